What follows belongs to an exercise in optimizing a design on an open flow for small area; a production flow would make more cautious choices. Only simulation tests tie the RTL to the original design; equivalence was not proved. The runs stand in the order in which they began. Some may have run side by side, so a run need not build on the results above it, and the first need not be the original design. Some runs may be left out. An edit can pass the tests and still lose a function that they never use. No activity file was given, so power comes from the tool's default toggle rates. The clock port is modelled as an ideal driver; clocking choices that lean on that would not hold on a real chip.

===== config.mk =====
export PLATFORM = sky130hd
export DESIGN_NAME = mjmux_rx
export DESIGN_NICKNAME = mjmux_rx
export VERILOG_FILES = /design/flow/design.v
export SDC_FILE = /design/flow/constraint.sdc
export NUM_CORES = 4
export LEC_CHECK = 0
export CAP_MARGIN = 20
export CORE_MARGIN = 2
export CORE_UTILIZATION = 40
export SLEW_MARGIN = 20

===== constraint.sdc =====
create_clock -name core_clock -period 10.0 [get_ports {clk}]
set_input_delay 2.0000 -clock core_clock [delete_from_list [all_inputs] [get_ports {clk}]]
set_output_delay 2.0000 -clock core_clock [all_outputs]
set_load 0.01 [all_outputs]

===== design.v =====
module mjmux_rx #(
    parameter integer BUFFER_SIZE = 128,
    parameter [6:0]   DEFAULT_ID  = 7'd1
) (
    input  wire        clk,
    input  wire        rst,           
    input  wire        rx_valid,
    input  wire [7:0]  rx_data,
    output wire        rx_ready,
    input  wire        rx_close,      
    input  wire        cfg_we,
    input  wire [7:0]  cfg_wdata,
    output wire [6:0]  node_id,
    output wire        out_valid,
    output wire [7:0]  out_data,
    output wire        out_last,
    input  wire        out_ready,
    output wire [15:0] stat_wrong_id,
    output wire [15:0] stat_checksum,
    output wire [15:0] stat_overrun
);
    localparam [3:0] S_H0       = 4'd0,
                     S_H1       = 4'd1,
                     S_SRC      = 4'd2,
                     S_DST      = 4'd3,
                     S_LEN      = 4'd4,
                     S_PAY      = 4'd5,
                     S_CRC0     = 4'd6,
                     S_CRC1     = 4'd7,
                     S_VALIDATE = 4'd8,
                     S_DELIVER  = 4'd9;
    localparam [15:0] CRC_INIT = 16'hFFFF;
    localparam [15:0] CRC_POLY = 16'h1021;
    function [15:0] crc_step;
        input [15:0] c_in;
        input [7:0]  b;
        integer i;
        reg [15:0] c;
        begin
            c = c_in ^ {b, 8'h00};
            for (i = 0; i < 8; i = i + 1) begin
                if (c[15])
                    c = (c << 1) ^ CRC_POLY;
                else
                    c = c << 1;
            end
            crc_step = c;
        end
    endfunction
    reg [3:0]  state;
    reg [6:0]  id_q;
    reg [7:0]  src_q;
    reg [7:0]  dst_q;
    reg [31:0] len_q;
    reg [2:0]  len_n;
    reg [7:0]  wr_idx;
    reg [7:0]  rd_idx;
    reg [15:0] crc_q;
    reg [15:0] rx_crc;
    reg [15:0] cnt_wrong_id;
    reg [15:0] cnt_checksum;
    reg [15:0] cnt_overrun;
    reg [7:0]  pay_mem [0:BUFFER_SIZE-1];
    wire take = rx_valid && rx_ready;
    wire [31:0] len_next = len_q + ({25'd0, rx_data[6:0]} << (7 * len_n));
    assign rx_ready  = (state != S_VALIDATE) && (state != S_DELIVER);
    assign node_id   = id_q;
    assign out_valid = (state == S_DELIVER);
    assign out_data  = (rd_idx == 8'd0) ? src_q : pay_mem[rd_idx - 8'd1];
    assign out_last  = ({24'd0, rd_idx} == len_q);
    assign stat_wrong_id = cnt_wrong_id;
    assign stat_checksum = cnt_checksum;
    assign stat_overrun  = cnt_overrun;
    always @(posedge clk) begin
        if (rst) begin
            id_q <= DEFAULT_ID;
        end else if (cfg_we) begin
            id_q <= cfg_wdata[6:0];
        end
    end
    always @(posedge clk) begin
        if (take && state == S_PAY)
            pay_mem[wr_idx] <= rx_data;
    end
    always @(posedge clk) begin
        if (rst) begin
            state        <= S_H0;
            cnt_wrong_id <= 16'd0;
            cnt_checksum <= 16'd0;
            cnt_overrun  <= 16'd0;
        end else if (rx_close && rx_ready) begin
            state <= S_H0;
        end else begin
            case (state)
                S_H0: if (take) begin
                    if (rx_data == 8'h54) begin
                        crc_q <= crc_step(CRC_INIT, 8'h54);
                        state <= S_H1;
                    end
                end
                S_H1: if (take) begin
                    if (rx_data == 8'hAB) begin
                        crc_q <= crc_step(crc_q, rx_data);
                        state <= S_SRC;
                    end else if (rx_data == 8'h54) begin
                        crc_q <= crc_step(CRC_INIT, 8'h54);
                    end else begin
                        state <= S_H0;
                    end
                end
                S_SRC: if (take) begin
                    crc_q <= crc_step(crc_q, rx_data);
                    src_q <= rx_data;
                    state <= S_DST;
                end
                S_DST: if (take) begin
                    crc_q <= crc_step(crc_q, rx_data);
                    dst_q <= rx_data;
                    len_q <= 32'd0;
                    len_n <= 3'd0;
                    state <= S_LEN;
                end
                S_LEN: if (take) begin
                    crc_q <= crc_step(crc_q, rx_data);
                    len_q <= len_next;
                    len_n <= len_n + 3'd1;
                    wr_idx <= 8'd0;
                    if (rx_data[7]) begin
                        if (len_n == 3'd4) begin
                            if (cnt_overrun != 16'hFFFF)
                                cnt_overrun <= cnt_overrun + 16'd1;
                            state <= S_H0;
                        end
                    end else if (len_next > BUFFER_SIZE) begin
                        if (cnt_overrun != 16'hFFFF)
                            cnt_overrun <= cnt_overrun + 16'd1;
                        state <= S_H0;
                    end else if (len_next == 32'd0) begin
                        state <= S_CRC0;
                    end else begin
                        state <= S_PAY;
                    end
                end
                S_PAY: if (take) begin
                    crc_q  <= crc_step(crc_q, rx_data);
                    wr_idx <= wr_idx + 8'd1;
                    if ({24'd0, wr_idx + 8'd1} == len_q)
                        state <= S_CRC0;
                end
                S_CRC0: if (take) begin
                    crc_q       <= crc_step(crc_q, 8'h00);
                    rx_crc[7:0] <= rx_data;
                    state       <= S_CRC1;
                end
                S_CRC1: if (take) begin
                    crc_q        <= crc_step(crc_q, 8'h00);
                    rx_crc[15:8] <= rx_data;
                    state        <= S_VALIDATE;
                end
                S_VALIDATE: begin
                    rd_idx <= 8'd0;
                    if (crc_q != rx_crc) begin
                        if (cnt_checksum != 16'hFFFF)
                            cnt_checksum <= cnt_checksum + 16'd1;
                        state <= S_H0;
                    end else if (dst_q != {1'b0, id_q}) begin
                        if (cnt_wrong_id != 16'hFFFF)
                            cnt_wrong_id <= cnt_wrong_id + 16'd1;
                        state <= S_H0;
                    end else begin
                        state <= S_DELIVER;
                    end
                end
                S_DELIVER: if (out_ready) begin
                    if (out_last)
                        state <= S_H0;
                    else
                        rd_idx <= rd_idx + 8'd1;
                end
                default: state <= S_H0;
            endcase
        end
    end
endmodule

===== run.sh =====
#!/bin/bash
# synth_recipe.tcl (not shown) runs the flow's synth.tcl, then flattens the netlist and writes it again
# the make line also repeats each setting of config.mk as NAME=value (left out here)
make -C /OpenROAD-flow-scripts/flow DESIGN_CONFIG=/design/flow/config.mk WORK_HOME=/design/flow/orfs CLKGATE_MAP_FILE= SYNTH_SCRIPT=/design/flow/synth_recipe.tcl finish

==> flow_metrics.env, run 1 <==
export IMPL_cts_setup_buffers=0
export IMPL_core_um2=123600
export IMPL_drt_initial_drc_count=2907
export IMPL_yosysSeqAreaShare_pct=70.03
export IMPL_internal_power_uw=8043
export IMPL_cp_top_family="multiplexers"
export IMPL_synth_edf_count=1123
export IMPL_synth_top_area_share_pct=67.66
export IMPL_track_usage_pct=18.71
export IMPL_p_leak_uw=0.01760
export IMPL_clock_path_buffers=3
export IMPL_ctsResizeCount=0
export IMPL_fp_row_count=129
export IMPL_io_pins=88
export IMPL_critical_path_class="register to primary output"
export IMPL_routabilityCongestion=0.8342
export IMPL_worstMarginPinSlew_ps=1129
export IMPL_area_growth_pct=13.62
export IMPL_synth_main_ff_cell="edfxtp_1"
export IMPL_syn_mean_instance_area_um2=17.92
export IMPL_slew_violations=0
export IMPL_critPathLaunchType="register"
export IMPL_drc_errors=0
export IMPL_cp_required_ps=8000
export IMPL_cts_buffers=119
export IMPL_synth_area_um2=49840
export IMPL_total_power_uw=10080
export IMPL_critPathCaptureType="primary output"
export IMPL_via_count=26390
export IMPL_slew_headroom_pct=24.73
export IMPL_powerDensity_nw_per_um2=178.0
export IMPL_syn_num_nets=2844
export IMPL_die_w_um=357.0
export IMPL_clock_sinks=1182
export IMPL_peakVddDrop_mv=0.1568
export IMPL_yosys_warnings=1
export IMPL_fmax_mhz=130.4
export IMPL_gr_total_overflow=0
export IMPL_finalSetupViolCount=0
export IMPL_crit_buf_inv=3
export IMPL_combPwrFrac_pct=1.5
export IMPL_grt_setup_unrepaired="no"
export IMPL_cpMostUsedCell="mux4_2"
export IMPL_grt_pass1_vias=26740
export IMPL_skew_ps=82.33
export IMPL_grt_pass1_wl_um=176200
export IMPL_crit_chain="inv_1 -> ha_4 -> buf_12 -> mux4_2 -> mux4_2 -> mux4_2 -> mux2i_1 -> a21oi_1 -> clkdlybuf4s50_1"
export IMPL_start_util_pct=40.31
export IMPL_cts_htree_levels=3
export IMPL_tritoncts="built"
export IMPL_grt_antenna_before_repair=4
export IMPL_hp_class="register to register"
export IMPL_syn_instance_count=2781
export IMPL_die_h_um=357.0
export IMPL_switching_share_pct=20.20
export IMPL_p_switching_uw=2036
export IMPL_cap_violations=0
export IMPL_grt_max_degree=136
export IMPL_clock_latency_ps=750
export IMPL_vias_per_cell=5.717
export IMPL_status="timing/DRC/antenna clean"
export IMPL_p_clk_share_pct=44.7
export IMPL_fillers=10480
export IMPL_async_reset_ff_share_pct=0
export IMPL_path_clk_slew_ps=60
export IMPL_yosys_cell_types_count=77
export IMPL_portBuffers=86
export IMPL_wire_per_inst_um=25.90
export IMPL_nets=2949
export IMPL_slowest_stage="ha_4"
export IMPL_root_buffer="clkbuf_16"
export IMPL_fin_crit_sh_pct=76.69
export IMPL_min_period_ps=7669
export IMPL_ant_nets=0
export IMPL_synth_top_cells_by_area="edfxtp_1 68%, mux4_2 15%, dfxtp_1 2.4%"
export IMPL_n_antenna_cell=0
export IMPL_arrival_ps=5670
export IMPL_hold_violations=0
export IMPL_hold_buffers=0
export IMPL_totalWireLength_um=119600
export IMPL_synth_top_cell_by_area="edfxtp_1"
export IMPL_dp_hpwl_um=74260
export IMPL_cp_max_fo=129
export IMPL_p_seq_share_pct=53.8
export IMPL_first_pass_iters=5
export IMPL_synth_ff_latch_count=1182
export IMPL_dieArea_um2=127400
export IMPL_drive_gt1_share_pct=20.54
export IMPL_tns_ps=0
export IMPL_max_stage_delay_ps=910
==> synthesized netlist by cell type, types with 27 or more instances <==
cell type	n
edfxtp_1	1123
nand4_1	42
dfxtp_1	59
and3_1	27
clkbuf_1	118
nand3_1	41
xor2_1	47
o21ai_0	47
xnor2_1	84
buf_1	27
nand2_1	87
mux4_2	336
ha_1	40
nor3_1	33
a21oi_1	78
nor2_1	288
==> cells by family (layout without fill, tap and decap cells) <==
| kind of cell | after synthesis | count (layout) | share of synthesized area [%] |
|---|---|---|---|
| muxes | 372 | 372 | 15.96 |
| xor gates and xnor gates | 131 | 131 | 2.302 |
| and+or+nand+nor | 643 | 643 | 6.148 |
| buffers and inverters | 173 | 371 | 1.323 |
| AOI/OAI and AO/OA | 238 | 238 | 3.181 |
| DFF | 1182 | 1182 | 70.03 |
| adders and majority gates | 42 | 42 | 1.064 |
==> power by group through the flow <==
| stage | Sequential (µW) | Clock, µW | Combinational, µW |
|---|---|---|---|
| 6_report | 5420 | 4510 | 152 |
| 5_1_grt | 5410 | 4770 | 166 |
| 2_1_floorplan | 5520 | 0 | 40.0 |
| 3_5_place_dp | 5520 | 0 | 153 |
| 4_1_cts | 5420 | 4580 | 154 |
| 3_3_place_gp | 5520 | 0 | 145 |
==> per-stage QoR <==
stage	std cells	instance area (µm²)	utilization, %	setup WS (ps)	hold WS (ps)
final	4616	56630	45.81	2331	512.2
after global routing	4616	56630	45.81	2138	545.5
after CTS	4616	56600	45.78	2333	512.8
after detailed placement	4402	52630	42.57	3120	501.1
after global placement	4402	52630	42.57	3164	489.4
after floorplan	2781	49840	-	3981	514.5
==> cell usage in the layout (no fill, tap or decap), types with 39 or more instances in the layout <==
| cell | count |
|---|---|
| xor2_1 | 45 |
| dfxtp_1 | 59 |
| clkbuf_16 | 121 |
| clkdlybuf4s50_1 | 77 |
| o21ai_0 | 47 |
| a21oi_1 | 78 |
| mux4_2 | 336 |
| ha_1 | 39 |
| nand4_1 | 42 |
| xnor2_1 | 80 |
| edfxtp_1 | 1123 |
| nand3_1 | 40 |
| nand2_1 | 87 |
| buf_4 | 50 |
| nor2_1 | 288 |
==> metal layers <==
| layer | vias up | part of all wire, % | global-route usage [%] |
|---|---|---|---|
| met4 | 2 | 2.4 | 4.966 |
| met1 | 13800 | 43 | 26.58 |
| met2 | 992 | 47 | 29.38 |
| met3 | 182 | 7.5 | 4.020 |
| met5 | - | 0.011 | 0 |
| li1 | 11420 | - | - |
==> final timing paths <==
path	startpoint	to	slack, ps	cells past startpoint
worst max-delay path	rd_idx[1]	out_data[4]	2330	9
worst min-delay path	cnt_wrong_id[8]	cnt_wrong_id[8]	510	2
worst max register to register	len_n[0]	cnt_overrun[0]	4480	16
worst min register to register	cnt_wrong_id[8]	cnt_wrong_id[8]	510	2
==> worst register-to-register path: stages (launching register included) <==
cell and delay (ps):
edfxtp_1 730, inv_1 350, nand2_1 230, nor2_1 80, ha_1 230, fa_1 450, a21o_1 230, a221o_1 450
a21oi_2 490, o31ai_1 220, xor2_1 200, a311oi_1 420, nand4_1 210, nor4_4 310, buf_4 310, a21boi_1 160
mux2_1 350
==> cell type report <==
class | count | area, µm² | area share, %
Timing Repair Buffer | 132 | 1231 | 2.174
Clock inverter | 75 | 843.3 | 1.489
Clock buffer | 139 | 3127 | 5.521
Multi-Input combinational cell | 1426 | 14390 | 25.40
Inverter | 25 | 93.84 | 0.1657
Sequential cell | 1182 | 34900 | 61.63
Tap cell | 1637 | 2048 | 3.617
==> sequential cells by signal, summed over array words and instances (netlist names), 16 cells and up <==
name,flops
pay_mem,1024
crc_q,16
cnt_wrong_id,16
len_q,32
cnt_overrun,16
rx_crc,16
cnt_checksum,16
==> run 2: changes to the inputs <==
==> design.v (replaced) <==
module mjmux_rx #(
    parameter integer BUFFER_SIZE = 128,
    parameter [6:0]   DEFAULT_ID  = 7'd1
) (
    input  wire        clk,
    input  wire        rst,           
    input  wire        rx_valid,
    input  wire [7:0]  rx_data,
    output wire        rx_ready,
    input  wire        rx_close,      
    input  wire        cfg_we,
    input  wire [7:0]  cfg_wdata,
    output wire [6:0]  node_id,
    output wire        out_valid,
    output wire [7:0]  out_data,
    output wire        out_last,
    input  wire        out_ready,
    output wire [15:0] stat_wrong_id,
    output wire [15:0] stat_checksum,
    output wire [15:0] stat_overrun
);
    localparam [3:0] S_H0      = 4'd0,
                     S_H1      = 4'd1,
                     S_SRC     = 4'd2,
                     S_DST     = 4'd3,
                     S_LEN     = 4'd4,
                     S_PAY     = 4'd5,
                     S_CRC0    = 4'd6,
                     S_CRC1    = 4'd7,
                     S_DELIVER = 4'd8;
    localparam [15:0] CRC_POLY = 16'h1021;
    function [15:0] crc_step;
        input [15:0] c_in;
        input [7:0]  b;
        integer i;
        reg [15:0] c;
        begin
            c = c_in ^ {b, 8'h00};
            for (i = 0; i < 8; i = i + 1) begin
                if (c[15])
                    c = (c << 1) ^ CRC_POLY;
                else
                    c = c << 1;
            end
            crc_step = c;
        end
    endfunction
    localparam [15:0] CRC_HDR = crc_step(crc_step(16'hFFFF, 8'h54), 8'hAB);
    reg [3:0]  state;
    reg [6:0]  id_q;
    reg [6:0]  ph;         
    reg [7:0]  idx;        
    reg [7:0]  len_q;
    reg [15:0] crc_q;
    reg        dst_ok;
    reg        lo_ok;
    reg [7:0]  obuf;
    reg        ov;
    reg [15:0] cnt_wrong_id;
    reg [15:0] cnt_checksum;
    reg [15:0] cnt_overrun;
    reg [7:0]  ring [0:BUFFER_SIZE-1];
    wire take = rx_valid && rx_ready;
    assign rx_ready  = (state != S_DELIVER) && ((state != S_PAY) || (ph == idx[6:0]));
    assign node_id   = id_q;
    assign out_valid = ov;
    assign out_data  = obuf;
    assign out_last  = (idx == len_q);
    assign stat_wrong_id = cnt_wrong_id;
    assign stat_checksum = cnt_checksum;
    assign stat_overrun  = cnt_overrun;
    wire        crc_tail = (state == S_CRC0) || (state == S_CRC1);
    wire [15:0] crc_next = crc_step(crc_q, crc_tail ? 8'h00 : rx_data);
    wire [15:0] crc_fin  = crc_step(crc_next, 8'h00);
    wire [2:0]  len_n   = idx[2:0];
    wire [7:0]  len_new = (len_n == 3'd0) ? {1'b0, rx_data[6:0]} : {(len_n == 3'd1) ? rx_data[0] : len_q[7], len_q[6:0]};
    wire        hi_new  = idx[7] |
                          ((len_n == 3'd1) ? (|rx_data[6:1]) :
                           (len_n == 3'd4) ? (|rx_data[3:0]) :
                           (len_n != 3'd0) ? (|rx_data[6:0]) : 1'b0);
    wire        len_over = hi_new || (len_new[7] && (|len_new[6:0]));
    wire [6:0]  dlt   = ph - idx[6:0];
    wire        avail = (idx != len_q) && (dlt[3:0] == 4'd0);
    wire [2:0]  tap   = dlt[6:4] - 3'd1;
    wire [7:0]  tapv  = ring[{tap, 4'hF}];
    always @(posedge clk) begin
        if (rst) begin
            id_q <= DEFAULT_ID;
        end else if (cfg_we) begin
            id_q <= cfg_wdata[6:0];
        end
    end
    integer k;
    always @(posedge clk) begin
        ring[0] <= (take && state == S_PAY) ? rx_data : ring[BUFFER_SIZE-1];
        for (k = 1; k < BUFFER_SIZE; k = k + 1)
            ring[k] <= ring[k-1];
    end
    always @(posedge clk) begin
        if (take && state == S_LEN && !rx_data[7] && !len_over)
            ph <= 7'd0;
        else
            ph <= ph + 7'd1;
    end
    always @(posedge clk) begin
        if (rst) begin
            state        <= S_H0;
            ov           <= 1'b0;
            cnt_wrong_id <= 16'd0;
            cnt_checksum <= 16'd0;
            cnt_overrun  <= 16'd0;
        end else if (rx_close && rx_ready) begin
            state <= S_H0;
        end else begin
            case (state)
                S_H0: if (take) begin
                    if (rx_data == 8'h54)
                        state <= S_H1;
                end
                S_H1: if (take) begin
                    if (rx_data == 8'hAB) begin
                        crc_q <= CRC_HDR;
                        state <= S_SRC;
                    end else if (rx_data != 8'h54) begin
                        state <= S_H0;
                    end
                end
                S_SRC: if (take) begin
                    crc_q <= crc_next;
                    obuf  <= rx_data;
                    state <= S_DST;
                end
                S_DST: if (take) begin
                    crc_q  <= crc_next;
                    dst_ok <= (rx_data == {1'b0, id_q});
                    idx    <= 8'd0;
                    state  <= S_LEN;
                end
                S_LEN: if (take) begin
                    crc_q  <= crc_next;
                    len_q  <= len_new;
                    idx    <= {hi_new, 4'd0, len_n + 3'd1};
                    if (rx_data[7]) begin
                        if (len_n == 3'd4) begin
                            if (cnt_overrun != 16'hFFFF)
                                cnt_overrun <= cnt_overrun + 16'd1;
                            state <= S_H0;
                        end
                    end else if (len_over) begin
                        if (cnt_overrun != 16'hFFFF)
                            cnt_overrun <= cnt_overrun + 16'd1;
                        state <= S_H0;
                    end else begin
                        idx   <= 8'd0;
                        state <= (len_new == 8'd0) ? S_CRC0 : S_PAY;
                    end
                end
                S_PAY: if (take) begin
                    crc_q <= crc_next;
                    idx   <= idx + 8'd1;
                    if (idx + 8'd1 == len_q)
                        state <= S_CRC0;
                end
                S_CRC0: if (take) begin
                    crc_q <= crc_next;
                    lo_ok <= (crc_fin[7:0] == rx_data);
                    state <= S_CRC1;
                end
                S_CRC1: if (take) begin
                    idx <= 8'd0;
                    if (!lo_ok || crc_next[15:8] != rx_data) begin
                        if (cnt_checksum != 16'hFFFF)
                            cnt_checksum <= cnt_checksum + 16'd1;
                        state <= S_H0;
                    end else if (!dst_ok) begin
                        if (cnt_wrong_id != 16'hFFFF)
                            cnt_wrong_id <= cnt_wrong_id + 16'd1;
                        state <= S_H0;
                    end else begin
                        ov    <= 1'b1;
                        state <= S_DELIVER;
                    end
                end
                S_DELIVER: if (!ov || out_ready) begin
                    if (ov && out_last) begin
                        ov    <= 1'b0;
                        state <= S_H0;
                    end else if (avail) begin
                        obuf <= tapv;
                        ov   <= 1'b1;
                        idx  <= idx + 8'd1;
                    end else begin
                        ov <= 1'b0;
                    end
                end
                default: state <= S_H0;
            endcase
        end
    end
endmodule
==> flow_metrics.env, run 2 <==
export IMPL_layout_commonest_cell="dfxtp_1"
export IMPL_fp_row_count=97
export IMPL_grt_max_degree=69
export IMPL_critPathLaunchType="register"
export IMPL_clock_path_buffers=3
export IMPL_vias_per_cell=4.429
export IMPL_worst_r2r_setup_slack_ps=6150
export IMPL_synth_top_cells_by_area="dfxtp_1 77%, edfxtp_1 4.5%, xnor2_1 1.6%"
export IMPL_yosys_cell_types_count=85
export IMPL_die_w_um=269.8
export IMPL_first_pass_iters=5
export IMPL_clock_sinks=1133
export IMPL_critical_path_class="register to primary output"
export IMPL_p_switching_uw=1793
export IMPL_drive_gt1_share_pct=11.68
export IMPL_syn_instance_count=1886
export IMPL_final_cell_mix="1091 x dfxtp_1, 106 x clkbuf_16, 86 x nor2_1, 85 x clkdlybuf4s50_1, 60 x nand2_1"
export IMPL_p_leak_uw=0.01294
export IMPL_totalWireLength_um=45790
export IMPL_finalSetupViolCount=0
export IMPL_portBuffers=86
export IMPL_synthTopCellsByCount="1091 x dfxtp_1, 86 x nor2_1, 60 x nand2_1"
export IMPL_dp_cells=2867
export IMPL_grt_antenna_before_repair=1
export IMPL_path_clk_slew_ps=60
export IMPL_synth_edf_count=42
export IMPL_synth_top_cell_by_area="dfxtp_1"
export IMPL_synth_top_area_share_pct=77.28
export IMPL_grt_pass1_vias=13570
export IMPL_r2r_start="state[1]"
export IMPL_switching_share_pct=20.63
export IMPL_min_period_ps=5549
export IMPL_status="timing/DRC/antenna clean"
export IMPL_syn_mean_instance_area_um2=14.99
export IMPL_slew_headroom_pct=31.65
export IMPL_hold_violations=0
export IMPL_cp_max_fo=22
export IMPL_yosys_warnings=2
export IMPL_arrival_ps=3550
export IMPL_ant_nets=0
export IMPL_worstMarginPinSlew_ps=1018
export IMPL_ff2ff_path_depth=6
export IMPL_hold_ws_ps=300.0
export IMPL_area_growth_pct=19.17
export IMPL_synth_main_ff_cell="dfxtp_1"
export IMPL_grt_pass1_wl_um=73710
export IMPL_drt_initial_drc_count=913
export IMPL_reg2reg_to="idx[1]"
export IMPL_drc_errors=0
export IMPL_max_stage_delay_ps=800
export IMPL_start_util_pct=40.36
export IMPL_slew_violations=0
export IMPL_endpoint="rx_ready"
export IMPL_cap_violations=0
export IMPL_io_pins=88
export IMPL_synth_area_um2=28260
export IMPL_final_area_um2=33680
export IMPL_synth_ff_latch_count=1133
export IMPL_crit_chain="nor3_1 -> and2_0 -> a21oi_2 -> clkdlybuf4s50_1"
export IMPL_critPathCaptureType="primary output"
export IMPL_grt_setup_unrepaired="no"
export IMPL_synth_most_common_cell="dfxtp_1"
export IMPL_largest_reg_flops=1024
export IMPL_yosysSeqAreaShare_pct=81.74
export IMPL_final_cell_count_no_fill=3056
export IMPL_dieArea_um2=72800
export IMPL_fin_crit_sh_pct=55.49
export IMPL_cts_buffers=100
export IMPL_via_count=13540
export IMPL_gr_total_overflow=0
export IMPL_p_clk_share_pct=45.1
export IMPL_clock_latency_ps=660
export IMPL_dp_hpwl_um=27810
export IMPL_tns_ps=0
export IMPL_largest_register="ring"
export IMPL_wire_per_inst_um=14.98
export IMPL_slowest_stage="dfxtp_1"
export IMPL_async_reset_ff_share_pct=0
export IMPL_ctsResizeCount=0
export IMPL_placed_area_um2=30130
export IMPL_startpoint="state[1]"
export IMPL_fmax_mhz=180.2
export IMPL_fillers=5924
export IMPL_peakVddDrop_mv=0.1584
export IMPL_core_um2=70030
export IMPL_syn_num_nets=1922
export IMPL_cts_htree_levels=3
export IMPL_cts_setup_buffers=0
export IMPL_hold_buffers=0
export IMPL_routabilityCongestion=0.8227
export IMPL_track_usage_pct=12.62
export IMPL_cp_required_ps=8000
export IMPL_combPwrFrac_pct=2.6
export IMPL_nets=2065
export IMPL_p_seq_share_pct=52.3
export IMPL_root_buffer="clkbuf_16"
export IMPL_powerDensity_nw_per_um2=258.1
export IMPL_tritoncts="built"
export IMPL_hp_class="register to register"
export IMPL_skew_ps=42.47
export IMPL_internal_power_uw=6900
export IMPL_die_h_um=269.8
-- run 2: cell count changes after synthesis, moves of 47 or more --
| cell | before | now |
|---|---|---|
| clkbuf_1 | 118 | 27 |
| dfxtp_1 | 59 | 1091 |
| edfxtp_1 | 1123 | 42 |
| a21oi_1 | 78 | 31 |
| nor2_1 | 288 | 86 |
| mux4_2 | 336 | 4 |
-- run 2: worst min path at each step --
| stage | startpoint | to | slack, ps | depth (start not counted) |
|---|---|---|---|---|
| 2_1_floorplan | ring[99][0] | ring[100][0] | 310 | 0 |
| 3_3_place_gp | ring[48][1] | ring[49][1] | 310 | 0 |
| 3_5_place_dp | ring[123][3] | ring[124][3] | 310 | 0 |
| 4_1_cts | ring[61][3] | ring[62][3] | 300 | 0 |
| 5_1_grt | ring[61][3] | ring[62][3] | 300 | 0 |
| 6_report | ring[112][3] | ring[113][3] | 300 | 0 |
-- run 2: critical path, delay by kind of cell, from the launching register on --
| family | cells | cell delay [ps] |
|---|---|---|
| DFF | 1 | 800 |
| and+or+nand+nor | 2 | 780 |
| AOI/OAI and AO/OA | 1 | 670 |
| buffers and inverters | 1 | 670 |
-- run 2: metrics by stage --
step / utilization, % / setup slack [ps] / total power [µW]
final: 48.10 / 4451 / 8693
after global routing: 48.09 / 4264 / 9006
after CTS: 48.09 / 4451 / 8801
after detailed placement: 43.02 / 4328 / 4873
after global placement: 43.02 / 4439 / 4871
after floorplan: - / 5457 / 4787
-- run 2: area by class of cell --
type	count	area (µm²)	area share, %
Antenna cell	2	5.005	0.01486
Timing Repair Buffer	95	923.4	2.742
Tap cell	940	1176	3.492
Inverter	26	97.59	0.2898
Sequential cell	1133	23100	68.59
Multi-Input combinational cell	673	4830	14.34
Clock inverter	51	561.8	1.668
Clock buffer	136	2985	8.864
-- run 2: layer usage --
metal	part of all wire, %	routed length, µm	up-vias	global-route usage [%]
met5	0	0	-	0
met4	3.3	1506	0	5.863
met3	4.1	1874	98	2.596
met2	42	19230	279	18.39
met1	51	23180	6518	17.99
li1	-	-	6641	-
-- run 2: power by group through the flow --
stage	Clock, µW	Sequential (µW)	Combinational [µW]
finish	3920	4550	223
global route	4220	4540	240
CTS	4030	4550	226
detailed placement	0	4650	225
global placement	0	4650	224
floorplan	0	4650	140
-- run 2: cell families (layout without fill, tap and decap cells) --
logic type	after synthesis	count (layout)	share of synthesized area [%]
flops	1133	1133	81.74
simple gates	348	348	6.592
compound gates	145	145	3.732
xor+xnor	91	91	3.019
buf+inv	80	308	1.293
mux	75	75	2.975
fa+ha+maj	14	14	0.6464
other cells	0	2	0
==> run 3: changes to the inputs <==
--- a/design.v
+++ b/design.v
@@ -49,5 +49,5 @@
     reg [3:0]  state;
     reg [6:0]  id_q;
-    reg [6:0]  ph;         
+    reg [6:0]  ph;
     reg [7:0]  idx;        
     reg [7:0]  len_q;
@@ -60,28 +60,42 @@
     reg [15:0] cnt_checksum;
     reg [15:0] cnt_overrun;
-    reg [7:0]  ring [0:BUFFER_SIZE-1];
-    wire take = rx_valid && rx_ready;
-    assign rx_ready  = (state != S_DELIVER) && ((state != S_PAY) || (ph == idx[6:0]));
+    reg [8*BUFFER_SIZE-1:0] ring;    
+    wire st_pay = (state == S_PAY);
+    wire st_del = (state == S_DELIVER);
+    wire at_end = (idx == len_q);
+    assign rx_ready  = !st_del && (!st_pay || (ph == idx[6:0] && !at_end));
     assign node_id   = id_q;
     assign out_valid = ov;
     assign out_data  = obuf;
-    assign out_last  = (idx == len_q);
+    assign out_last  = at_end;
     assign stat_wrong_id = cnt_wrong_id;
     assign stat_checksum = cnt_checksum;
     assign stat_overrun  = cnt_overrun;
+    wire take = rx_valid && rx_ready;
     wire        crc_tail = (state == S_CRC0) || (state == S_CRC1);
     wire [15:0] crc_next = crc_step(crc_q, crc_tail ? 8'h00 : rx_data);
     wire [15:0] crc_fin  = crc_step(crc_next, 8'h00);
     wire [2:0]  len_n   = idx[2:0];
-    wire [7:0]  len_new = (len_n == 3'd0) ? {1'b0, rx_data[6:0]} : {(len_n == 3'd1) ? rx_data[0] : len_q[7], len_q[6:0]};
     wire        hi_new  = idx[7] |
                           ((len_n == 3'd1) ? (|rx_data[6:1]) :
                            (len_n == 3'd4) ? (|rx_data[3:0]) :
                            (len_n != 3'd0) ? (|rx_data[6:0]) : 1'b0);
+    wire [7:0]  len_new = (len_n == 3'd0) ? {1'b0, rx_data[6:0]} :
+                          {(len_n == 3'd1) ? rx_data[0] : len_q[7], len_q[6:0]};
     wire        len_over = hi_new || (len_new[7] && (|len_new[6:0]));
-    wire [6:0]  dlt   = ph - idx[6:0];
-    wire        avail = (idx != len_q) && (dlt[3:0] == 4'd0);
-    wire [2:0]  tap   = dlt[6:4] - 3'd1;
-    wire [7:0]  tapv  = ring[{tap, 4'hF}];
+    wire        load = st_del && (!ov || out_ready) && !(ov && at_end) && !at_end && (ph[3:0] == 4'd0);
+    reg  [7:0]  tapv;
+    always @(*) begin
+        case (ph[6:4])
+            3'd0:    tapv = ring[8*127+7:8*127];
+            3'd1:    tapv = ring[8*15+7:8*15];
+            3'd2:    tapv = ring[8*31+7:8*31];
+            3'd3:    tapv = ring[8*47+7:8*47];
+            3'd4:    tapv = ring[8*63+7:8*63];
+            3'd5:    tapv = ring[8*79+7:8*79];
+            3'd6:    tapv = ring[8*95+7:8*95];
+            default: tapv = ring[8*111+7:8*111];
+        endcase
+    end
     always @(posedge clk) begin
         if (rst) begin
@@ -91,14 +105,13 @@
         end
     end
-    integer k;
-    always @(posedge clk) begin
-        ring[0] <= (take && state == S_PAY) ? rx_data : ring[BUFFER_SIZE-1];
-        for (k = 1; k < BUFFER_SIZE; k = k + 1)
-            ring[k] <= ring[k-1];
-    end
-    always @(posedge clk) begin
-        if (take && state == S_LEN && !rx_data[7] && !len_over)
+    always @(posedge clk) begin
+        ring <= {ring[8*BUFFER_SIZE-9:0],
+                 (take && st_pay) ? rx_data : ring[8*BUFFER_SIZE-1:8*BUFFER_SIZE-8]};
+    end
+    wire pay_start = take && (state == S_LEN) && !rx_data[7] && !len_over;
+    always @(posedge clk) begin
+        if (pay_start)
             ph <= 7'd0;
-        else
+        else if (!load)
             ph <= ph + 7'd1;
     end
@@ -140,5 +153,5 @@
                     crc_q  <= crc_next;
                     len_q  <= len_new;
-                    idx    <= {hi_new, 4'd0, len_n + 3'd1};
+                    idx    <= {hi_new, idx[6:0] + 7'd1};
                     if (rx_data[7]) begin
                         if (len_n == 3'd4) begin
@@ -153,12 +166,14 @@
                     end else begin
                         idx   <= 8'd0;
-                        state <= (len_new == 8'd0) ? S_CRC0 : S_PAY;
-                    end
-                end
-                S_PAY: if (take) begin
-                    crc_q <= crc_next;
-                    idx   <= idx + 8'd1;
-                    if (idx + 8'd1 == len_q)
+                        state <= S_PAY;
+                    end
+                end
+                S_PAY: begin
+                    if (at_end) begin
                         state <= S_CRC0;
+                    end else if (take) begin
+                        crc_q <= crc_next;
+                        idx   <= idx + 8'd1;
+                    end
                 end
                 S_CRC0: if (take) begin
@@ -182,13 +197,13 @@
                     end
                 end
-                S_DELIVER: if (!ov || out_ready) begin
-                    if (ov && out_last) begin
+                S_DELIVER: begin
+                    if (ov && out_ready && at_end) begin
                         ov    <= 1'b0;
                         state <= S_H0;
-                    end else if (avail) begin
+                    end else if (load) begin
                         obuf <= tapv;
                         ov   <= 1'b1;
                         idx  <= idx + 8'd1;
-                    end else begin
+                    end else if (out_ready) begin
                         ov <= 1'b0;
                     end
--- a/config.mk
+++ b/config.mk
@@ -8,4 +8,6 @@
 export CAP_MARGIN = 20
 export CORE_MARGIN = 2
-export CORE_UTILIZATION = 40
+export CORE_UTILIZATION = 60
+export CTS_CLUSTER_DIAMETER = 160
+export CTS_CLUSTER_SIZE = 30
 export SLEW_MARGIN = 20
==> flow_metrics.env, run 3 <==
export IMPL_yosys_cell_types_count=64
export IMPL_nets=1915
export IMPL_worstMarginPinSlew_ps=1030
export IMPL_clock_path_buffers=3
export IMPL_grt_setup_unrepaired="no"
export IMPL_start_util_pct=60.66
export IMPL_critPathLaunchType="register"
export IMPL_skew_ps=21.72
export IMPL_synthTopCellsByCount="1091 x dfxtp_1, 91 x nor2_1, 78 x xnor2_1"
export IMPL_synth_edf_count=42
export IMPL_peakVddDrop_mv=0.2304
export IMPL_fmax_mhz=199.7
export IMPL_clock_latency_ps=610
export IMPL_critPathCaptureType="primary output"
export IMPL_root_buffer="clkbuf_16"
export IMPL_fp_row_count=78
export IMPL_n_antenna_cell=0
export IMPL_largest_reg_flops=1024
export IMPL_largest_register="ring"
export IMPL_synth_main_ff_cell="dfxtp_1"
export IMPL_gr_total_overflow=0
export IMPL_arrival_ps=3010
export IMPL_syn_mean_instance_area_um2=15.35
export IMPL_hold_buffers=0
export IMPL_fillers=3218
export IMPL_syn_num_nets=1819
export IMPL_via_count=12000
export IMPL_min_period_ps=5007
export IMPL_core_um2=45280
export IMPL_cts_htree_levels=2
export IMPL_cts_setup_buffers=0
export IMPL_finalSetupViolCount=0
export IMPL_drive_gt1_share_pct=5.432
export IMPL_grt_pass1_wl_um=64040
export IMPL_io_pins=88
export IMPL_final_area_um2=30160
export IMPL_final_cell_mix="1090 x dfxtp_1, 91 x nor2_1, 85 x clkdlybuf4s50_1, 78 x xnor2_1, 59 x nand2_1"
export IMPL_yosys_warnings=1
export IMPL_portBuffers=86
export IMPL_track_usage_pct=17.21
export IMPL_ctsResizeCount=0
export IMPL_cp_required_ps=8000
export IMPL_clock_sinks=1133
export IMPL_dp_hpwl_um=24120
export IMPL_layout_commonest_cell="dfxtp_1"
export IMPL_critical_path_class="register to primary output"
export IMPL_async_reset_ff_share_pct=0
export IMPL_synth_top_area_share_pct=79.51
export IMPL_hold_violations=0
export IMPL_die_w_um=218.0
export IMPL_max_stage_delay_ps=670
export IMPL_vias_per_cell=4.808
export IMPL_cts_buffers=43
export IMPL_crit_chain="xor2_1 -> nor4_1 -> o211ai_1 -> a21oi_2 -> clkdlybuf4s50_1"
export IMPL_synth_most_common_cell="dfxtp_1"
export IMPL_grt_antenna_before_repair=0
export IMPL_fin_util_pct=66.59
export IMPL_cap_violations=0
export IMPL_yosysSeqAreaShare_pct=84.10
export IMPL_powerDensity_nw_per_um2=226.5
export IMPL_totalWireLength_um=39790
export IMPL_tns_ps=0
export IMPL_status="timing/DRC/antenna clean"
export IMPL_grt_pass1_vias=11790
export IMPL_die_h_um=218.0
export IMPL_dieArea_um2=47510
export IMPL_drt_initial_drc_count=684
export IMPL_routabilityCongestion=0.8479
export IMPL_tritoncts="built"
export IMPL_synth_ff_latch_count=1133
export IMPL_path_clk_slew_ps=110
export IMPL_slew_headroom_pct=31.18
export IMPL_p_leak_uw=0.01152
export IMPL_cp_max_fo=9
export IMPL_fin_crit_sh_pct=50.07
export IMPL_hp_class="register to register"
export IMPL_synth_top_cell_by_area="dfxtp_1"
export IMPL_wire_per_inst_um=15.94
export IMPL_drc_errors=0
export IMPL_grt_max_degree=64
export IMPL_slowest_stage="clkdlybuf4s50_1"
export IMPL_slew_violations=0
export IMPL_first_pass_iters=5
export IMPL_area_growth_pct=9.780
export IMPL_synth_top_cells_by_area="dfxtp_1 80%, edfxtp_1 4.6%, xnor2_1 2.5%"
export IMPL_syn_instance_count=1789
export IMPL_synth_area_um2=27470
export IMPL_placed_area_um2=28960
export IMPL_ant_nets=0
## run 3: cell types whose count changed in the layout (fill, tap and decap cells not counted), sizes merged, moves of 12 or more
| cell | previous run | this run |
|---|---|---|
| or4 | 17 | 0 |
| nor3 | 13 | 27 |
| clkbuf | 136 | 54 |
| a21oi | 32 | 20 |
| xnor2 | 53 | 78 |
| inv | 32 | 17 |
| o31ai | 13 | 0 |
| clkinv | 37 | 0 |
## run 3: where the power goes
part,internal (µW),total [µW],switching [µW],leakage [µW]
clock network,832,2070,1240,0.000579
logic,75.8,203,127,0.00176
registers,4550,4560,12.6,0.00918
## run 3: worst paths after layout
kind	start	end	slack, ps	depth (start not counted)
hold / removal	ring[839]	ring[847]	330	0
hold reg to reg	ring[839]	ring[847]	330	0
setup / recovery	idx[2]	rx_ready	4990	5
setup reg to reg	state[2]	cnt_wrong_id[9]	6470	9
## run 3: logic make-up (layout without fill, tap and decap cells)
group	count (synthesis)	count (layout)	synth area share, %
DFF	1133	1133	84.10
and+or+nand+nor	303	303	5.566
xor gates and xnor gates	116	116	3.799
AOI/OAI and AO/OA	106	106	2.564
muxes	62	62	2.633
buffers and inverters	61	168	0.9702
adders and majority gates	8	8	0.3644
## run 3: final cells by class
class | instances | area, µm² | share of cell area (%)
multi-input combinational | 595 | 4118 | 13.66
timing repair buffer | 97 | 938.4 | 3.112
inverter | 15 | 56.30 | 0.1867
clock inverter | 2 | 28.78 | 0.09543
sequential | 1133 | 23100 | 76.61
tap | 600 | 750.7 | 2.490
clock buffer | 54 | 1160 | 3.846
## run 3: per-stage QoR
| stage | total power, µW | hold WS, ps | instances | worst slack, ps |
|---|---|---|---|---|
| global placement | 4868 | 310.6 | 2440 | 4685 |
| global route | 7091 | 329.4 | 2496 | 4843 |
| CTS | 6905 | 323.2 | 2496 | 4964 |
| finish | 6831 | 328.3 | 2496 | 4993 |
| detailed placement | 4869 | 312.1 | 2440 | 4615 |
| floorplan | 4793 | 309.6 | 1789 | 5884 |
## run 3: layer usage
metal,global-route usage [%],wire [µm]
met2,25.03,16780
met4,5.011,900
met3,3.152,1407
met1,26.34,20700
met5,0,0
## run 3: worst max-delay path: cells and delay by family (launching register included)
| family | cells | cell delay (ps) |
|---|---|---|
| simple gates | 1 | 250 |
| buf+inv | 1 | 670 |
| xor+xnor | 1 | 200 |
| flops | 1 | 540 |
| compound gates | 2 | 750 |
==> run 4: changes to the inputs <==
--- a/config.mk
+++ b/config.mk
@@ -8,6 +8,6 @@
 export CAP_MARGIN = 20
 export CORE_MARGIN = 2
-export CORE_UTILIZATION = 60
-export CTS_CLUSTER_DIAMETER = 160
+export CORE_UTILIZATION = 40
+export CTS_CLUSTER_DIAMETER = 100
 export CTS_CLUSTER_SIZE = 30
 export SLEW_MARGIN = 20
==> flow_metrics.env, run 4 <==
export IMPL_status="timing/DRC/antenna clean"
export IMPL_drc_errors=0
export IMPL_root_buffer="clkbuf_16"
export IMPL_cp_required_ps=8000
export IMPL_fillers=5933
export IMPL_grt_pass1_wl_um=65260
export IMPL_core_um2=68350
export IMPL_first_pass_iters=5
export IMPL_synth_top_area_share_pct=79.51
export IMPL_synth_area_um2=27470
export IMPL_clock_path_buffers=3
export IMPL_async_reset_ff_share_pct=0
export IMPL_syn_instance_count=1789
export IMPL_crit_chain="buf_4 -> xor2_1 -> nor4_1 -> o211ai_1 -> a21oi_2 -> clkdlybuf4s50_1"
export IMPL_hp_class="register to register"
export IMPL_fin_crit_sh_pct=53.41
export IMPL_hold_end="ring[189]"
export IMPL_fp_row_count=96
export IMPL_grt_max_degree=63
export IMPL_fmax_mhz=187.2
export IMPL_grt_antenna_before_repair=0
export IMPL_routabilityCongestion=0.8435
export IMPL_area_growth_pct=11.01
export IMPL_ant_nets=0
export IMPL_yosys_cell_types_count=64
export IMPL_arrival_ps=3340
export IMPL_nets=1914
export IMPL_largest_reg_flops=1024
export IMPL_dieArea_um2=70790
export IMPL_skew_ps=22.51
export IMPL_cts_htree_levels=2
export IMPL_slew_headroom_pct=26.13
export IMPL_slowest_stage="clkdlybuf4s50_1"
export IMPL_dp_hpwl_um=25210
export IMPL_synth_edf_count=42
export IMPL_peakVddDrop_mv=0.1163
export IMPL_ff2ff_path_depth=8
export IMPL_tritoncts="built"
export IMPL_wire_per_inst_um=14.84
export IMPL_r2r_start="ph[5]"
export IMPL_finalSetupViolCount=0
export IMPL_die_h_um=266.1
export IMPL_hold_buffers=0
export IMPL_io_pins=88
export IMPL_critPathLaunchType="register"
export IMPL_cp_max_fo=29
export IMPL_cts_setup_buffers=0
export IMPL_clock_sinks=1133
export IMPL_hold_ws_ps=319.1
export IMPL_worstMarginPinSlew_ps=1105
export IMPL_synth_top_cells_by_area="dfxtp_1 80%, edfxtp_1 4.6%, xnor2_1 2.5%"
export IMPL_synth_ff_latch_count=1133
export IMPL_final_cell_mix="1090 x dfxtp_1, 91 x nor2_1, 85 x clkdlybuf4s50_1, 78 x xnor2_1, 59 x nand2_1"
export IMPL_start_util_pct=40.19
export IMPL_max_stage_delay_ps=670
export IMPL_drive_gt1_share_pct=5.371
export IMPL_synth_top_cell_by_area="dfxtp_1"
export IMPL_synthTopCellsByCount="1091 x dfxtp_1, 91 x nor2_1, 78 x xnor2_1"
export IMPL_reg2reg_to="idx[5]"
export IMPL_p_leak_uw=0.01149
export IMPL_syn_num_nets=1819
export IMPL_path_clk_slew_ps=120
export IMPL_grt_pass1_vias=11860
export IMPL_tns_ps=0
export IMPL_largest_register="ring"
export IMPL_synth_most_common_cell="dfxtp_1"
export IMPL_hold_violations=0
export IMPL_fin_util_pct=44.62
export IMPL_clock_latency_ps=620
export IMPL_holdPathStages=0
export IMPL_critical_path_class="register to primary output"
export IMPL_gr_total_overflow=0
export IMPL_cts_buffers=43
export IMPL_syn_mean_instance_area_um2=15.35
export IMPL_portBuffers=86
export IMPL_via_count=12070
export IMPL_track_usage_pct=11.65
export IMPL_layout_commonest_cell="dfxtp_1"
export IMPL_hold_start="ring[181]"
export IMPL_synth_main_ff_cell="dfxtp_1"
export IMPL_n_antenna_cell=0
export IMPL_cap_violations=0
export IMPL_grt_setup_unrepaired="no"
export IMPL_totalWireLength_um=41280
export IMPL_drt_initial_drc_count=633
export IMPL_ctsResizeCount=0
export IMPL_worst_r2r_setup_slack_ps=5550
export IMPL_powerDensity_nw_per_um2=224.3
export IMPL_min_period_ps=5341
export IMPL_vias_per_cell=4.341
export IMPL_die_w_um=266.1
export IMPL_yosysSeqAreaShare_pct=84.10
export IMPL_slew_violations=0
export IMPL_critPathCaptureType="primary output"
export IMPL_yosys_warnings=1
-- run 4: cell count changes in the layout (fill, tap and decap cells not counted) --
cell	before	now
buf_4	11	10
clkbuf_16	45	43
clkinv_16	0	1
clkinv_8	0	1
nor3_2	1	2
inv_16	1	0
nor3_4	1	0
clkbuf_1	9	13
inv_6	1	2
-- run 4: worst max path at each step --
stage,startpoint,to,slack (ps)
after global routing,ph[5],rx_ready,4540
after detailed placement,rx_data[7],cnt_wrong_id[7],4640
after CTS,ph[5],rx_ready,4620
final,ph[5],rx_ready,4660
after global placement,rx_valid,idx[5],4590
after floorplan,rx_valid,cnt_wrong_id[15],5880
-- run 4: final cells by class --
cell class                      count  area, µm²  share of cell area [%]
Sequential cell                  1133      23100                   75.76
Multi-Input combinational cell    595       4111                   13.48
Clock buffer                       56       1125                   3.689
Tap cell                          882       1104                   3.619
Timing Repair Buffer               96      930.9                   3.053
Clock inverter                      4      63.81                  0.2093
Inverter                           15      56.30                  0.1846
-- run 4: metrics by stage --
stage                     power, µW  setup slack [ps]  std cells  cell area (µm²)
after global routing           7079              4540       2781            30490
after global placement         4876              4594       2721            29310
after detailed placement       4879              4642       2721            29310
after floorplan                4793              5884       1789            27470
after CTS                      6915              4615       2781            30490
final                          6840              4659       2781            30490
-- run 4: power breakdown --
group	internal [µW]	switching (µW)	total (µW)
registers	4550	11.4	4560
clock network	812	1260	2070
logic	75.6	137	213
total	5430	1410	6840
-- run 4: kinds of logic (layout without fill, tap and decap cells) --
kind of cell | after synthesis | in the layout | synth area share, %
flops | 1133 | 1133 | 84.10
simple gates | 303 | 303 | 5.566
xor+xnor | 116 | 116 | 3.799
compound gates | 106 | 106 | 2.564
mux | 62 | 62 | 2.633
buf+inv | 61 | 171 | 0.9702
fa+ha+maj | 8 | 8 | 0.3644
-- run 4: worst max-delay path, delay by kind of cell (launching register included) --
family,cells,cell delay (ps)
buffers and inverters,2,1130
AOI/OAI and AO/OA,2,820
DFF,1,330
and+or+nand+nor,1,310
xor gates and xnor gates,1,130
-- run 4: routing by layer --
metal	track usage (%)	vias up	part of all wire, %
li1	-	6018	-
met3	2.061	73	3.4
met4	3.826	0	2.3
met2	17.46	169	43
met5	0	-	0
met1	17.05	5812	52
==> run 5: changes to the inputs <==
==> flow/run.sh (new file) <==
#!/bin/bash
# Own layout flow: the standard synthesis, then the combinational logic re-mapped by ABC's
# default script (registers untouched), then the standard ORFS flow with CTS without dummy loads
# and with small port buffers.
set -euo pipefail
W=$(pwd)
R=$W/orfs/results/$FLOW_PLATFORM/mjmux_rx/base
LIB=$FLOW_HOME/platforms/$FLOW_PLATFORM/lib/sky130_fd_sc_hd__tt_025C_1v80.lib

# 1. the standard synthesis, unchanged
bash standard.sh synth > $W/flow_synth.log 2>&1

# 2. re-map the combinational logic
cp $R/1_2_yosys.v $W/1_2_yosys_std.v
SEQ=$(grep -oE "sky130_fd_sc_hd__(e?dfx[a-z0-9_]*|dfr[a-z0-9_]*|dfs[a-z0-9_]*|sdf[a-z0-9_]*|dl[a-z0-9_]*|conb_1)" $W/1_2_yosys_std.v | sort -u | tr '\n' ' ')
DU=""
for c in $(grep -oE "cell \(\"sky130_fd_sc_hd__(lpflow|probe)[a-z0-9_]*" $LIB | grep -oE "sky130_fd_sc_hd__[a-z0-9_]*" | sort -u); do DU="$DU -dont_use $c"; done
sed -e "s#LIBFILE#$LIB#g" -e "s#SEQCELLS#$SEQ#" -e "s#NETLIST#$R/1_2_yosys.v#g" -e "s#TOP#$FLOW_TOP#" -e "s#DONTUSE#$DU#" \
    flow/remap.ys > $W/remap.ys
yosys -s $W/remap.ys > $W/remap.log 2>&1
rm -f $R/1_synth.odb $R/1_synth.sdc

# 3. the rest of the standard flow
export CTS_ARGS="-sink_clustering_enable -repair_clock_nets -dont_use_dummy_load -sink_clustering_size 30 -sink_clustering_max_diameter 100"
export BUFFER_PORTS_ARGS="-buffer_cell sky130_fd_sc_hd__buf_1"
bash standard.sh > $W/flow_finish.log 2>&1
==> flow/remap.ys (new file) <==
# Re-map the combinational logic of the standard synthesis's netlist with ABC's default
# script. Registers and tie cells stay as they are (same instances, names and cells).
read_liberty -ignore_miss_func LIBFILE
blackbox SEQCELLS
read_verilog NETLIST
hierarchy -top TOP
flatten
opt -purge
abc -liberty LIBFILE DONTUSE
opt_clean -purge
setundef -zero
hilomap -singleton -hicell sky130_fd_sc_hd__conb_1 HI -locell sky130_fd_sc_hd__conb_1 LO
splitnets
opt_clean -purge
stat -liberty LIBFILE
write_verilog -noattr -nohex -nodec -selected NETLIST
==> standard.sh (new file) <==
#!/bin/bash
# synth_recipe.tcl (not shown) runs the flow's synth.tcl, then flattens the netlist and writes it again
# the make line also repeats each setting of config.mk as NAME=value (left out here)
make -C /OpenROAD-flow-scripts/flow DESIGN_CONFIG=/design/flow/config.mk WORK_HOME=/design/flow/orfs CLKGATE_MAP_FILE= SYNTH_SCRIPT=/design/flow/synth_recipe.tcl "${@:-finish}"
--- a/config.mk
+++ b/config.mk
@@ -9,5 +9,3 @@
 export CORE_MARGIN = 2
 export CORE_UTILIZATION = 40
-export CTS_CLUSTER_DIAMETER = 100
-export CTS_CLUSTER_SIZE = 30
 export SLEW_MARGIN = 20
removed: run.sh
==> flow_metrics.env, run 5 <==
export IMPL_status="timing/DRC/antenna clean"
export IMPL_worstMarginPinSlew_ps=1009
export IMPL_cts_htree_levels=2
export IMPL_cts_setup_buffers=0
export IMPL_wire_per_inst_um=14.80
export IMPL_dieArea_um2=68520
export IMPL_cp_max_fo=6
export IMPL_layout_commonest_cell="dfxtp_1"
export IMPL_grt_pass1_vias=11690
export IMPL_grt_setup_unrepaired="no"
export IMPL_yosys_warnings=1
export IMPL_final_cell_mix="1091 x dfxtp_1, 85 x buf_1, 72 x nor2_1, 60 x a21oi_1, 49 x o21ai_0"
export IMPL_synth_area_um2=26580
export IMPL_die_h_um=261.8
export IMPL_fin_crit_sh_pct=49.07
export IMPL_largest_reg_flops=1024
export IMPL_grt_antenna_before_repair=1
export IMPL_cts_buffers=43
export IMPL_slew_violations=0
export IMPL_routabilityCongestion=0.8444
export IMPL_first_pass_iters=5
export IMPL_grt_max_degree=43
export IMPL_powerDensity_nw_per_um2=232.8
export IMPL_grt_pass1_wl_um=63630
export IMPL_die_w_um=261.8
export IMPL_core_um2=65750
export IMPL_start_util_pct=40.42
export IMPL_path_clk_slew_ps=100
export IMPL_area_growth_pct=9.769
export IMPL_drive_gt1_share_pct=3.386
export IMPL_total_power_uw=6791
export IMPL_p_leak_uw=0.01100
export IMPL_ff2ff_path_depth=10
export IMPL_hold_ws_ps=308.9
export IMPL_startpoint="rx_data[7]"
export IMPL_io_pins=88
export IMPL_gr_total_overflow=0
export IMPL_ctsResizeCount=0
export IMPL_syn_mean_instance_area_um2=15.73
export IMPL_track_usage_pct=11.79
export IMPL_arrival_ps=5350
export IMPL_syn_num_nets=1711
export IMPL_cap_violations=0
export IMPL_fp_row_count=94
export IMPL_tns_ps=0
export IMPL_drt_initial_drc_count=709
export IMPL_portBuffers=86
export IMPL_hp_class="register to register"
export IMPL_critPathLaunchType="input pin"
export IMPL_vias_per_cell=4.389
export IMPL_hold_buffers=0
export IMPL_clock_latency_ps=600
export IMPL_critPathCaptureType="register"
export IMPL_ant_nets=0
export IMPL_critical_path_class="input pin to register"
export IMPL_n_antenna_cell=0
export IMPL_clock_path_buffers=3
export IMPL_finalSetupViolCount=0
export IMPL_fmax_mhz=203.8
export IMPL_slew_headroom_pct=32.74
export IMPL_largest_register="ring"
export IMPL_skew_ps=28.42
export IMPL_hold_violations=0
export IMPL_totalWireLength_um=39880
export IMPL_peakVddDrop_mv=0.1584
export IMPL_tritoncts="built"
export IMPL_clock_sinks=1133
export IMPL_r2r_start="state[2]"
export IMPL_nets=1855
export IMPL_fillers=5749
export IMPL_min_period_ps=4907
export IMPL_syn_instance_count=1689
export IMPL_via_count=11830
export IMPL_cp_required_ps=10440
export IMPL_endpoint="cnt_wrong_id[12]"
export IMPL_drc_errors=0
export IMPL_dp_hpwl_um=25230
export IMPL_reg2reg_to="cnt_wrong_id[12]"
export IMPL_worst_r2r_setup_slack_ps=6100
export IMPL_root_buffer="clkbuf_16"
run 5: how the worst min path moves through the flow:
| stage | startpoint | endpoint | slack [ps] | cells past startpoint |
|---|---|---|---|---|
| global route | ring[975] | ring[983] | 310 | 0 |
| global placement | ring[373] | ring[381] | 310 | 0 |
| CTS | ring[950] | ring[958] | 310 | 0 |
| detailed placement | ring[98] | ring[106] | 310 | 0 |
| floorplan | ring[992] | ring[1000] | 310 | 0 |
| finish | ring[950] | ring[958] | 310 | 0 |
run 5: power by group:
part | internal, µW | switching (µW)
combinational | 74.7 | 167
sequential | 4550 | 15.7
clock | 779 | 1210
run 5: layout make-up:
type	instances	area, µm²	area share [%]
Sequential cell	1133	23100	79.19
Multi-Input combinational cell	537	3420	11.72
Tap cell	864	1081	3.706
Clock buffer	43	1076	3.689
Timing Repair Buffer	99	421.7	1.445
Inverter	19	71.32	0.2445
run 5: metrics by stage:
step / setup WS, ps / instance area, µm² / instances / utilization (%)
2_1_floorplan: 5443 / 26580 / 1689 / -
3_3_place_gp: 4638 / 28090 / 2652 / 42.73
3_5_place_dp: 4519 / 28090 / 2652 / 42.73
4_1_cts: 5127 / 29170 / 2695 / 44.36
5_1_grt: 4809 / 29170 / 2695 / 44.37
6_report: 5093 / 29170 / 2695 / 44.37
run 5: layer usage:
metal / vias to the layer above / track usage, % / share of wire, % / wire length, µm
met1: 5649 / 17.05 / 51 / 20260
met3: 64 / 2.758 / 5.1 / 2019
met5: - / 0 / 0 / 0
met4: 0 / 3.693 / 2.5 / 1001
li1: 5893 / - / - / -
met2: 223 / 17.52 / 42 / 16610
run 5: critical path, stage by stage:
cell      delay [ps]
buf_1            220
clkinv_1         360
nor2_1           360
xor3_1           580
xnor3_1          240
nand2_1          160
nor3_1           510
and4_1           360
and4_1           300
and3_1           200
nor3_1            60
==> run 6: changes to the inputs <==
--- a/design.v
+++ b/design.v
@@ -84,5 +84,5 @@
                           {(len_n == 3'd1) ? rx_data[0] : len_q[7], len_q[6:0]};
     wire        len_over = hi_new || (len_new[7] && (|len_new[6:0]));
-    wire        load = st_del && (!ov || out_ready) && !(ov && at_end) && !at_end && (ph[3:0] == 4'd0);
+    wire        load = st_del && (!ov || out_ready) && !at_end && (ph[3:0] == 4'd0);
     reg  [7:0]  tapv;
     always @(*) begin
--- a/flow/run.sh
+++ b/flow/run.sh
@@ -22,5 +22,5 @@
 
 # 3. the rest of the standard flow
-export CTS_ARGS="-sink_clustering_enable -repair_clock_nets -dont_use_dummy_load -sink_clustering_size 30 -sink_clustering_max_diameter 100"
+export CTS_ARGS="-sink_clustering_enable -repair_clock_nets -dont_use_dummy_load -sink_clustering_size 30 -sink_clustering_max_diameter 80"
 export BUFFER_PORTS_ARGS="-buffer_cell sky130_fd_sc_hd__buf_1"
 bash standard.sh > $W/flow_finish.log 2>&1
==> flow_metrics.env, run 6 <==
export IMPL_yosys_warnings=1
export IMPL_fin_ws_ps=4743
export IMPL_skew_ps=81.44
export IMPL_cp_max_fo=11
export IMPL_fp_row_count=94
export IMPL_min_period_ps=5257
export IMPL_syn_instance_count=1697
export IMPL_area_growth_pct=9.963
export IMPL_start_util_pct=40.46
export IMPL_die_w_um=262.1
export IMPL_startpoint="rx_data[7]"
export IMPL_root_buffer="clkbuf_16"
export IMPL_hold_violations=0
export IMPL_vias_per_cell=4.422
export IMPL_status="timing/DRC/antenna clean"
export IMPL_via_count=11960
export IMPL_grt_met2_usage_pct=17.13
export IMPL_grt_busiest_layer="met2"
export IMPL_place_ws_ps=3877
export IMPL_cts_setup_buffers=0
export IMPL_dp_hpwl_um=24260
export IMPL_totalWireLength_um=39620
export IMPL_fmax_mhz=190.2
export IMPL_grt_max_degree=48
export IMPL_internal_power_uw=5454
export IMPL_nets=1863
export IMPL_gr_total_overflow=0
export IMPL_tns_ps=0
export IMPL_drt_initial_drc_count=746
export IMPL_grt_pass1_vias=11470
export IMPL_dieArea_um2=68700
export IMPL_track_usage_pct=11.51
export IMPL_wire_per_inst_um=14.65
export IMPL_cts_buffers=46
export IMPL_critPathCaptureType="register"
export IMPL_ctsResizeCount=0
export IMPL_ff2ff_path_depth=10
export IMPL_slew_headroom_pct=34.69
export IMPL_tritoncts="built"
export IMPL_fillers=5814
export IMPL_max_stage_delay_ps=720
export IMPL_grt_setup_unrepaired="no"
export IMPL_p_switching_uw=1394
export IMPL_cap_violations=0
export IMPL_largest_register="ring"
export IMPL_clock_sinks=1133
export IMPL_finalSetupViolCount=0
export IMPL_core_um2=65860
export IMPL_die_h_um=262.1
export IMPL_path_clk_slew_ps=100
export IMPL_grt_pass1_wl_um=62460
export IMPL_switching_share_pct=20.35
export IMPL_crit_buf_inv=1
export IMPL_holdPathStages=0
export IMPL_slew_violations=0
export IMPL_arrival_ps=5660
export IMPL_cp_depth=10
export IMPL_use_met3_pct=2.884
export IMPL_clock_latency_ps=630
export IMPL_critPathLaunchType="input pin"
export IMPL_fin_crit_sh_pct=52.57
export IMPL_hold_start="ring[404]"
export IMPL_cpMostUsedCell="nor3_1"
export IMPL_cp_top_family="simple AND/OR/NAND/NOR gates"
export IMPL_r2r_start="state[3]"
export IMPL_p_clk_share_pct=29.9
export IMPL_powerDensity_nw_per_um2=233.7
export IMPL_p_seq_share_pct=66.6
export IMPL_slowest_stage="nor4b_1"
export IMPL_combPwrFrac_pct=3.5
export IMPL_crit_chain="buf_1 -> o21ai_0 -> a21oi_1 -> xnor3_1 -> xnor2_1 -> nor4b_1 -> nand4_1 -> nor3_1 -> and4_1 -> nor3_1"
export IMPL_synth_area_um2=26650
export IMPL_portBuffers=86
export IMPL_syn_mean_instance_area_um2=15.70
export IMPL_routabilityCongestion=0.8432
export IMPL_io_pins=88
export IMPL_syn_num_nets=1719
export IMPL_worstMarginPinSlew_ps=979.6
export IMPL_clock_path_buffers=3
export IMPL_largest_reg_flops=1024
export IMPL_final_cell_mix="1091 x dfxtp_1, 85 x buf_1, 64 x nor2_1, 63 x nand2_1, 54 x a21oi_1"
export IMPL_cts_htree_levels=2
export IMPL_critical_path_class="input pin to register"
export IMPL_peakVddDrop_mv=0.1829
export IMPL_first_pass_iters=5
export IMPL_drc_errors=0
export IMPL_use_met1_pct=16.27
export IMPL_drive_gt1_share_pct=3.535
export IMPL_hp_class="register to register"
export IMPL_ant_nets=0
export IMPL_hold_buffers=0
export IMPL_layout_commonest_cell="dfxtp_1"
export IMPL_total_power_uw=6848
export IMPL_p_leak_uw=0.01110
export IMPL_cp_required_ps=10410
export IMPL_grt_antenna_before_repair=1
[run 6: power by group through the flow]
stage | registers, µW | logic (µW) | clock network [µW]
floorplan | 4700 | 108 | 0
global placement | 4670 | 242 | 0
detailed placement | 4670 | 244 | 0
CTS | 4560 | 244 | 2120
global route | 4570 | 260 | 2280
finish | 4560 | 240 | 2050
[run 6: final cells by class]
| class | instances | area, µm² | share of cell area (%) |
|---|---|---|---|
| repair buffers | 96 | 399.1 | 1.362 |
| diodes | 1 | 2.502 | 0.008540 |
| flip-flops and latches | 1133 | 23100 | 78.84 |
| multi-input cells | 548 | 3507 | 11.97 |
| well taps | 864 | 1081 | 3.689 |
| inverters | 16 | 60.06 | 0.2050 |
| clock buffers | 46 | 1151 | 3.928 |
[run 6: worst paths after layout]
kind                endpoint  slack (ps)
max          cnt_wrong_id[9]        4740
min                ring[412]         280
max reg2reg  cnt_wrong_id[9]        5790
min reg2reg        ring[412]         280
[run 6: worst reg2reg max path, cell delays in order, from the launching register on]
cell,delay (ps)
dfxtp_1,440
nand3b_1,510
o21ai_0,180
a21oi_1,330
xnor3_1,340
xnor2_1,170
nor4b_1,720
nand4_1,340
nor3_1,660
and4_1,310
nor3_1,60
[run 6: metrics by stage]
stage               hold slack, ps  std cells  util [%]  area [µm²]
finish                       282.5       2704     44.49       29300
CTS                          275.6       2703     44.48       29290
detailed placement           312.1       2657     42.73       28140
floorplan                    309.6       1697         -       26650
global placement             310.5       2657     42.73       28140
global route                 278.8       2703     44.49       29300
[run 6: per-layer routing]
layer / vias up / part of all wire [%]
met5: - / 0.040
met4: 2 / 2.6
met3: 77 / 4.8
met2: 227 / 44
met1: 5715 / 49
li1: 5935 / -
==> run 7: changes to the inputs <==
--- a/flow/run.sh
+++ b/flow/run.sh
@@ -1,5 +1,5 @@
 #!/bin/bash
-# Own layout flow: the standard synthesis, then the combinational logic re-mapped by ABC's
-# default script (registers untouched), then the standard ORFS flow with CTS without dummy loads
+# Own layout flow: the standard synthesis, then the combinational logic re-mapped by ABC (remap.abc,
+# registers untouched), then the standard ORFS flow with CTS without dummy loads
 # and with small port buffers.
 set -euo pipefail
@@ -16,5 +16,5 @@
 DU=""
 for c in $(grep -oE "cell \(\"sky130_fd_sc_hd__(lpflow|probe)[a-z0-9_]*" $LIB | grep -oE "sky130_fd_sc_hd__[a-z0-9_]*" | sort -u); do DU="$DU -dont_use $c"; done
-sed -e "s#LIBFILE#$LIB#g" -e "s#SEQCELLS#$SEQ#" -e "s#NETLIST#$R/1_2_yosys.v#g" -e "s#TOP#$FLOW_TOP#" -e "s#DONTUSE#$DU#" \
+sed -e "s#LIBFILE#$LIB#g" -e "s#SEQCELLS#$SEQ#" -e "s#NETLIST#$R/1_2_yosys.v#g" -e "s#TOP#$FLOW_TOP#" -e "s#DONTUSE#$DU#" -e "s#ABCSCRIPT#$W/flow/remap.abc#" \
     flow/remap.ys > $W/remap.ys
 yosys -s $W/remap.ys > $W/remap.log 2>&1
==> flow/remap.abc (new file) <==
strash; ifraig; scorr; dc2; strash; &get -n; &dch -f; &nf -R 1000; &put
==> flow/remap.ys (replaced) <==
# Re-map the combinational logic of the standard synthesis's netlist with an area-minded ABC
# script (remap.abc). Registers and tie cells stay as they are (same instances, names and cells).
read_liberty -ignore_miss_func LIBFILE
blackbox SEQCELLS
read_verilog NETLIST
hierarchy -top TOP
flatten
opt -purge
abc -script ABCSCRIPT -liberty LIBFILE DONTUSE
opt_clean -purge
setundef -zero
hilomap -singleton -hicell sky130_fd_sc_hd__conb_1 HI -locell sky130_fd_sc_hd__conb_1 LO
splitnets
opt_clean -purge
stat -liberty LIBFILE
write_verilog -noattr -nohex -nodec -selected NETLIST
==> flow_metrics.env, run 7 <==
export IMPL_fp_row_count=94
export IMPL_status="timing/DRC/antenna clean"
export IMPL_hold_buffers=0
export IMPL_internal_power_uw=5454
export IMPL_io_pins=88
export IMPL_powerDensity_nw_per_um2=235.0
export IMPL_hp_class="register to register"
export IMPL_p_leak_uw=0.01101
export IMPL_largest_register="ring"
export IMPL_cp_required_ps=10520
export IMPL_p_clk_share_pct=29.9
export IMPL_ctsResizeCount=0
export IMPL_drt_initial_drc_count=661
export IMPL_syn_mean_instance_area_um2=15.65
export IMPL_cp_max_fo=11
export IMPL_finalSetupViolCount=0
export IMPL_final_cell_mix="1091 x dfxtp_1, 85 x buf_1, 83 x nor2_1, 56 x a21oi_1, 51 x nand2_1"
export IMPL_nets=1859
export IMPL_clock_sinks=1133
export IMPL_place_ws_ps=3890
export IMPL_syn_num_nets=1715
export IMPL_cts_htree_levels=2
export IMPL_path_clk_slew_ps=100
export IMPL_core_um2=65630
export IMPL_vias_per_cell=4.379
export IMPL_tns_ps=0
export IMPL_fin_ws_ps=4424
export IMPL_critical_path_class="input pin to register"
export IMPL_fillers=5814
export IMPL_start_util_pct=40.37
export IMPL_dp_hpwl_um=23130
export IMPL_total_power_uw=6849
export IMPL_grt_pass1_vias=11670
export IMPL_die_w_um=261.4
export IMPL_syn_instance_count=1693
export IMPL_fmax_mhz=179.3
export IMPL_ant_nets=0
export IMPL_clock_path_buffers=3
export IMPL_routabilityCongestion=0.8626
export IMPL_cts_buffers=46
export IMPL_worstMarginPinSlew_ps=1031
export IMPL_grt_setup_unrepaired="no"
export IMPL_critPathLaunchType="input pin"
export IMPL_slew_headroom_pct=31.27
export IMPL_yosys_warnings=1
export IMPL_clock_latency_ps=610
export IMPL_arrival_ps=6100
export IMPL_dp_cells=2653
export IMPL_min_period_ps=5576
export IMPL_critPathCaptureType="register"
export IMPL_switching_share_pct=20.37
export IMPL_drive_gt1_share_pct=3.488
export IMPL_n_antenna_cell=0
export IMPL_grt_max_degree=49
export IMPL_p_seq_share_pct=66.6
export IMPL_track_usage_pct=11.42
export IMPL_tritoncts="built"
export IMPL_portBuffers=86
export IMPL_via_count=11820
export IMPL_totalWireLength_um=38390
export IMPL_skew_ps=62.12
export IMPL_final_cell_count_no_fill=2699
export IMPL_wire_per_inst_um=14.22
export IMPL_cts_setup_buffers=0
export IMPL_combPwrFrac_pct=3.5
export IMPL_first_pass_iters=6
export IMPL_hold_ws_ps=271.0
export IMPL_grt_antenna_before_repair=1
export IMPL_synth_area_um2=26500
export IMPL_p_switching_uw=1395
export IMPL_dieArea_um2=68320
export IMPL_cap_violations=0
export IMPL_fin_crit_sh_pct=55.76
export IMPL_drc_errors=0
export IMPL_gr_total_overflow=0
export IMPL_hold_violations=0
export IMPL_slew_violations=0
export IMPL_die_h_um=261.4
export IMPL_layout_commonest_cell="dfxtp_1"
export IMPL_peakVddDrop_mv=0.1394
export IMPL_root_buffer="clkbuf_16"
export IMPL_largest_reg_flops=1024
export IMPL_grt_pass1_wl_um=62240
export IMPL_area_growth_pct=9.997
[run 7: cell count changes in the layout (fill, tap and decap cells not counted), moves of 6 or more]
cell      before  now
xor2_1        28   37
nor2_1        64   83
and3_1        19   27
clkinv_1      16   10
o21ai_0       36   43
nand2_1       63   51
[run 7: layer usage]
layer,wire length (µm),share of wire [%],track usage (%)
met1,19730,51,16.62
met2,15480,40,16.45
met3,2157,5.6,3.068
met4,1026,2.7,3.788
met5,0,0,0
[run 7: worst paths after layout]
path / slack [ps] / depth (start not counted) / endpoint / from
setup reg to reg: 5160 / 15 / cnt_wrong_id[14] / state[1]
hold reg to reg: 270 / 0 / ring[895] / ring[887]
hold / removal: 270 / 0 / ring[895] / ring[887]
setup / recovery: 4420 / 15 / cnt_wrong_id[14] / rx_data[3]
[run 7: area by class of cell]
cell class	count	area (µm²)	area share, %
Sequential cell	1133	23100	79.27
Multi-Input combinational cell	550	3374	11.58
Clock buffer	46	1151	3.949
Tap cell	864	1081	3.709
Timing Repair Buffer	96	399.1	1.369
Inverter	10	37.54	0.1288
[run 7: critical path, cell delays in order]
cell	delay (ps)
buf_1	560
xnor2_1	340
o311ai_0	390
a31oi_1	80
nor2_1	110
nand3_1	100
or4_1	520
nor2_1	280
and3_1	290
and3_1	260
nor2b_1	420
and3_1	280
and3_1	240
o21ai_0	90
a21oi_1	120
[run 7: per-stage QoR]
stage / util [%] / area, µm²
after floorplan: - / 26500
after global placement: 42.66 / 27990
after detailed placement: 42.66 / 27990
after CTS: 44.41 / 29150
after global routing: 44.41 / 29150
final: 44.41 / 29150
[run 7: power groups by stage]
stage	registers [µW]	logic [µW]	clock network (µW)
final	4560	237	2050
after floorplan	4700	107	0
after CTS	4560	240	2140
after global routing	4570	262	2280
after detailed placement	4670	239	0
after global placement	4670	234	0
==> run 8: changes to the inputs <==
--- a/flow/run.sh
+++ b/flow/run.sh
@@ -22,5 +22,5 @@
 
 # 3. the rest of the standard flow
-export CTS_ARGS="-sink_clustering_enable -repair_clock_nets -dont_use_dummy_load -sink_clustering_size 30 -sink_clustering_max_diameter 80"
+export CTS_ARGS="-sink_clustering_enable -repair_clock_nets -dont_use_dummy_load -buf_list sky130_fd_sc_hd__clkbuf_4 -sink_clustering_size 11 -sink_clustering_max_diameter 40"
 export BUFFER_PORTS_ARGS="-buffer_cell sky130_fd_sc_hd__buf_1"
 bash standard.sh > $W/flow_finish.log 2>&1
==> flow_metrics.env, run 8 <==
export IMPL_syn_num_nets=1715
export IMPL_use_met1_pct=16.59
export IMPL_root_buffer="clkbuf_4"
export IMPL_reg2reg_to="cnt_wrong_id[14]"
export IMPL_critical_path_class="input pin to register"
export IMPL_tns_ps=0
export IMPL_clock_sinks=1133
export IMPL_dieArea_um2=68320
export IMPL_routabilityCongestion=0.8626
export IMPL_dp_hpwl_um=23130
export IMPL_hp_class="register to register"
export IMPL_die_w_um=261.4
export IMPL_drc_errors=0
export IMPL_p_leak_uw=0.01105
export IMPL_critPathLaunchType="input pin"
export IMPL_hold_violations=0
export IMPL_grt_met2_usage_pct=16.90
export IMPL_path_clk_slew_ps=80
export IMPL_finalSetupViolCount=0
export IMPL_switching_share_pct=21.60
export IMPL_grt_max_degree=49
export IMPL_hold_end="ring[736]"
export IMPL_ant_nets=0
export IMPL_fmax_mhz=187.5
export IMPL_cts_buffers=131
export IMPL_powerDensity_nw_per_um2=230.2
export IMPL_p_seq_share_pct=68.4
export IMPL_p_clk_share_pct=28.1
export IMPL_hold_start="ring[728]"
export IMPL_grt_pass1_wl_um=64890
export IMPL_clock_latency_ps=970
export IMPL_totalWireLength_um=39510
export IMPL_slew_violations=0
export IMPL_start_util_pct=40.37
export IMPL_syn_instance_count=1693
export IMPL_skew_ps=75.47
export IMPL_fin_ws_ps=4666
export IMPL_worst_r2r_setup_slack_ps=5070
export IMPL_cp_max_fo=11
export IMPL_drt_initial_drc_count=544
export IMPL_internal_power_uw=5231
export IMPL_wire_per_inst_um=14.18
export IMPL_nets=1944
export IMPL_drive_gt1_share_pct=7.760
export IMPL_clock_path_buffers=3
export IMPL_first_pass_iters=5
export IMPL_die_h_um=261.4
export IMPL_hold_buffers=0
export IMPL_io_pins=88
export IMPL_synth_area_um2=26500
export IMPL_slew_headroom_pct=32.05
export IMPL_hold_ws_ps=258.6
export IMPL_status="timing/DRC/antenna clean"
export IMPL_core_um2=65630
export IMPL_ctsResizeCount=0
export IMPL_ff2ff_path_depth=14
export IMPL_peakVddDrop_mv=0.1268
export IMPL_min_period_ps=5334
export IMPL_grt_busiest_layer="met2"
export IMPL_fin_crit_sh_pct=53.34
export IMPL_r2r_start="state[3]"
export IMPL_use_met3_pct=4.597
export IMPL_cts_setup_buffers=0
export IMPL_grt_pass1_vias=12460
export IMPL_via_count=12370
export IMPL_cap_violations=0
export IMPL_final_area_um2=28990
export IMPL_layout_commonest_cell="dfxtp_1"
export IMPL_combPwrFrac_pct=3.5
export IMPL_p_switching_uw=1441
export IMPL_syn_mean_instance_area_um2=15.65
export IMPL_portBuffers=86
export IMPL_arrival_ps=6180
export IMPL_largest_reg_flops=1024
export IMPL_worstMarginPinSlew_ps=1019
export IMPL_vias_per_cell=4.439
export IMPL_place_ws_ps=3890
export IMPL_critPathCaptureType="register"
export IMPL_fp_row_count=94
export IMPL_placed_area_um2=27990
export IMPL_holdPathStages=0
export IMPL_final_cell_mix="1091 x dfxtp_1, 131 x clkbuf_4, 85 x buf_1, 83 x nor2_1, 56 x a21oi_1"
export IMPL_largest_register="ring"
export IMPL_grt_antenna_before_repair=1
export IMPL_area_growth_pct=9.392
export IMPL_grt_setup_unrepaired="no"
export IMPL_tritoncts="built"
export IMPL_cts_htree_levels=4
export IMPL_yosys_warnings=1
export IMPL_cp_required_ps=10840
export IMPL_gr_total_overflow=0
export IMPL_track_usage_pct=12.17
## run 8: critical path, stage by stage
cell and delay, ps:
buf_1 570, xnor2_1 340, mux2i_1 270, o21ai_0 120, a22oi_1 210, nand3_1 120
or4_1 530, nor2_1 280, and3_1 290, and3_1 270, nor2b_1 420, and3_1 280
and3_1 240, o21ai_0 110, a21oi_1 130
## run 8: worst max path at each step
stage,endpoint,startpoint
finish,cnt_wrong_id[14],rx_data[3]
global route,cnt_wrong_id[14],rx_data[3]
CTS,cnt_wrong_id[14],rx_data[3]
detailed placement,cnt_wrong_id[14],rx_data[3]
global placement,cnt_wrong_id[14],rx_data[0]
floorplan,cnt_checksum[9],rx_data[5]
## run 8: power groups by stage
| stage | Clock [µW] | Combinational [µW] | Sequential [µW] |
|---|---|---|---|
| after CTS | 1980 | 240 | 4560 |
| after detailed placement | 0 | 239 | 4670 |
| final | 1870 | 236 | 4560 |
| after global placement | 0 | 234 | 4670 |
| after floorplan | 0 | 107 | 4700 |
| after global routing | 2150 | 263 | 4570 |
## run 8: cell type report
cell class                 count  area, µm²
antenna                        3      7.507
timing repair buffer          96      399.1
inverter                      10      37.54
multi-input combinational    550       3374
tap                          864       1081
fill                        5867      36640
clock buffer                 131      983.4
sequential                  1133      23100
## run 8: stage by stage
step | power, µW | utilization (%) | std cells
CTS | 6786 | 44.15 | 2784
global placement | 4900 | 42.66 | 2653
detailed placement | 4906 | 42.66 | 2653
floorplan | 4802 | - | 1693
finish | 6672 | 44.17 | 2787
global route | 6983 | 44.16 | 2785
## run 8: per-layer routing
| metal | up-vias | part of all wire [%] | wire (µm) |
|---|---|---|---|
| li1 | 6102 | - | - |
| met4 | 0 | 3.2 | 1270 |
| met3 | 106 | 6.6 | 2618 |
| met5 | - | 0 | 0 |
| met2 | 307 | 41 | 16160 |
| met1 | 5856 | 49 | 19470 |
==> run 9: changes to the inputs <==
--- a/design.v
+++ b/design.v
@@ -109,7 +109,8 @@
                  (take && st_pay) ? rx_data : ring[8*BUFFER_SIZE-1:8*BUFFER_SIZE-8]};
     end
-    wire pay_start = take && (state == S_LEN) && !rx_data[7] && !len_over;
-    always @(posedge clk) begin
-        if (pay_start)
+    wire st_len  = (state == S_LEN);
+    wire len_end = take && st_len && !rx_data[7];
+    always @(posedge clk) begin
+        if (st_len)
             ph <= 7'd0;
         else if (!load)
@@ -117,10 +118,53 @@
     end
     always @(posedge clk) begin
+        if (state == S_H0 || state == S_H1)
+            crc_q <= CRC_HDR;
+        else if (take)
+            crc_q <= crc_next;
+    end
+    always @(posedge clk) begin
+        if (state == S_SRC)
+            obuf <= rx_data;
+        else if (load)
+            obuf <= tapv;
+    end
+    always @(posedge clk) begin
+        if (state == S_DST)
+            dst_ok <= (rx_data == {1'b0, id_q});
+        if (state == S_CRC0)
+            lo_ok <= (crc_fin[7:0] == rx_data);
+        if (st_len)
+            len_q <= len_new;
+    end
+    always @(posedge clk) begin
+        if (state == S_DST || len_end || state == S_CRC1)
+            idx <= 8'd0;
+        else if (take && st_len)
+            idx <= {hi_new, idx[6:0] + 7'd1};
+        else if ((take && st_pay) || load)
+            idx <= idx + 8'd1;
+    end
+    wire crc_ok = lo_ok && (crc_next[15:8] == rx_data);
+    wire inc_over = take && st_len && (rx_data[7] ? (len_n == 3'd4) : len_over);
+    wire inc_crc  = take && (state == S_CRC1) && !crc_ok;
+    wire inc_id   = take && (state == S_CRC1) && crc_ok && !dst_ok;
+    always @(posedge clk) begin
         if (rst) begin
-            state        <= S_H0;
-            ov           <= 1'b0;
             cnt_wrong_id <= 16'd0;
             cnt_checksum <= 16'd0;
             cnt_overrun  <= 16'd0;
+        end else begin
+            if (inc_over && cnt_overrun != 16'hFFFF)
+                cnt_overrun <= cnt_overrun + 16'd1;
+            if (inc_crc && cnt_checksum != 16'hFFFF)
+                cnt_checksum <= cnt_checksum + 16'd1;
+            if (inc_id && cnt_wrong_id != 16'hFFFF)
+                cnt_wrong_id <= cnt_wrong_id + 16'd1;
+        end
+    end
+    always @(posedge clk) begin
+        if (rst) begin
+            state <= S_H0;
+            ov    <= 1'b0;
         end else if (rx_close && rx_ready) begin
             state <= S_H0;
@@ -132,63 +176,25 @@
                 end
                 S_H1: if (take) begin
-                    if (rx_data == 8'hAB) begin
-                        crc_q <= CRC_HDR;
+                    if (rx_data == 8'hAB)
                         state <= S_SRC;
-                    end else if (rx_data != 8'h54) begin
-                        state <= S_H0;
-                    end
-                end
-                S_SRC: if (take) begin
-                    crc_q <= crc_next;
-                    obuf  <= rx_data;
-                    state <= S_DST;
-                end
-                S_DST: if (take) begin
-                    crc_q  <= crc_next;
-                    dst_ok <= (rx_data == {1'b0, id_q});
-                    idx    <= 8'd0;
-                    state  <= S_LEN;
-                end
+                    else if (rx_data != 8'h54)
+                        state <= S_H0;
+                end
+                S_SRC: if (take) state <= S_DST;
+                S_DST: if (take) state <= S_LEN;
                 S_LEN: if (take) begin
-                    crc_q  <= crc_next;
-                    len_q  <= len_new;
-                    idx    <= {hi_new, idx[6:0] + 7'd1};
                     if (rx_data[7]) begin
-                        if (len_n == 3'd4) begin
-                            if (cnt_overrun != 16'hFFFF)
-                                cnt_overrun <= cnt_overrun + 16'd1;
+                        if (len_n == 3'd4)
                             state <= S_H0;
-                        end
                     end else if (len_over) begin
-                        if (cnt_overrun != 16'hFFFF)
-                            cnt_overrun <= cnt_overrun + 16'd1;
                         state <= S_H0;
                     end else begin
-                        idx   <= 8'd0;
                         state <= S_PAY;
                     end
                 end
-                S_PAY: begin
-                    if (at_end) begin
-                        state <= S_CRC0;
-                    end else if (take) begin
-                        crc_q <= crc_next;
-                        idx   <= idx + 8'd1;
-                    end
-                end
-                S_CRC0: if (take) begin
-                    crc_q <= crc_next;
-                    lo_ok <= (crc_fin[7:0] == rx_data);
-                    state <= S_CRC1;
-                end
+                S_PAY: if (at_end) state <= S_CRC0;
+                S_CRC0: if (take) state <= S_CRC1;
                 S_CRC1: if (take) begin
-                    idx <= 8'd0;
-                    if (!lo_ok || crc_next[15:8] != rx_data) begin
-                        if (cnt_checksum != 16'hFFFF)
-                            cnt_checksum <= cnt_checksum + 16'd1;
-                        state <= S_H0;
-                    end else if (!dst_ok) begin
-                        if (cnt_wrong_id != 16'hFFFF)
-                            cnt_wrong_id <= cnt_wrong_id + 16'd1;
+                    if (!crc_ok || !dst_ok) begin
                         state <= S_H0;
                     end else begin
@@ -202,7 +208,5 @@
                         state <= S_H0;
                     end else if (load) begin
-                        obuf <= tapv;
-                        ov   <= 1'b1;
-                        idx  <= idx + 8'd1;
+                        ov <= 1'b1;
                     end else if (out_ready) begin
                         ov <= 1'b0;
==> flow_metrics.env, run 9 <==
export IMPL_status="timing/DRC/antenna clean"
export IMPL_startpoint="state[3]"
export IMPL_crit_chain="nor4b_1 -> nor4_1 -> a31oi_1 -> clkinv_1 -> buf_1"
export IMPL_via_count=11960
export IMPL_ff2ff_path_depth=18
export IMPL_peakVddDrop_mv=0.1298
export IMPL_nets=1916
export IMPL_worst_r2r_setup_slack_ps=4980
export IMPL_fp_row_count=93
export IMPL_vias_per_cell=4.346
export IMPL_totalWireLength_um=38260
export IMPL_start_util_pct=40.49
export IMPL_critPathLaunchType="register"
export IMPL_cp_required_ps=8000
export IMPL_clock_latency_ps=890
export IMPL_drc_errors=0
export IMPL_yosys_warnings=1
export IMPL_cp_max_fo=14
export IMPL_clock_sinks=1133
export IMPL_die_w_um=259.7
export IMPL_fin_crit_sh_pct=52.93
export IMPL_critical_path_class="register to primary output"
export IMPL_skew_ps=99.82
export IMPL_endpoint="rx_ready"
export IMPL_clock_path_buffers=3
export IMPL_syn_mean_instance_area_um2=15.55
export IMPL_hp_class="register to register"
export IMPL_dp_hpwl_um=22950
export IMPL_hold_buffers=0
export IMPL_cts_htree_levels=3
export IMPL_wirelength_met1_um=19150
export IMPL_cts_setup_buffers=0
export IMPL_final_cell_count_no_fill=2753
export IMPL_cap_violations=0
export IMPL_met2_length_um=16230
export IMPL_first_pass_iters=7
export IMPL_ctsResizeCount=0
export IMPL_total_power_uw=6579
export IMPL_routed_wl_met3_um=1892
export IMPL_core_um2=64580
export IMPL_slowest_stage="nor4b_1"
export IMPL_finalSetupViolCount=0
export IMPL_p_leak_uw=0.01103
export IMPL_grt_max_degree=57
export IMPL_root_buffer="clkbuf_4"
export IMPL_grt_antenna_before_repair=7
export IMPL_max_stage_delay_ps=810
export IMPL_io_pins=88
export IMPL_powerDensity_nw_per_um2=230.8
export IMPL_tritoncts="built"
export IMPL_hold_violations=0
export IMPL_slew_headroom_pct=37.47
export IMPL_fmax_mhz=188.9
export IMPL_drt_initial_drc_count=460
export IMPL_dp_cells=2629
export IMPL_slew_violations=0
export IMPL_dieArea_um2=67430
export IMPL_syn_num_nets=1704
export IMPL_final_area_um2=28500
export IMPL_ant_nets=0
export IMPL_grt_setup_unrepaired="no"
export IMPL_drive_gt1_share_pct=6.977
export IMPL_path_clk_slew_ps=110
export IMPL_r2r_start="state[3]"
export IMPL_hold_ws_ps=259.6
export IMPL_largest_reg_flops=1024
export IMPL_placed_area_um2=27600
export IMPL_grt_pass1_wl_um=62360
export IMPL_top_layer_used="met5"
export IMPL_grt_pass1_vias=12040
export IMPL_largest_register="ring"
export IMPL_cts_buffers=118
export IMPL_area_growth_pct=9.010
export IMPL_routabilityCongestion=0.8114
export IMPL_syn_instance_count=1682
export IMPL_track_usage_pct=11.63
export IMPL_tns_ps=0
export IMPL_final_cell_mix="1115 x dfxtp_1, 118 x clkbuf_4, 85 x buf_1, 81 x nor2_1, 65 x a21oi_1"
export IMPL_wire_per_inst_um=13.90
export IMPL_reg2reg_to="cnt_checksum[13]"
export IMPL_die_h_um=259.7
export IMPL_layout_commonest_cell="dfxtp_1"
export IMPL_arrival_ps=3290
export IMPL_portBuffers=86
export IMPL_gr_total_overflow=0
export IMPL_worstMarginPinSlew_ps=925.0
export IMPL_critPathCaptureType="primary output"
export IMPL_synth_area_um2=26150
export IMPL_min_period_ps=5293
[run 9: cell types whose count changed in the layout (fill, tap and decap cells not counted), sizes merged, moves of 8 or more]
cell | previous run | this run
a21oi | 57 | 65
edfxtp | 42 | 18
o21bai | 0 | 14
dfxtp | 1091 | 1115
o21ai | 43 | 33
clkbuf | 132 | 119
[run 9: critical path, delay by kind of cell (launching register included)]
family	cells	cell delay [ps]
flops	1	660
compound gates	1	330
simple gates	2	970
buf+inv	2	450
[run 9: through the flow]
stage	worst slack [ps]	utilization, %
floorplan	5046	-
global placement	4131	42.73
detailed placement	4005	42.73
CTS	4678	44.11
global route	4368	44.13
finish	4707	44.14
[run 9: worst min-delay path by stage]
stage	slack [ps]	start	end	cells after the start
6_report	260	ring[461]	ring[469]	0
2_1_floorplan	310	ring[992]	ring[1000]	0
4_1_cts	260	ring[461]	ring[469]	0
3_5_place_dp	310	ring[455]	ring[463]	0
3_3_place_gp	310	ring[134]	ring[142]	0
5_1_grt	260	ring[461]	ring[469]	0
[run 9: cell type report]
cell class	instances	area, µm²
Fill cell	5774	36080
Sequential cell	1133	22860
Multi-Input combinational cell	533	3243
Tap cell	855	1070
Clock buffer	118	885.9
Timing Repair Buffer	92	369.1
Inverter	16	60.06
Antenna cell	6	15.01
[run 9: power breakdown]
part           leakage, µW  internal, µW  switching (µW)
registers          0.00914          4540            15.5
logic              0.00134          86.3             173
clock network     0.000543           541            1220
[run 9: routing by layer]
layer	track usage (%)	vias up
met3	3.743	93
met1	16.26	5714
li1	-	5959
met2	16.71	190
met5	0	-
met4	4.518	8
==> run 10: changes to the inputs <==
--- a/flow/run.sh
+++ b/flow/run.sh
@@ -22,5 +22,5 @@
 
 # 3. the rest of the standard flow
-export CTS_ARGS="-sink_clustering_enable -repair_clock_nets -dont_use_dummy_load -buf_list sky130_fd_sc_hd__clkbuf_4 -sink_clustering_size 11 -sink_clustering_max_diameter 40"
+export CTS_ARGS="-sink_clustering_enable -repair_clock_nets -dont_use_dummy_load -buf_list sky130_fd_sc_hd__clkbuf_4 -sink_clustering_size 10 -sink_clustering_max_diameter 40"
 export BUFFER_PORTS_ARGS="-buffer_cell sky130_fd_sc_hd__buf_1"
 bash standard.sh > $W/flow_finish.log 2>&1
==> flow_metrics.env, run 10 <==
export IMPL_vias_per_cell=4.351
export IMPL_drc_errors=0
export IMPL_via_count=12040
export IMPL_hp_class="register to register"
export IMPL_start_util_pct=40.49
export IMPL_totalWireLength_um=38690
export IMPL_regArea_um2=22860
export IMPL_syn_mean_instance_area_um2=15.55
export IMPL_slew_violations=0
export IMPL_r2r_start="state[2]"
export IMPL_worst_r2r_setup_slack_ps=4990
export IMPL_cts_setup_buffers=0
export IMPL_syn_num_nets=1704
export IMPL_cp_max_fo=14
export IMPL_p_leak_uw=0.01110
export IMPL_cts_buffers=134
export IMPL_min_period_ps=5314
export IMPL_critPathCaptureType="primary output"
export IMPL_clock_path_buffers=3
export IMPL_die_w_um=259.7
export IMPL_largest_reg_flops=1024
export IMPL_critPathLaunchType="register"
export IMPL_grt_antenna_before_repair=7
export IMPL_reg2reg_to="cnt_checksum[13]"
export IMPL_cp_top_family="simple AND/OR/NAND/NOR gates"
export IMPL_first_pass_iters=5
export IMPL_powerDensity_nw_per_um2=233.7
export IMPL_crit_chain="nor4b_1 -> nor4_1 -> a31oi_1 -> clkinv_1 -> buf_1"
export IMPL_grt_pass1_wl_um=63160
export IMPL_nets=1932
export IMPL_skew_ps=71.41
export IMPL_grt_setup_unrepaired="no"
export IMPL_area_growth_pct=9.450
export IMPL_ctsResizeCount=0
export IMPL_routabilityCongestion=0.8114
export IMPL_largest_register="ring"
export IMPL_tns_ps=0
export IMPL_die_h_um=259.7
export IMPL_multi_input_area_um2=3243
export IMPL_fmax_mhz=188.2
export IMPL_ff2ff_path_depth=18
export IMPL_cap_violations=0
export IMPL_slowest_stage="nor4b_1"
export IMPL_drive_gt1_share_pct=7.757
export IMPL_gr_total_overflow=0
export IMPL_fp_row_count=93
export IMPL_peakVddDrop_mv=0.1396
export IMPL_path_clk_slew_ps=90
export IMPL_grt_max_degree=57
export IMPL_max_stage_delay_ps=810
export IMPL_clock_latency_ps=900
export IMPL_clock_sinks=1133
export IMPL_final_cell_count_no_fill=2767
export IMPL_tritoncts="built"
export IMPL_core_um2=64580
export IMPL_crit_buf_inv=2
export IMPL_layout_commonest_cell="dfxtp_1"
export IMPL_critical_path_class="register to primary output"
export IMPL_dp_hpwl_um=22950
export IMPL_arrival_ps=3310
export IMPL_drt_initial_drc_count=457
export IMPL_cts_htree_levels=4
export IMPL_hold_ws_ps=258.9
export IMPL_yosys_warnings=1
export IMPL_status="timing/DRC/antenna clean"
export IMPL_hold_violations=0
export IMPL_ant_nets=0
export IMPL_grt_pass1_vias=12180
export IMPL_slew_headroom_pct=37.55
export IMPL_wire_per_inst_um=13.98
export IMPL_hold_start="ring[814]"
export IMPL_cp_required_ps=8000
export IMPL_final_cell_mix="1115 x dfxtp_1, 134 x clkbuf_4, 85 x buf_1, 81 x nor2_1, 65 x a21oi_1"
export IMPL_root_buffer="clkbuf_4"
export IMPL_worstMarginPinSlew_ps=923.7
export IMPL_dp_cells=2629
export IMPL_hold_buffers=0
export IMPL_hold_end="ring[822]"
export IMPL_portBuffers=86
export IMPL_fin_crit_sh_pct=53.14
export IMPL_dieArea_um2=67430
export IMPL_io_pins=88
export IMPL_holdPathStages=0
export IMPL_synth_area_um2=26150
export IMPL_syn_instance_count=1682
export IMPL_fin_util_pct=44.32
export IMPL_track_usage_pct=11.95
export IMPL_finalSetupViolCount=0
export IMPL_fillers=5769
[run 10: how the worst max path moves through the flow]
stage / start / endpoint / slack [ps] / cells past startpoint
3_3_place_gp: rx_data[4] / cnt_checksum[13] / 4130 / 16
5_1_grt: state[3] / rx_ready / 4360 / 5
3_5_place_dp: rx_data[4] / cnt_checksum[13] / 4000 / 16
2_1_floorplan: rx_data[3] / cnt_checksum[13] / 5050 / 16
6_report: state[3] / rx_ready / 4690 / 5
4_1_cts: state[3] / rx_ready / 4630 / 5
[run 10: metal layers]
layer  global-route usage [%]  part of all wire (%)
met5                        0                  0.13
met2                    16.60                    42
met4                    6.641                   2.8
met1                    16.40                    50
met3                    3.850                   5.3
[run 10: area by class of cell]
class                   instances  share of cell area [%]
multi-input cells             533                   11.33
clock buffers                 134                   3.515
repair buffers                 92                   1.290
flip-flops and latches       1133                   79.88
inverters                      16                  0.2098
diodes                          4                 0.03497
well taps                     855                   3.738
[run 10: through the flow]
step | total power (µW) | cell area (µm²) | setup WS (ps)
2_1_floorplan | 4805 | 26150 | 5046
3_3_place_gp | 4916 | 27590 | 4131
3_5_place_dp | 4922 | 27600 | 4005
4_1_cts | 6800 | 28600 | 4630
5_1_grt | 7014 | 28610 | 4363
6_report | 6689 | 28620 | 4686
[run 10: power by group]
group	leakage (µW)	total, µW	internal (µW)	switching [µW]
sequential	0.00914	4550	4540	15.4
clock	0.000617	1880	620	1260
combinational	0.00134	259	86.3	172

[re-timing with driven ports]
No port has a modelled driver above. Below, the same layouts with a new extraction and two added sets of constraints. Step 1: set_driving_cell puts a clkbuf_16 on clk and a buf_2 on each other input, an assumption about the parent block. Step 2, shift: input delay + t, output delay - t, t = (earliest + latest rising clock arrival at the registers) / 2. This alone moves slack from input paths to output paths. Three values: ideal ports, drivers, drivers and shift; two values: the first two.
run	t, ns	slack for setup (ns)	worst slew at a driven data input, ns	pins driven straight from the clock port
run 1	0.775	2.331 / 2.260 / 3.035	0.06	1
run 2	0.706	4.451 / 4.387 / 4.266	0.09	1
run 3	0.657	4.993 / 4.934 / 4.573	0.07	1
run 4	0.669	4.659 / 4.597 / 4.596	0.08	1
run 5	0.637	5.093 / 5.100 / 4.464	0.05	1
run 6	0.653	4.743 / 4.762 / 4.109	0.08	1
run 7	0.639	4.424 / 4.426 / 3.787	0.08	1
run 8	0.980	4.666 / 4.662 / 3.682	0.07	1
run 9	0.880	4.707 / 4.654 / 3.915	0.09	1
run 10	0.942	4.686 / 4.633 / 3.922	0.09	1
After both steps setup and hold are still met in every run listed. The setup slack of run 8, which loses most, moves by -0.004 ns with the drivers and by -0.984 ns with both steps.
